What follows belongs to an exercise in optimizing a design on an open flow for small area, a short achievable clock period and few clock cycles per item; a production flow would make more cautious choices.
Where RTL was checked, it was by simulation tests only, not by an equivalence proof against the original.
The runs stand in the order in which they began. Some may have run side by side, so a run need not build on the results above it, and the first need not be the original design.
Some runs may be left out. An edit can pass the tests and still lose a function that they never use.
Function not checked in runs 2 and 3: the RTL went through the layout flow alone.
Power is estimated from default activity; no workload was simulated.

`design.v`:
```
module crc15_frame_engine (
    input  wire        clk,
    input  wire        rst,           
    input  wire [81:0] cw,            
    output wire        o_busy,
    output wire [14:0] o_crc,
    output wire        o_f_valid,
    output wire [10:0] o_f_id,
    output wire [3:0]  o_f_dlc,
    output wire [63:0] o_f_data,
    output wire [14:0] o_f_crc,
    output wire        o_err_len,
    output wire        o_err_sticky,
    output wire [15:0] o_rpm,
    output wire [7:0]  o_speed,
    output wire [6:0]  o_throttle,
    output wire        o_brake,
    output wire [7:0]  o_coolant,
    output wire [7:0]  o_steer,
    output wire [1:0]  o_phase
);
    localparam [14:0] POLY = 15'h4599;
    localparam [2:0] OP_CLR   = 3'd1;
    localparam [2:0] OP_BIT   = 3'd2;
    localparam [2:0] OP_BUILD = 3'd3;
    localparam [2:0] OP_TICK  = 3'd4;
    localparam [1:0] PH_IDLE   = 2'd0;
    localparam [1:0] PH_ACCEL  = 2'd1;
    localparam [1:0] PH_CRUISE = 2'd2;
    localparam [1:0] PH_BRAKE  = 2'd3;
    reg [14:0] crc;
    reg [12:0] rpm;
    reg [7:0]  speed;
    reg [6:0]  throttle;
    reg        brake;
    reg [6:0]  coolant;
    reg [10:0] f_id;
    reg [3:0]  f_dlc;
    reg [63:0] f_data;
    reg [14:0] f_crc;
    reg        f_valid;
    reg [1:0]  phase;
    reg [3:0]  ticks;
    reg [2:0]  idx;
    reg        err_len;
    reg        err_sticky;
    function [14:0] crc_step;
        input [14:0] c;
        input        b;
        begin
            crc_step = {c[13:0], 1'b0} ^ ((b ^ c[14]) ? POLY : 15'h0000);
        end
    endfunction
    wire [2:0]  op      = cw[81:79];
    wire [3:0]  b_dlc   = cw[67:64];
    wire        t_man   = cw[9];
    wire        t_accel = cw[8];
    wire        t_brk   = cw[7];
    wire [6:0]  t_thr   = cw[6:0];
    wire is_build = (op == OP_BUILD);
    wire is_tick  = (op == OP_TICK);
    wire bad_len  = b_dlc[3] & (b_dlc[2:0] != 3'd0);
    wire do_build = is_build & ~bad_len;
    wire do_frame = do_build | is_tick;
    wire [7:0] keep = b_dlc[3] ? 8'hFF : (8'hFF << (4'd8 - {1'b0, b_dlc[2:0]}));
    reg  [63:0] b_masked;
    integer i;
    always @(*) begin
        for (i = 0; i < 8; i = i + 1)
            b_masked[63 - 8*i -: 8] = keep[7 - i] ? cw[63 - 8*i -: 8] : 8'h00;
    end
    reg [12:0] n_rpm;
    reg [7:0]  n_speed;
    reg [6:0]  n_throttle;
    reg        n_brake;
    reg [1:0]  n_phase;
    reg [3:0]  n_ticks;
    reg        ph_exit;
    wire [6:0]  thr_acc  = (throttle >= 7'd70) ? 7'd80 : throttle + 7'd10;
    wire [6:0]  thr_man  = (t_thr > 7'd100) ? 7'd100 : t_thr;
    wire [6:0]  thr_lin  = t_man ? thr_man : thr_acc;
    wire [12:0] rpm_lin  = 13'd850 + thr_lin * 6'd50;
    wire [12:0] rpm_b300 = (rpm >= 13'd1150) ? rpm - 13'd300 : 13'd850;
    wire [12:0] rpm_b100 = (rpm >= 13'd950)  ? rpm - 13'd100 : 13'd850;
    wire [7:0]  spd_b10  = (speed >= 8'd10) ? speed - 8'd10 : 8'd0;
    wire [7:0]  spd_b2   = (speed >= 8'd2)  ? speed - 8'd2  : 8'd0;
    wire [7:0]  spd_acc  = (speed >= 8'd95) ? ((speed >= 8'd100) ? speed : 8'd100) : speed + 8'd5;
    wire [2:0]  spd_inc  = (thr_man >= 7'd100) ? 3'd5 : (thr_man >= 7'd80) ? 3'd4 :
                           (thr_man >= 7'd60)  ? 3'd3 : (thr_man >= 7'd40) ? 3'd2 :
                           (thr_man >= 7'd20)  ? 3'd1 : 3'd0;
    wire [8:0]  spd_sum  = speed + spd_inc;
    wire [7:0]  spd_man  = (spd_sum > 9'd200) ? 8'd200 : spd_sum[7:0];
    always @(*) begin
        n_rpm      = rpm;
        n_speed    = speed;
        n_throttle = throttle;
        n_brake    = brake;
        n_phase    = phase;
        n_ticks    = ticks + 4'd1;
        ph_exit    = 1'b0;
        if (!t_man) begin
            case (phase)
                PH_IDLE: begin
                    n_rpm      = 13'd850;
                    n_throttle = 7'd0;
                    n_brake    = 1'b1;
                    ph_exit    = (ticks >= 4'd5);
                end
                PH_ACCEL: begin
                    n_throttle = thr_acc;
                    n_rpm      = rpm_lin;
                    n_speed    = spd_acc;
                    n_brake    = 1'b0;
                    ph_exit    = (speed >= 8'd95);
                end
                PH_CRUISE: begin
                    n_throttle = 7'd30;
                    n_rpm      = 13'd2350;
                    n_brake    = 1'b0;
                    ph_exit    = (ticks >= 4'd10);
                end
                default: begin
                    n_throttle = 7'd0;
                    n_brake    = 1'b1;
                    n_rpm      = rpm_b300;
                    n_speed    = spd_b10;
                    ph_exit    = (speed <= 8'd10);
                end
            endcase
            if (ph_exit) begin
                n_phase = phase + 2'd1;
                n_ticks = 4'd0;
            end
        end else begin
            n_phase = PH_BRAKE;
            n_ticks = 4'd0;
            if (t_brk) begin
                n_throttle = 7'd0;
                n_brake    = 1'b1;
                n_rpm      = rpm_b300;
                n_speed    = spd_b10;
            end else if (t_accel) begin
                n_throttle = thr_man;
                n_rpm      = rpm_lin;
                n_speed    = spd_man;
                n_brake    = 1'b0;
            end else begin
                n_throttle = 7'd0;
                n_brake    = 1'b0;
                n_rpm      = rpm_b100;
                n_speed    = spd_b2;
            end
        end
    end
    wire [6:0] n_coolant = (coolant < 7'd90) ? coolant + 7'd1 : coolant;
    reg [10:0] s_id;
    reg [3:0]  s_dlc;
    reg [15:0] s_pay;
    always @(*) begin
        case (idx)
            3'd0:    begin s_id = 11'h0C0; s_dlc = 4'd2; s_pay = {3'b000, n_rpm}; end
            3'd1:    begin s_id = 11'h0D0; s_dlc = 4'd1; s_pay = {n_speed, 8'h00}; end
            3'd2:    begin s_id = 11'h0E0; s_dlc = 4'd2; s_pay = {1'b0, n_throttle, 7'b0, n_brake}; end
            3'd3:    begin s_id = 11'h0F0; s_dlc = 4'd1; s_pay = {1'b0, n_coolant, 8'h00}; end
            default: begin s_id = 11'h100; s_dlc = 4'd1; s_pay = 16'h0000; end
        endcase
    end
    wire [2:0] n_idx = (idx == 3'd4) ? 3'd0 : idx + 3'd1;
    wire [30:0] t_al = s_dlc[1] ? {s_id, s_dlc, s_pay} : {8'h00, s_id, s_dlc, s_pay[15:8]};
    wire [142:0] b_sh = {64'd0, cw[78:0]} << {b_dlc, 3'b000};
    wire [78:0]  b_al = b_sh[142:64];
    wire [78:0] al = is_tick ? {48'd0, t_al} : b_al;
    wire [14:0] crc_new;
    assign crc_new[0] = ^(al & 79'h58cce61b2862283a5edf);
    assign crc_new[1] = ^(al & 79'h3199cc3650c45074bdbe);
    assign crc_new[2] = ^(al & 79'h6333986ca188a0e97b7c);
    assign crc_new[3] = ^(al & 79'h1eabd6c26b7369e8a827);
    assign crc_new[4] = ^(al & 79'h659b4b9ffe84fbeb0e91);
    assign crc_new[5] = ^(al & 79'h4b36973ffd09f7d61d22);
    assign crc_new[6] = ^(al & 79'h166d2e7ffa13efac3a44);
    assign crc_new[7] = ^(al & 79'h7416bae4dc45f7622a57);
    assign crc_new[8] = ^(al & 79'h30e193d290e9c6fe0a71);
    assign crc_new[9] = ^(al & 79'h61c327a521d38dfc14e2);
    assign crc_new[10] = ^(al & 79'h1b4aa9516bc533c2771b);
    assign crc_new[11] = ^(al & 79'h369552a2d78a6784ee36);
    assign crc_new[12] = ^(al & 79'h6d2aa545af14cf09dc6c);
    assign crc_new[13] = ^(al & 79'h5a554a8b5e299e13b8d8);
    assign crc_new[14] = ^(al & 79'h6c66730d9431141d2f6f);
    always @(posedge clk) begin
        if (rst) begin
            crc        <= 15'h0000;
            rpm        <= 13'd850;
            speed      <= 8'd0;
            throttle   <= 7'd0;
            brake      <= 1'b1;
            coolant    <= 7'd20;
            f_id       <= 11'd0;
            f_dlc      <= 4'd0;
            f_data     <= 64'd0;
            f_crc      <= 15'd0;
            f_valid    <= 1'b0;
            phase      <= PH_IDLE;
            ticks      <= 4'd0;
            idx        <= 3'd0;
            err_len    <= 1'b0;
            err_sticky <= 1'b0;
        end else begin
            f_valid <= do_frame;
            err_len <= is_build & bad_len;
            if (is_build & bad_len)
                err_sticky <= 1'b1;
            if (op == OP_CLR)
                crc <= 15'h0000;
            else if (op == OP_BIT)
                crc <= crc_step(crc, cw[0]);
            else if (do_frame)
                crc <= crc_new;
            if (do_frame) begin
                f_crc <= crc_new;
                if (is_tick) begin
                    f_id   <= s_id;
                    f_dlc  <= s_dlc;
                    f_data <= {s_dlc[1] ? s_pay : {s_pay[15:8], 8'h00}, 48'd0};
                end else begin
                    f_id   <= cw[78:68];
                    f_dlc  <= b_dlc;
                    f_data <= b_masked;
                end
            end
            if (is_tick) begin
                rpm      <= n_rpm;
                speed    <= n_speed;
                throttle <= n_throttle;
                brake    <= n_brake;
                coolant  <= n_coolant;
                phase    <= n_phase;
                ticks    <= n_ticks;
                idx      <= n_idx;
            end
        end
    end
    assign o_busy       = 1'b0;
    assign o_crc        = crc;
    assign o_f_valid    = f_valid;
    assign o_f_id       = f_id;
    assign o_f_dlc      = f_dlc;
    assign o_f_data     = f_data;
    assign o_f_crc      = f_crc;
    assign o_err_len    = err_len;
    assign o_err_sticky = err_sticky;
    assign o_rpm        = {3'b000, rpm};
    assign o_speed      = speed;
    assign o_throttle   = throttle;
    assign o_brake      = brake;
    assign o_coolant    = {1'b0, coolant};
    assign o_steer      = 8'd0;
    assign o_phase      = phase;
endmodule
```
`run.sh`:
```
#!/bin/bash
# synth_recipe.tcl (not shown) runs the flow's synth.tcl, then flattens the netlist and writes it again
# the make line also repeats each setting of config.mk as NAME=value (left out here)
make -C /OpenROAD-flow-scripts/flow DESIGN_CONFIG=/design/flow/config.mk WORK_HOME=/design/flow/orfs CLKGATE_MAP_FILE= SYNTH_SCRIPT=/design/flow/synth_recipe.tcl finish
```
`config.mk`:
```
export PLATFORM = sky130hd
export DESIGN_NAME = crc15_frame_engine
export DESIGN_NICKNAME = crc15_frame_engine
export VERILOG_FILES = /design/flow/design.v
export SDC_FILE = /design/flow/constraint.sdc
export NUM_CORES = 4
export LEC_CHECK = 0
export CAP_MARGIN = 20
export CORE_MARGIN = 2
export CORE_UTILIZATION = 40
export SLEW_MARGIN = 20
```
`constraint.sdc`:
```
create_clock -name core_clock -period 10.0 [get_ports {clk}]
set_input_delay 2.0000 -clock core_clock [delete_from_list [all_inputs] [get_ports {clk}]]
set_output_delay 2.0000 -clock core_clock [all_outputs]
set_load 0.01 [all_outputs]
```
==> parameters.txt, run 1 <==
Parameter                              Value

Floorplanning
  Die Width ... roughly 220 um
  Area of the core ... approximately 45000 um^2
  Floorplan die area ... 47400 um^2
  Starting Density ... 40.4%
  Ports ... roughly 250
  Number of placement rows ... 78
  Chip height ... 218 um

Timing
  Endpoints failing hold ... 0
  Total negative setup slack ... 0 ps
  Setup repair after global routing missed its margin ... no
  Relative slew margins ... 25.9%
  Max Transition Viols Final ... 0
  Setup Viol. Count Final ... 0
  Shortest period the worst path allows ... 8640 ps
  Achievable clock frequency ... roughly 120 MHz
  Tightest Pin Transition ... between 1000 and 1500 ps
  Share of the cycle needed by the critical path after routing ... 86.4%
  Worst clock skew ... 8.47 ps
  Hold Slack ... 461 ps

CTS
  Clock-pin transition on the worst setup and hold timing paths ... 60 ps
  Number of buffers added by the clock tree synthesis step ... 17
  Clock Path Buffers ... 2
  Level count of the clock H-tree ... 4
  TritonCTS clock tree ... built
  Number of setup buffers added after CTS ... 0
  Number of gates resized after cts ... 0
  Sink count of the clock tree ... 157
  Clock latency on the worst-skew pair ... around 470 ps
  CTS root buffer ... sky130_fd_sc_hd__clkbuf_16
  Hold buffer count at cts ... 0

Setup path
  Cell count of the worst reg-to-reg path ... 23
  Worst EP arrival ... roughly 9000 ps
  CP endpoint kind ... flip-flop
  Crit path required time ... 10330 ps
  Critical path type ... in -> reg
  Worst Setup Start Kind ... input port
  Reg-to-reg setup timing slack ... 3000 ps
  Crit Reg-Reg Startpoint ... throttle[1]
  Start point of the critical path ... cw[6]
  Highest fanout seen on the critical path ... 15
  Endpoint of the lowest-slack register-to-register path ... f_crc[12]

Drt
  Number of search-and-repair iterations in the first detailed-routing pass ... 7
  Total number of vias ... about 19000
  Routed length per instance ... 26.7 um
  Drt first-iter violations ... around 2700
  Post-route DRC violation count ... 0
  WL final ... 81100 um
  Via density ... 6.36
  Count of nets left with antenna violations after detail routing ... 0

Placed design
  GP Congestion ... about 1.0
  Quantity of I/O buffers inserted on ports ... 233
  Estimated wirelength of the detail-placed design ... 62400 um

Synthesis
  Cells after Synth ... ~2300
  Most common flop cell mapped by yosys ... sky130_fd_sc_hd__dfxtp_1
  Mapped cell area ... between 15000 and 20000 um^2
  Number of unique standard cell types used by synthesis ... approximately 110
  Number of enable flip-flop cells after synthesis ... 0
  Avg Synthesized Cell Area ... 7.87 um^2
  Sequential element share of the synthesized area ... 17.2%
  Yosys warns ... 1
  Flops & latches, synth ... about 160
  Async SR Flop Fraction ... 0%

Final layout
  Most common cell after layout, fill and taps aside ... sky130_fd_sc_hd__xnor2_1
  Fraction of final layout cells with drive strength greater than 1 ... around 8.0%
  Highest-count cells in the layout ignoring fill and taps ... sky130_fd_sc_hd__xnor2_1 (245), sky130_fd_sc_hd__nor2_1 (227), sky130_fd_sc_hd__clkdlybuf4s50_1 (226)
  Final net count ... about 2600
  Layout overhead on the synthesized area ... 16.3%
  Final standard cell utilization of the core ... 47.0%

Job
  Max cap viols ... 0

Global route
  Total congestion overflow after global routing ... 0
  Vias in the first global route ... ~18000
  Number of antenna violations at the first check in global routing ... 0
  GRT Resource Usage Total ... 33.3%
  Wire length of the first global-routing pass ... ~120000 um
  Maximum number of pins on one net before global-route repair ... 84

Hold path
  Number of instances on the worst hold path ... 2
  Min-Delay Endpoint ... f_crc[13]
  Startpoint of the most critical hold path ... f_crc[13]
  Worst min-delay path class ... reg -> reg

Outcome
  Result of the run ... timing/DRC/antenna clean

Pwr
  Max VDD drop ... 0.135 mV
  Static power due to leakage ... 7.73 nW
  Total power density per cell area ... roughly 190 nW/um^2
layer usage:
| layer | vias up | wire length [um] | track usage, % |
|---|---|---|---|
| met2 | 1294 | 34700 | 50.5 |
| met5 | - | 0 | 0 |
| met4 | 0 | 3950 | 15.2 |
| li1 | 8614 | - | - |
| met3 | 212 | 8740 | 6.83 |
| met1 | 9193 | 33600 | 45.3 |
where the power goes:
part | internal [mW] | total, mW | switching (mW)
logic | 1.23 | 2.58 | 1.35
clock network | 0.334 | 0.634 | 0.300
registers | 0.695 | 0.769 | 0.0738
flip-flops by register name, indices dropped and copies added (netlist names), 2 cells and up:
| signal | count |
|---|---|
| coolant | 7 |
| crc | 15 |
| f_crc | 15 |
| f_data | 64 |
| f_dlc | 4 |
| f_id | 11 |
| idx | 3 |
| phase | 2 |
| rpm | 13 |
| speed | 8 |
| throttle | 7 |
| ticks | 4 |
how the worst max path moves through the flow:
stage | endpoint | slack [ps] | depth (start not counted)
floorplan | f_crc[0] | 1720 | 27
global placement | crc[7] | 1230 | 23
detailed placement | f_crc[6] | 1030 | 24
CTS | f_crc[6] | 1510 | 24
global route | f_crc[12] | 930 | 23
finish | f_crc[12] | 1360 | 23
layout make-up:
type	instances	area (um^2)
fill	4521	23900
multi-input combinational	1927	14000
sequential	157	3140
timing repair buffer	267	2560
tap	600	751
clock buffer	22	464
inverter	52	195
clock inverter	10	82.6
antenna	3	7.51
metrics by stage:
step                      total power, mW  setup slack, ps  cells  instance area [um^2]
after global placement               3.30             1230   3003                 20700
after floorplan                      2.66             1720   2331                 18300
final                                3.98             1360   3038                 21200
after global routing                 4.19              934   3035                 21200
after detailed placement             3.32             1030   3003                 20700
after CTS                            3.96             1510   3035                 21200
cell families (layout without fill, tap and decap cells):
logic type	after synthesis	count (layout)	synth area share (%)
adders and majority gates	58	58	4.10
other	1	16	0.0205
xor gates and xnor gates	351	351	19.1
and+or+nand+nor	696	696	17.7
AOI/OAI and AO/OA	670	670	25.7
muxes	139	139	9.91
buffers and inverters	247	351	6.27
DFF	157	157	17.2
critical path, stage by stage:
cell,delay (ps)
sky130_fd_sc_hd__clkdlybuf4s50_1,950
sky130_fd_sc_hd__nand2_1,240
sky130_fd_sc_hd__o21bai_1,400
sky130_fd_sc_hd__a22o_1,290
sky130_fd_sc_hd__ha_1,260
sky130_fd_sc_hd__ha_1,280
sky130_fd_sc_hd__inv_1,50
sky130_fd_sc_hd__fa_1,520
sky130_fd_sc_hd__inv_1,40
sky130_fd_sc_hd__ha_1,340
sky130_fd_sc_hd__nor2b_1,160
sky130_fd_sc_hd__o31ai_1,500
sky130_fd_sc_hd__a21oi_1,140
sky130_fd_sc_hd__a311oi_1,480
sky130_fd_sc_hd__a211oi_1,140
sky130_fd_sc_hd__xnor2_1,190
sky130_fd_sc_hd__o21ai_0,270
sky130_fd_sc_hd__a31oi_1,230
sky130_fd_sc_hd__o21ai_1,480
sky130_fd_sc_hd__xnor3_1,460
sky130_fd_sc_hd__xnor3_1,370
sky130_fd_sc_hd__nand2_1,100
sky130_fd_sc_hd__a21oi_1,60
Yosys cell counts, drive strengths merged, types with 7 or more instances:
cell type  count  share of area (%)
and2          12               0.41
a22oi         74                3.0
o21a          15               0.62
a21oi        153                4.2
nand2b        29               0.99
nand3         41                1.1
nor3          50                1.4
mux2          32                2.0
a211oi        36                1.5
or2           10               0.36
mux2i         77                4.2
o221ai        20                1.1
nand4         10               0.34
buf           87                3.0
dfxtp        157                 17
ha            55                3.8
or3           11               0.38
o31ai         19               0.78
inv           52                1.1
a31oi         28                1.0
a221o          7               0.38
nor2         228                4.7
a221oi        20                1.0
a31o           8               0.38
mux4          30                3.7
o22ai         25               0.86
a22o           8               0.38
xor2          76                3.8
o2bb2ai        7               0.34
a211o          8               0.38
nand3b         8               0.33
o211ai        23                1.1
xnor3         25                3.1
clkbuf       108                2.2
nor4           8               0.31
xnor2        248                 12
o21ai        114                3.2
nor2b         31                1.1
a21o          12               0.49
nand2        212                4.4
nor3b          7               0.29
a32oi         14               0.67
and3          17               0.58
Testbench counts, summed over its fixed seeds: cycles 4,800, items 4,800.
==> run 2: changes to the inputs <==
--- a/design.v
+++ b/design.v
@@ -64,3 +64,16 @@
     wire do_frame = do_build | is_tick;
-    wire [7:0] keep = b_dlc[3] ? 8'hFF : (8'hFF << (4'd8 - {1'b0, b_dlc[2:0]}));
+    reg  [7:0] keep;
+    always @(*) begin
+        case (b_dlc)
+            4'd0:    keep = 8'h00;
+            4'd1:    keep = 8'h80;
+            4'd2:    keep = 8'hC0;
+            4'd3:    keep = 8'hE0;
+            4'd4:    keep = 8'hF0;
+            4'd5:    keep = 8'hF8;
+            4'd6:    keep = 8'hFC;
+            4'd7:    keep = 8'hFE;
+            default: keep = 8'hFF;
+        endcase
+    end
     reg  [63:0] b_masked;
@@ -78,6 +91,271 @@
     reg        ph_exit;
-    wire [6:0]  thr_acc  = (throttle >= 7'd70) ? 7'd80 : throttle + 7'd10;
-    wire [6:0]  thr_man  = (t_thr > 7'd100) ? 7'd100 : t_thr;
-    wire [6:0]  thr_lin  = t_man ? thr_man : thr_acc;
-    wire [12:0] rpm_lin  = 13'd850 + thr_lin * 6'd50;
+    wire [6:0]  thr_man = (t_thr > 7'd100) ? 7'd100 : t_thr;
+    wire [6:0]  thr_stp = throttle + 7'd10;
+    wire [6:0]  thr_acc = (thr_stp > 7'd80) ? 7'd80 : thr_stp;
+    reg  [12:0] rpm_man;
+    reg  [12:0] rpm_acc;
+    always @(*) begin
+        case (t_thr)
+            7'd0: rpm_man = 13'd850;
+            7'd1: rpm_man = 13'd900;
+            7'd2: rpm_man = 13'd950;
+            7'd3: rpm_man = 13'd1000;
+            7'd4: rpm_man = 13'd1050;
+            7'd5: rpm_man = 13'd1100;
+            7'd6: rpm_man = 13'd1150;
+            7'd7: rpm_man = 13'd1200;
+            7'd8: rpm_man = 13'd1250;
+            7'd9: rpm_man = 13'd1300;
+            7'd10: rpm_man = 13'd1350;
+            7'd11: rpm_man = 13'd1400;
+            7'd12: rpm_man = 13'd1450;
+            7'd13: rpm_man = 13'd1500;
+            7'd14: rpm_man = 13'd1550;
+            7'd15: rpm_man = 13'd1600;
+            7'd16: rpm_man = 13'd1650;
+            7'd17: rpm_man = 13'd1700;
+            7'd18: rpm_man = 13'd1750;
+            7'd19: rpm_man = 13'd1800;
+            7'd20: rpm_man = 13'd1850;
+            7'd21: rpm_man = 13'd1900;
+            7'd22: rpm_man = 13'd1950;
+            7'd23: rpm_man = 13'd2000;
+            7'd24: rpm_man = 13'd2050;
+            7'd25: rpm_man = 13'd2100;
+            7'd26: rpm_man = 13'd2150;
+            7'd27: rpm_man = 13'd2200;
+            7'd28: rpm_man = 13'd2250;
+            7'd29: rpm_man = 13'd2300;
+            7'd30: rpm_man = 13'd2350;
+            7'd31: rpm_man = 13'd2400;
+            7'd32: rpm_man = 13'd2450;
+            7'd33: rpm_man = 13'd2500;
+            7'd34: rpm_man = 13'd2550;
+            7'd35: rpm_man = 13'd2600;
+            7'd36: rpm_man = 13'd2650;
+            7'd37: rpm_man = 13'd2700;
+            7'd38: rpm_man = 13'd2750;
+            7'd39: rpm_man = 13'd2800;
+            7'd40: rpm_man = 13'd2850;
+            7'd41: rpm_man = 13'd2900;
+            7'd42: rpm_man = 13'd2950;
+            7'd43: rpm_man = 13'd3000;
+            7'd44: rpm_man = 13'd3050;
+            7'd45: rpm_man = 13'd3100;
+            7'd46: rpm_man = 13'd3150;
+            7'd47: rpm_man = 13'd3200;
+            7'd48: rpm_man = 13'd3250;
+            7'd49: rpm_man = 13'd3300;
+            7'd50: rpm_man = 13'd3350;
+            7'd51: rpm_man = 13'd3400;
+            7'd52: rpm_man = 13'd3450;
+            7'd53: rpm_man = 13'd3500;
+            7'd54: rpm_man = 13'd3550;
+            7'd55: rpm_man = 13'd3600;
+            7'd56: rpm_man = 13'd3650;
+            7'd57: rpm_man = 13'd3700;
+            7'd58: rpm_man = 13'd3750;
+            7'd59: rpm_man = 13'd3800;
+            7'd60: rpm_man = 13'd3850;
+            7'd61: rpm_man = 13'd3900;
+            7'd62: rpm_man = 13'd3950;
+            7'd63: rpm_man = 13'd4000;
+            7'd64: rpm_man = 13'd4050;
+            7'd65: rpm_man = 13'd4100;
+            7'd66: rpm_man = 13'd4150;
+            7'd67: rpm_man = 13'd4200;
+            7'd68: rpm_man = 13'd4250;
+            7'd69: rpm_man = 13'd4300;
+            7'd70: rpm_man = 13'd4350;
+            7'd71: rpm_man = 13'd4400;
+            7'd72: rpm_man = 13'd4450;
+            7'd73: rpm_man = 13'd4500;
+            7'd74: rpm_man = 13'd4550;
+            7'd75: rpm_man = 13'd4600;
+            7'd76: rpm_man = 13'd4650;
+            7'd77: rpm_man = 13'd4700;
+            7'd78: rpm_man = 13'd4750;
+            7'd79: rpm_man = 13'd4800;
+            7'd80: rpm_man = 13'd4850;
+            7'd81: rpm_man = 13'd4900;
+            7'd82: rpm_man = 13'd4950;
+            7'd83: rpm_man = 13'd5000;
+            7'd84: rpm_man = 13'd5050;
+            7'd85: rpm_man = 13'd5100;
+            7'd86: rpm_man = 13'd5150;
+            7'd87: rpm_man = 13'd5200;
+            7'd88: rpm_man = 13'd5250;
+            7'd89: rpm_man = 13'd5300;
+            7'd90: rpm_man = 13'd5350;
+            7'd91: rpm_man = 13'd5400;
+            7'd92: rpm_man = 13'd5450;
+            7'd93: rpm_man = 13'd5500;
+            7'd94: rpm_man = 13'd5550;
+            7'd95: rpm_man = 13'd5600;
+            7'd96: rpm_man = 13'd5650;
+            7'd97: rpm_man = 13'd5700;
+            7'd98: rpm_man = 13'd5750;
+            7'd99: rpm_man = 13'd5800;
+            7'd100: rpm_man = 13'd5850;
+            7'd101: rpm_man = 13'd5850;
+            7'd102: rpm_man = 13'd5850;
+            7'd103: rpm_man = 13'd5850;
+            7'd104: rpm_man = 13'd5850;
+            7'd105: rpm_man = 13'd5850;
+            7'd106: rpm_man = 13'd5850;
+            7'd107: rpm_man = 13'd5850;
+            7'd108: rpm_man = 13'd5850;
+            7'd109: rpm_man = 13'd5850;
+            7'd110: rpm_man = 13'd5850;
+            7'd111: rpm_man = 13'd5850;
+            7'd112: rpm_man = 13'd5850;
+            7'd113: rpm_man = 13'd5850;
+            7'd114: rpm_man = 13'd5850;
+            7'd115: rpm_man = 13'd5850;
+            7'd116: rpm_man = 13'd5850;
+            7'd117: rpm_man = 13'd5850;
+            7'd118: rpm_man = 13'd5850;
+            7'd119: rpm_man = 13'd5850;
+            7'd120: rpm_man = 13'd5850;
+            7'd121: rpm_man = 13'd5850;
+            7'd122: rpm_man = 13'd5850;
+            7'd123: rpm_man = 13'd5850;
+            7'd124: rpm_man = 13'd5850;
+            7'd125: rpm_man = 13'd5850;
+            7'd126: rpm_man = 13'd5850;
+            7'd127: rpm_man = 13'd5850;
+        endcase
+    end
+    always @(*) begin
+        case (throttle)
+            7'd0: rpm_acc = 13'd1350;
+            7'd1: rpm_acc = 13'd1400;
+            7'd2: rpm_acc = 13'd1450;
+            7'd3: rpm_acc = 13'd1500;
+            7'd4: rpm_acc = 13'd1550;
+            7'd5: rpm_acc = 13'd1600;
+            7'd6: rpm_acc = 13'd1650;
+            7'd7: rpm_acc = 13'd1700;
+            7'd8: rpm_acc = 13'd1750;
+            7'd9: rpm_acc = 13'd1800;
+            7'd10: rpm_acc = 13'd1850;
+            7'd11: rpm_acc = 13'd1900;
+            7'd12: rpm_acc = 13'd1950;
+            7'd13: rpm_acc = 13'd2000;
+            7'd14: rpm_acc = 13'd2050;
+            7'd15: rpm_acc = 13'd2100;
+            7'd16: rpm_acc = 13'd2150;
+            7'd17: rpm_acc = 13'd2200;
+            7'd18: rpm_acc = 13'd2250;
+            7'd19: rpm_acc = 13'd2300;
+            7'd20: rpm_acc = 13'd2350;
+            7'd21: rpm_acc = 13'd2400;
+            7'd22: rpm_acc = 13'd2450;
+            7'd23: rpm_acc = 13'd2500;
+            7'd24: rpm_acc = 13'd2550;
+            7'd25: rpm_acc = 13'd2600;
+            7'd26: rpm_acc = 13'd2650;
+            7'd27: rpm_acc = 13'd2700;
+            7'd28: rpm_acc = 13'd2750;
+            7'd29: rpm_acc = 13'd2800;
+            7'd30: rpm_acc = 13'd2850;
+            7'd31: rpm_acc = 13'd2900;
+            7'd32: rpm_acc = 13'd2950;
+            7'd33: rpm_acc = 13'd3000;
+            7'd34: rpm_acc = 13'd3050;
+            7'd35: rpm_acc = 13'd3100;
+            7'd36: rpm_acc = 13'd3150;
+            7'd37: rpm_acc = 13'd3200;
+            7'd38: rpm_acc = 13'd3250;
+            7'd39: rpm_acc = 13'd3300;
+            7'd40: rpm_acc = 13'd3350;
+            7'd41: rpm_acc = 13'd3400;
+            7'd42: rpm_acc = 13'd3450;
+            7'd43: rpm_acc = 13'd3500;
+            7'd44: rpm_acc = 13'd3550;
+            7'd45: rpm_acc = 13'd3600;
+            7'd46: rpm_acc = 13'd3650;
+            7'd47: rpm_acc = 13'd3700;
+            7'd48: rpm_acc = 13'd3750;
+            7'd49: rpm_acc = 13'd3800;
+            7'd50: rpm_acc = 13'd3850;
+            7'd51: rpm_acc = 13'd3900;
+            7'd52: rpm_acc = 13'd3950;
+            7'd53: rpm_acc = 13'd4000;
+            7'd54: rpm_acc = 13'd4050;
+            7'd55: rpm_acc = 13'd4100;
+            7'd56: rpm_acc = 13'd4150;
+            7'd57: rpm_acc = 13'd4200;
+            7'd58: rpm_acc = 13'd4250;
+            7'd59: rpm_acc = 13'd4300;
+            7'd60: rpm_acc = 13'd4350;
+            7'd61: rpm_acc = 13'd4400;
+            7'd62: rpm_acc = 13'd4450;
+            7'd63: rpm_acc = 13'd4500;
+            7'd64: rpm_acc = 13'd4550;
+            7'd65: rpm_acc = 13'd4600;
+            7'd66: rpm_acc = 13'd4650;
+            7'd67: rpm_acc = 13'd4700;
+            7'd68: rpm_acc = 13'd4750;
+            7'd69: rpm_acc = 13'd4800;
+            7'd70: rpm_acc = 13'd4850;
+            7'd71: rpm_acc = 13'd4850;
+            7'd72: rpm_acc = 13'd4850;
+            7'd73: rpm_acc = 13'd4850;
+            7'd74: rpm_acc = 13'd4850;
+            7'd75: rpm_acc = 13'd4850;
+            7'd76: rpm_acc = 13'd4850;
+            7'd77: rpm_acc = 13'd4850;
+            7'd78: rpm_acc = 13'd4850;
+            7'd79: rpm_acc = 13'd4850;
+            7'd80: rpm_acc = 13'd4850;
+            7'd81: rpm_acc = 13'd4850;
+            7'd82: rpm_acc = 13'd4850;
+            7'd83: rpm_acc = 13'd4850;
+            7'd84: rpm_acc = 13'd4850;
+            7'd85: rpm_acc = 13'd4850;
+            7'd86: rpm_acc = 13'd4850;
+            7'd87: rpm_acc = 13'd4850;
+            7'd88: rpm_acc = 13'd4850;
+            7'd89: rpm_acc = 13'd4850;
+            7'd90: rpm_acc = 13'd4850;
+            7'd91: rpm_acc = 13'd4850;
+            7'd92: rpm_acc = 13'd4850;
+            7'd93: rpm_acc = 13'd4850;
+            7'd94: rpm_acc = 13'd4850;
+            7'd95: rpm_acc = 13'd4850;
+            7'd96: rpm_acc = 13'd4850;
+            7'd97: rpm_acc = 13'd4850;
+            7'd98: rpm_acc = 13'd4850;
+            7'd99: rpm_acc = 13'd4850;
+            7'd100: rpm_acc = 13'd4850;
+            7'd101: rpm_acc = 13'd4850;
+            7'd102: rpm_acc = 13'd4850;
+            7'd103: rpm_acc = 13'd4850;
+            7'd104: rpm_acc = 13'd4850;
+            7'd105: rpm_acc = 13'd4850;
+            7'd106: rpm_acc = 13'd4850;
+            7'd107: rpm_acc = 13'd4850;
+            7'd108: rpm_acc = 13'd4850;
+            7'd109: rpm_acc = 13'd4850;
+            7'd110: rpm_acc = 13'd4850;
+            7'd111: rpm_acc = 13'd4850;
+            7'd112: rpm_acc = 13'd4850;
+            7'd113: rpm_acc = 13'd4850;
+            7'd114: rpm_acc = 13'd4850;
+            7'd115: rpm_acc = 13'd4850;
+            7'd116: rpm_acc = 13'd4850;
+            7'd117: rpm_acc = 13'd4850;
+            7'd118: rpm_acc = 13'd850;
+            7'd119: rpm_acc = 13'd900;
+            7'd120: rpm_acc = 13'd950;
+            7'd121: rpm_acc = 13'd1000;
+            7'd122: rpm_acc = 13'd1050;
+            7'd123: rpm_acc = 13'd1100;
+            7'd124: rpm_acc = 13'd1150;
+            7'd125: rpm_acc = 13'd1200;
+            7'd126: rpm_acc = 13'd1250;
+            7'd127: rpm_acc = 13'd1300;
+        endcase
+    end
     wire [12:0] rpm_b300 = (rpm >= 13'd1150) ? rpm - 13'd300 : 13'd850;
@@ -87,5 +365,5 @@
     wire [7:0]  spd_acc  = (speed >= 8'd95) ? ((speed >= 8'd100) ? speed : 8'd100) : speed + 8'd5;
-    wire [2:0]  spd_inc  = (thr_man >= 7'd100) ? 3'd5 : (thr_man >= 7'd80) ? 3'd4 :
-                           (thr_man >= 7'd60)  ? 3'd3 : (thr_man >= 7'd40) ? 3'd2 :
-                           (thr_man >= 7'd20)  ? 3'd1 : 3'd0;
+    wire [2:0]  spd_inc  = (t_thr >= 7'd100) ? 3'd5 : (t_thr >= 7'd80) ? 3'd4 :
+                           (t_thr >= 7'd60)  ? 3'd3 : (t_thr >= 7'd40) ? 3'd2 :
+                           (t_thr >= 7'd20)  ? 3'd1 : 3'd0;
     wire [8:0]  spd_sum  = speed + spd_inc;
@@ -110,3 +388,3 @@
                     n_throttle = thr_acc;
-                    n_rpm      = rpm_lin;
+                    n_rpm      = rpm_acc;
                     n_speed    = spd_acc;
@@ -143,3 +421,3 @@
                 n_throttle = thr_man;
-                n_rpm      = rpm_lin;
+                n_rpm      = rpm_man;
                 n_speed    = spd_man;
@@ -157,10 +435,12 @@
     reg [3:0]  s_dlc;
-    reg [15:0] s_pay;
+    reg [14:0] s_crc0;      
+    reg [15:0] t_pay;
+    reg [15:0] t_al;
     always @(*) begin
         case (idx)
-            3'd0:    begin s_id = 11'h0C0; s_dlc = 4'd2; s_pay = {3'b000, n_rpm}; end
-            3'd1:    begin s_id = 11'h0D0; s_dlc = 4'd1; s_pay = {n_speed, 8'h00}; end
-            3'd2:    begin s_id = 11'h0E0; s_dlc = 4'd2; s_pay = {1'b0, n_throttle, 7'b0, n_brake}; end
-            3'd3:    begin s_id = 11'h0F0; s_dlc = 4'd1; s_pay = {1'b0, n_coolant, 8'h00}; end
-            default: begin s_id = 11'h100; s_dlc = 4'd1; s_pay = 16'h0000; end
+            3'd0:    begin s_id = 11'h0C0; s_dlc = 4'd2; s_crc0 = 15'h6c08; t_pay = {3'b000, n_rpm};                   t_al = t_pay;                 end
+            3'd1:    begin s_id = 11'h0D0; s_dlc = 4'd1; s_crc0 = 15'h2c0d; t_pay = {n_speed, 8'h00};                  t_al = {8'h00, n_speed};      end
+            3'd2:    begin s_id = 11'h0E0; s_dlc = 4'd2; s_crc0 = 15'h51f8; t_pay = {1'b0, n_throttle, 7'b0, n_brake}; t_al = t_pay;                 end
+            3'd3:    begin s_id = 11'h0F0; s_dlc = 4'd1; s_crc0 = 15'h09bc; t_pay = {1'b0, n_coolant, 8'h00};         t_al = {9'h000, n_coolant};   end
+            default: begin s_id = 11'h100; s_dlc = 4'd1; s_crc0 = 15'h2705; t_pay = 16'h0000;                          t_al = 16'h0000;              end
         endcase
@@ -168,22 +448,53 @@
     wire [2:0] n_idx = (idx == 3'd4) ? 3'd0 : idx + 3'd1;
-    wire [30:0] t_al = s_dlc[1] ? {s_id, s_dlc, s_pay} : {8'h00, s_id, s_dlc, s_pay[15:8]};
-    wire [142:0] b_sh = {64'd0, cw[78:0]} << {b_dlc, 3'b000};
-    wire [78:0]  b_al = b_sh[142:64];
-    wire [78:0] al = is_tick ? {48'd0, t_al} : b_al;
-    wire [14:0] crc_new;
-    assign crc_new[0] = ^(al & 79'h58cce61b2862283a5edf);
-    assign crc_new[1] = ^(al & 79'h3199cc3650c45074bdbe);
-    assign crc_new[2] = ^(al & 79'h6333986ca188a0e97b7c);
-    assign crc_new[3] = ^(al & 79'h1eabd6c26b7369e8a827);
-    assign crc_new[4] = ^(al & 79'h659b4b9ffe84fbeb0e91);
-    assign crc_new[5] = ^(al & 79'h4b36973ffd09f7d61d22);
-    assign crc_new[6] = ^(al & 79'h166d2e7ffa13efac3a44);
-    assign crc_new[7] = ^(al & 79'h7416bae4dc45f7622a57);
-    assign crc_new[8] = ^(al & 79'h30e193d290e9c6fe0a71);
-    assign crc_new[9] = ^(al & 79'h61c327a521d38dfc14e2);
-    assign crc_new[10] = ^(al & 79'h1b4aa9516bc533c2771b);
-    assign crc_new[11] = ^(al & 79'h369552a2d78a6784ee36);
-    assign crc_new[12] = ^(al & 79'h6d2aa545af14cf09dc6c);
-    assign crc_new[13] = ^(al & 79'h5a554a8b5e299e13b8d8);
-    assign crc_new[14] = ^(al & 79'h6c66730d9431141d2f6f);
+    wire [14:0] t_crc;
+    assign t_crc[0]  = s_crc0[0]  ^ (^(t_al & 16'h5edf));
+    assign t_crc[1]  = s_crc0[1]  ^ (^(t_al & 16'hbdbe));
+    assign t_crc[2]  = s_crc0[2]  ^ (^(t_al & 16'h7b7c));
+    assign t_crc[3]  = s_crc0[3]  ^ (^(t_al & 16'ha827));
+    assign t_crc[4]  = s_crc0[4]  ^ (^(t_al & 16'h0e91));
+    assign t_crc[5]  = s_crc0[5]  ^ (^(t_al & 16'h1d22));
+    assign t_crc[6]  = s_crc0[6]  ^ (^(t_al & 16'h3a44));
+    assign t_crc[7]  = s_crc0[7]  ^ (^(t_al & 16'h2a57));
+    assign t_crc[8]  = s_crc0[8]  ^ (^(t_al & 16'h0a71));
+    assign t_crc[9]  = s_crc0[9]  ^ (^(t_al & 16'h14e2));
+    assign t_crc[10] = s_crc0[10] ^ (^(t_al & 16'h771b));
+    assign t_crc[11] = s_crc0[11] ^ (^(t_al & 16'hee36));
+    assign t_crc[12] = s_crc0[12] ^ (^(t_al & 16'hdc6c));
+    assign t_crc[13] = s_crc0[13] ^ (^(t_al & 16'hb8d8));
+    assign t_crc[14] = s_crc0[14] ^ (^(t_al & 16'h2f6f));
+    reg  [3:0]  sh;
+    always @(*) begin
+        case (b_dlc)
+            4'd0:    sh = 4'd8;
+            4'd1:    sh = 4'd7;
+            4'd2:    sh = 4'd6;
+            4'd3:    sh = 4'd5;
+            4'd4:    sh = 4'd4;
+            4'd5:    sh = 4'd3;
+            4'd6:    sh = 4'd2;
+            4'd7:    sh = 4'd1;
+            default: sh = 4'd0;
+        endcase
+    end
+    wire [78:0] a3 = sh[3] ? {64'd0, cw[78:64]} : cw[78:0];
+    wire [78:0] a2 = sh[2] ? {32'd0, a3[78:32]} : a3;
+    wire [78:0] a1 = sh[1] ? {16'd0, a2[78:16]} : a2;
+    wire [78:0] al = sh[0] ? {8'd0, a1[78:8]} : a1;
+    wire [14:0] b_crc;
+    assign b_crc[0] = ^(al & 79'h58cce61b2862283a5edf);
+    assign b_crc[1] = ^(al & 79'h3199cc3650c45074bdbe);
+    assign b_crc[2] = ^(al & 79'h6333986ca188a0e97b7c);
+    assign b_crc[3] = ^(al & 79'h1eabd6c26b7369e8a827);
+    assign b_crc[4] = ^(al & 79'h659b4b9ffe84fbeb0e91);
+    assign b_crc[5] = ^(al & 79'h4b36973ffd09f7d61d22);
+    assign b_crc[6] = ^(al & 79'h166d2e7ffa13efac3a44);
+    assign b_crc[7] = ^(al & 79'h7416bae4dc45f7622a57);
+    assign b_crc[8] = ^(al & 79'h30e193d290e9c6fe0a71);
+    assign b_crc[9] = ^(al & 79'h61c327a521d38dfc14e2);
+    assign b_crc[10] = ^(al & 79'h1b4aa9516bc533c2771b);
+    assign b_crc[11] = ^(al & 79'h369552a2d78a6784ee36);
+    assign b_crc[12] = ^(al & 79'h6d2aa545af14cf09dc6c);
+    assign b_crc[13] = ^(al & 79'h5a554a8b5e299e13b8d8);
+    assign b_crc[14] = ^(al & 79'h6c66730d9431141d2f6f);
+    wire [14:0] crc_new = is_tick ? t_crc : b_crc;
     always @(posedge clk) begin
@@ -222,3 +533,3 @@
                     f_dlc  <= s_dlc;
-                    f_data <= {s_dlc[1] ? s_pay : {s_pay[15:8], 8'h00}, 48'd0};
+                    f_data <= {t_pay, 48'd0};
                 end else begin
==> run 2 against run 1 <==
  * Area after synthesis grew 3.2%
  * Largest power group unchanged
  * Clock skew grew 4.3 ps
  * Critical path type unchanged
  * Die area grew 3.1%
  * Register-to-register slack gained 1600 ps
  * Highest routed layer unchanged
==> parameters.txt, run 2 <==
Parameter                              Value

Setup path
  Reg-to-reg setup timing slack ... 4640 ps (+1640 ps)
  CP endpoint kind ... flip-flop
  Endpoint of the lowest-slack register-to-register path ... crc[14]
  Highest fanout seen on the critical path ... 22 (+7)
  Worst EP arrival ... 8200 ps (-770 ps)
  Cell count of the worst reg-to-reg path ... 14 (-39%)
  Critical path type ... in -> reg
  Crit path required time ... 10350 ps (+20 ps)
  Worst Setup Start Kind ... input port
  Crit Reg-Reg Startpoint ... speed[1]

Pwr
  Max VDD drop ... 0.172 mV (+28%)
  Clock network power share ... 16.7% (+0.8 points)
  Switching share of total power ... 44.1% (+0.87 points)
  Static power due to leakage ... 7.93 nW (+2.5%)
  Total power density per cell area ... 185 nW/um^2 (-1.2%)
  Total internal power ... 2.29 mW (+1.1%)
  Logic gate share of total power ... 63.7% (-1.1 points)
  Net switching power ... 1.80 mW (+4.8%)
  Sequential power share ... 19.6% (+0.3 points)

Synthesis
  Async SR Flop Fraction ... 0% (unchanged)
  Post-synthesis share of cell area spent on xor and xnor gates ... 20.4% (+1.3 points)
  Cells after Synth ... 2552 (+10%)
  Synth cell count leaders ... sky130_fd_sc_hd__nand2_1 (278), sky130_fd_sc_hd__xnor2_1 (268), sky130_fd_sc_hd__nor2_1 (216), sky130_fd_sc_hd__a21oi_1 (205), sky130_fd_sc_hd__dfxtp_1 (169)
  Proportion of synthesized area in mux cells ... 3.19% (-6.7 points)
  Cell types with the largest area share after synthesis ... sky130_fd_sc_hd__dfxtp_1 (18%), sky130_fd_sc_hd__xnor2_1 (12%), sky130_fd_sc_hd__nand2_1 (5.5%)
  Area share of the largest cell type after synthesis ... 18.0% (+0.74 points)
  Basic-gate share of the synthesized area counting and, or, nand and nor cells ... 20.4% (+2.7 points)
  Number of unique standard cell types used by synthesis ... 96 (-8.6%)
  Most used standard cell by instance count after synthesis ... sky130_fd_sc_hd__nand2_1
  Yosys warns ... 1 (unchanged)
  Avg Synthesized Cell Area ... 7.38 um^2 (-6.2%)
  Sequential element share of the synthesized area ... 18.0% (+0.74 points)
  Share of the synthesized area in compound gates (AO/OA/AOI/OAI) ... 29.1% (+3.4 points)
  Number of enable flip-flop cells after synthesis ... 0 (unchanged)
  Flops & latches, synth ... 169 (+7.6%)
  Dominant combinational cell family by area after synthesis ... compound AO/OA/AOI/OAI gates
  Adder-cell share of the synthesized area ... 2.90% (-1.2 points)
  Most common flop cell mapped by yosys ... sky130_fd_sc_hd__dfxtp_1
  Mapped cell area ... 18800 um^2 (+3.2%)
  Leading area contributor after synthesis ... sky130_fd_sc_hd__dfxtp_1

Timing
  Worst clock skew ... 12.8 ps (+4.30 ps)
  Total negative setup slack ... 0 ps (unchanged)
  Relative slew margins ... 22.0% (-3.9 points)
  Share of the cycle needed by the critical path after routing ... 78.5% (-7.9 points)
  Tightest Pin Transition ... 1170 ps (+70.1 ps)
  Setup repair after global routing missed its margin ... no
  Endpoints failing hold ... 0 (unchanged)
  Worst-case setup margin in the final layout ... 2150 ps (+787 ps)
  Max Transition Viols Final ... 0 (unchanged)
  Setup Viol. Count Final ... 0 (unchanged)
  Achievable clock frequency ... 127 MHz (+10%)
  Shortest period the worst path allows ... 7850 ps (-787 ps)

CTS
  Level count of the clock H-tree ... 4 (unchanged)
  Hold buffer count at cts ... 0 (unchanged)
  TritonCTS clock tree ... built
  Clock Path Buffers ... 2 (unchanged)
  Clock latency on the worst-skew pair ... 500 ps (+30 ps)
  CTS root buffer ... sky130_fd_sc_hd__clkbuf_16
  Clock-pin transition on the worst setup and hold timing paths ... 80 ps (+20 ps)
  Number of gates resized after cts ... 0 (unchanged)
  Number of buffers added by the clock tree synthesis step ... 17 (unchanged)
  Sink count of the clock tree ... 169 (+7.6%)
  Number of setup buffers added after CTS ... 0 (unchanged)

Drt
  Number of search-and-repair iterations in the first detailed-routing pass ... 7 (unchanged)
  Drt first-iter violations ... 2584 (-4.0%)
  Routed length per instance ... 29.2 um (+9.5%)
  Count of nets left with antenna violations after detail routing ... 0 (unchanged)
  Total number of vias ... 21300 (+10%)
  Via density ... 6.52 (+2.6%)
  WL final ... 95600 um (+18%)
  Post-route DRC violation count ... 0 (unchanged)

Final layout
  Final net count ... 2780 (+8.4%)
  Final standard cell count with taps included and fillers excluded ... 3273 (+7.7%)
  Most common cell after layout, fill and taps aside ... sky130_fd_sc_hd__nand2_1
  Highest-count cells in the layout ignoring fill and taps ... sky130_fd_sc_hd__nand2_1 (277), sky130_fd_sc_hd__xnor2_1 (268), sky130_fd_sc_hd__clkdlybuf4s50_1 (231)
  Fraction of final layout cells with drive strength greater than 1 ... 6.04% (-2.0 points)
  Number of antenna cells inserted ... 0 (-3)
  Layout overhead on the synthesized area ... 17.1%
  Register with the highest flop count ... f_data
  Flip-flop count of the largest register after layout ... 64 (unchanged)
  Registers with the most flip-flops ... f_data x64, crc x15, f_crc x15

Placed design
  Number of cells in the design after placement ... 3241 (+7.9%)
  GP Congestion ... 1.05 (+4.5%)
  Post-placement worst setup slack ... 1770 ps (+735 ps)
  Estimated wirelength of the detail-placed design ... 71600 um (+15%)
  Quantity of I/O buffers inserted on ports ... 233 (unchanged)

Global route
  Global-route layer with the greatest usage ... met2
  Wire length of the first global-routing pass ... 139000 um (+17%)
  Vias in the first global route ... 20100 (+11%)
  Number of antenna violations at the first check in global routing ... 0 (unchanged)
  Fraction of met2 tracks used by global routing ... 58.7% (+8.2 points)
  GRT Resource Usage Total ... 37.8% (+4.5 points)
  Met1 global-route usage ... 48.8% (+3.5 points)
  Maximum number of pins on one net before global-route repair ... 74 (-12%)
  GRT met3 Usage ... 5.86% (-0.98 points)
  Total congestion overflow after global routing ... 0 (unchanged)

Floorplanning
  Ports ... 247 (unchanged)
  Die Width ... 221 um (+1.6%)
  Area of the core ... 46600 um^2 (+3.0%)
  Chip height ... 221 um (+1.6%)
  Floorplan die area ... 48900 um^2 (+3.1%)
  Number of placement rows ... 79 (+1.3%)
  Starting Density ... 40.5% (+0.060 points)

Outcome
  Result of the run ... timing/DRC/antenna clean

Hold path
  Min-Delay Endpoint ... f_data[40]
  Startpoint of the most critical hold path ... f_data[40]
  Number of instances on the worst hold path ... 2 (unchanged)
  Worst min-delay path class ... reg -> reg

Job
  Max cap viols ... 0 (unchanged)
-- run 2: layer usage --
metal / wire (um) / vias up
met2: 42100 / 1331
met1: 38400 / 10300
met3: 8310 / 314
met5: 0 / -
met4: 6850 / 0
li1: - / 9405
-- run 2: power by group through the flow --
stage	Clock, mW	Combinational (mW)	Sequential [mW]
after floorplan	0	1.79	0.808
after global placement	0	2.53	0.813
after detailed placement	0	2.52	0.813
after CTS	0.696	2.54	0.798
after global routing	0.714	2.72	0.805
final	0.683	2.60	0.801
-- run 2: kinds of logic after synthesis --
kind of cell / after synthesis
other: 1
XOR/XNOR: 391
multiplexers: 55
AND/OR/NAND/NOR: 820
AO/OA/AOI/OAI: 801
flip-flops: 169
adder cells (fa/ha/maj): 43
buffers and inverters: 272
-- run 2: final cells by class --
class,instances,area (um^2)
timing repair buffer,288,2750
clock inverter,10,81.3
multi-input combinational,2123,14400
tap,607,759
sequential,169,3380
clock buffer,22,494
inverter,54,203
fill,4730,24500
-- run 2: worst max path at each step --
stage / startpoint / to / slack [ps] / cells past startpoint
2_1_floorplan: cw[3] / f_crc[14] / 3110 / 22
3_3_place_gp: cw[3] / crc[14] / 1930 / 21
3_5_place_dp: cw[3] / crc[14] / 1770 / 21
4_1_cts: cw[3] / crc[14] / 2310 / 21
5_1_grt: cw[3] / crc[14] / 1790 / 21
6_report: cw[5] / crc[14] / 2150 / 21
-- run 2: critical path: stages --
cell and delay [ps]:
sky130_fd_sc_hd__clkdlybuf4s50_1 980, sky130_fd_sc_hd__nor2b_1 380, sky130_fd_sc_hd__nor2_1 60, sky130_fd_sc_hd__a21oi_1 120, sky130_fd_sc_hd__a221oi_1 100, sky130_fd_sc_hd__a21oi_1 190, sky130_fd_sc_hd__ha_1 210, sky130_fd_sc_hd__inv_1 60
sky130_fd_sc_hd__fa_1 440, sky130_fd_sc_hd__nand2b_1 230, sky130_fd_sc_hd__a211oi_1 360, sky130_fd_sc_hd__nand3_1 110, sky130_fd_sc_hd__a311oi_1 560, sky130_fd_sc_hd__nor2_1 240, sky130_fd_sc_hd__a31oi_1 420, sky130_fd_sc_hd__o21bai_1 190
sky130_fd_sc_hd__o221a_2 370, sky130_fd_sc_hd__xnor2_1 310, sky130_fd_sc_hd__xnor3_1 480, sky130_fd_sc_hd__a22oi_1 240, sky130_fd_sc_hd__a21oi_1 110
-- run 2: per-stage QoR --
step	util (%)	instance area [um^2]	total power, mW	hold slack (ps)
4_1_cts	47.4	22100	4.04	452
3_5_place_dp	46.2	21500	3.33	443
6_report	47.4	22100	4.09	451
5_1_grt	47.4	22100	4.24	477
3_3_place_gp	46.2	21500	3.34	439
2_1_floorplan	-	18900	2.60	469
==> run 3: changes to the inputs <==
--- a/design.v
+++ b/design.v
@@ -365,7 +365,149 @@
     wire [7:0]  spd_acc  = (speed >= 8'd95) ? ((speed >= 8'd100) ? speed : 8'd100) : speed + 8'd5;
-    wire [2:0]  spd_inc  = (t_thr >= 7'd100) ? 3'd5 : (t_thr >= 7'd80) ? 3'd4 :
-                           (t_thr >= 7'd60)  ? 3'd3 : (t_thr >= 7'd40) ? 3'd2 :
-                           (t_thr >= 7'd20)  ? 3'd1 : 3'd0;
-    wire [8:0]  spd_sum  = speed + spd_inc;
-    wire [7:0]  spd_man  = (spd_sum > 9'd200) ? 8'd200 : spd_sum[7:0];
+    wire [8:0]  spd_p1   = speed + 9'd1;
+    wire [8:0]  spd_p2   = speed + 9'd2;
+    wire [8:0]  spd_p3   = speed + 9'd3;
+    wire [8:0]  spd_p4   = speed + 9'd4;
+    wire [8:0]  spd_p5   = speed + 9'd5;
+    wire [7:0]  spd_c1   = (spd_p1 > 9'd200) ? 8'd200 : spd_p1[7:0];
+    wire [7:0]  spd_c2   = (spd_p2 > 9'd200) ? 8'd200 : spd_p2[7:0];
+    wire [7:0]  spd_c3   = (spd_p3 > 9'd200) ? 8'd200 : spd_p3[7:0];
+    wire [7:0]  spd_c4   = (spd_p4 > 9'd200) ? 8'd200 : spd_p4[7:0];
+    wire [7:0]  spd_c5   = (spd_p5 > 9'd200) ? 8'd200 : spd_p5[7:0];
+    wire [7:0]  spd_c0   = (speed > 8'd200) ? 8'd200 : speed;
+    reg  [5:0]  spd_sel;
+    always @(*) begin
+        case (t_thr)
+            7'd0: spd_sel = 6'b000001;
+            7'd1: spd_sel = 6'b000001;
+            7'd2: spd_sel = 6'b000001;
+            7'd3: spd_sel = 6'b000001;
+            7'd4: spd_sel = 6'b000001;
+            7'd5: spd_sel = 6'b000001;
+            7'd6: spd_sel = 6'b000001;
+            7'd7: spd_sel = 6'b000001;
+            7'd8: spd_sel = 6'b000001;
+            7'd9: spd_sel = 6'b000001;
+            7'd10: spd_sel = 6'b000001;
+            7'd11: spd_sel = 6'b000001;
+            7'd12: spd_sel = 6'b000001;
+            7'd13: spd_sel = 6'b000001;
+            7'd14: spd_sel = 6'b000001;
+            7'd15: spd_sel = 6'b000001;
+            7'd16: spd_sel = 6'b000001;
+            7'd17: spd_sel = 6'b000001;
+            7'd18: spd_sel = 6'b000001;
+            7'd19: spd_sel = 6'b000001;
+            7'd20: spd_sel = 6'b000010;
+            7'd21: spd_sel = 6'b000010;
+            7'd22: spd_sel = 6'b000010;
+            7'd23: spd_sel = 6'b000010;
+            7'd24: spd_sel = 6'b000010;
+            7'd25: spd_sel = 6'b000010;
+            7'd26: spd_sel = 6'b000010;
+            7'd27: spd_sel = 6'b000010;
+            7'd28: spd_sel = 6'b000010;
+            7'd29: spd_sel = 6'b000010;
+            7'd30: spd_sel = 6'b000010;
+            7'd31: spd_sel = 6'b000010;
+            7'd32: spd_sel = 6'b000010;
+            7'd33: spd_sel = 6'b000010;
+            7'd34: spd_sel = 6'b000010;
+            7'd35: spd_sel = 6'b000010;
+            7'd36: spd_sel = 6'b000010;
+            7'd37: spd_sel = 6'b000010;
+            7'd38: spd_sel = 6'b000010;
+            7'd39: spd_sel = 6'b000010;
+            7'd40: spd_sel = 6'b000100;
+            7'd41: spd_sel = 6'b000100;
+            7'd42: spd_sel = 6'b000100;
+            7'd43: spd_sel = 6'b000100;
+            7'd44: spd_sel = 6'b000100;
+            7'd45: spd_sel = 6'b000100;
+            7'd46: spd_sel = 6'b000100;
+            7'd47: spd_sel = 6'b000100;
+            7'd48: spd_sel = 6'b000100;
+            7'd49: spd_sel = 6'b000100;
+            7'd50: spd_sel = 6'b000100;
+            7'd51: spd_sel = 6'b000100;
+            7'd52: spd_sel = 6'b000100;
+            7'd53: spd_sel = 6'b000100;
+            7'd54: spd_sel = 6'b000100;
+            7'd55: spd_sel = 6'b000100;
+            7'd56: spd_sel = 6'b000100;
+            7'd57: spd_sel = 6'b000100;
+            7'd58: spd_sel = 6'b000100;
+            7'd59: spd_sel = 6'b000100;
+            7'd60: spd_sel = 6'b001000;
+            7'd61: spd_sel = 6'b001000;
+            7'd62: spd_sel = 6'b001000;
+            7'd63: spd_sel = 6'b001000;
+            7'd64: spd_sel = 6'b001000;
+            7'd65: spd_sel = 6'b001000;
+            7'd66: spd_sel = 6'b001000;
+            7'd67: spd_sel = 6'b001000;
+            7'd68: spd_sel = 6'b001000;
+            7'd69: spd_sel = 6'b001000;
+            7'd70: spd_sel = 6'b001000;
+            7'd71: spd_sel = 6'b001000;
+            7'd72: spd_sel = 6'b001000;
+            7'd73: spd_sel = 6'b001000;
+            7'd74: spd_sel = 6'b001000;
+            7'd75: spd_sel = 6'b001000;
+            7'd76: spd_sel = 6'b001000;
+            7'd77: spd_sel = 6'b001000;
+            7'd78: spd_sel = 6'b001000;
+            7'd79: spd_sel = 6'b001000;
+            7'd80: spd_sel = 6'b010000;
+            7'd81: spd_sel = 6'b010000;
+            7'd82: spd_sel = 6'b010000;
+            7'd83: spd_sel = 6'b010000;
+            7'd84: spd_sel = 6'b010000;
+            7'd85: spd_sel = 6'b010000;
+            7'd86: spd_sel = 6'b010000;
+            7'd87: spd_sel = 6'b010000;
+            7'd88: spd_sel = 6'b010000;
+            7'd89: spd_sel = 6'b010000;
+            7'd90: spd_sel = 6'b010000;
+            7'd91: spd_sel = 6'b010000;
+            7'd92: spd_sel = 6'b010000;
+            7'd93: spd_sel = 6'b010000;
+            7'd94: spd_sel = 6'b010000;
+            7'd95: spd_sel = 6'b010000;
+            7'd96: spd_sel = 6'b010000;
+            7'd97: spd_sel = 6'b010000;
+            7'd98: spd_sel = 6'b010000;
+            7'd99: spd_sel = 6'b010000;
+            7'd100: spd_sel = 6'b100000;
+            7'd101: spd_sel = 6'b100000;
+            7'd102: spd_sel = 6'b100000;
+            7'd103: spd_sel = 6'b100000;
+            7'd104: spd_sel = 6'b100000;
+            7'd105: spd_sel = 6'b100000;
+            7'd106: spd_sel = 6'b100000;
+            7'd107: spd_sel = 6'b100000;
+            7'd108: spd_sel = 6'b100000;
+            7'd109: spd_sel = 6'b100000;
+            7'd110: spd_sel = 6'b100000;
+            7'd111: spd_sel = 6'b100000;
+            7'd112: spd_sel = 6'b100000;
+            7'd113: spd_sel = 6'b100000;
+            7'd114: spd_sel = 6'b100000;
+            7'd115: spd_sel = 6'b100000;
+            7'd116: spd_sel = 6'b100000;
+            7'd117: spd_sel = 6'b100000;
+            7'd118: spd_sel = 6'b100000;
+            7'd119: spd_sel = 6'b100000;
+            7'd120: spd_sel = 6'b100000;
+            7'd121: spd_sel = 6'b100000;
+            7'd122: spd_sel = 6'b100000;
+            7'd123: spd_sel = 6'b100000;
+            7'd124: spd_sel = 6'b100000;
+            7'd125: spd_sel = 6'b100000;
+            7'd126: spd_sel = 6'b100000;
+            7'd127: spd_sel = 6'b100000;
+        endcase
+    end
+    wire [7:0]  spd_man  = ({8{spd_sel[0]}} & spd_c0) | ({8{spd_sel[1]}} & spd_c1) |
+                           ({8{spd_sel[2]}} & spd_c2) | ({8{spd_sel[3]}} & spd_c3) |
+                           ({8{spd_sel[4]}} & spd_c4) | ({8{spd_sel[5]}} & spd_c5);
     always @(*) begin
--- a/config.mk
+++ b/config.mk
@@ -10,2 +10,3 @@
 export CORE_UTILIZATION = 40
+export SETUP_SLACK_MARGIN = 3
 export SLEW_MARGIN = 20
==> run 3 against run 2 <==
  * Clock skew grew 11 ps
  * Via count grew 8.7%
  * Non-clock buffer count grew 5
  * Synthesized cell count grew 6.4%
  * Largest cell class unchanged
  * Critical path depth shrank 6
  * Utilization grew 0.29 points
  * Combinational power is essentially flat
  * Still clean on timing, DRC and antenna
  * Clock power grew 4.5%
  * Cell count grew 6.4%
==> parameters.txt, run 3 <==
Parameter                              Value

Outcome
  Result of the run ... timing/DRC/antenna clean

Placed design
  Estimated wirelength of the detail-placed design ... 77700 um (+8.5%)
  Quantity of I/O buffers inserted on ports ... 233 (unchanged)
  GP Congestion ... 1.07 (+1.9%)
  Post-placement worst setup slack ... 2080 ps (+316 ps)
  Standard cell area after detailed placement ... 22700 um^2 (+5.5%)
  Number of cells in the design after placement ... 3443 (+6.2%)

Drt
  Routed length per instance ... 29.6 um (+1.5%)
  Post-route DRC violation count ... 0 (unchanged)
  WL final ... 103000 um (+8.0%)
  Via density ... 6.66 (+2.1%)
  Number of search-and-repair iterations in the first detailed-routing pass ... 7 (unchanged)
  Drt first-iter violations ... 3077 (+19%)
  Total number of vias ... 23200 (+8.7%)
  Count of nets left with antenna violations after detail routing ... 0 (unchanged)

Job
  Max cap viols ... 0 (unchanged)

Synthesis
  Cells after Synth ... 2716 (+6.4%)
  Most used standard cell by instance count after synthesis ... sky130_fd_sc_hd__nand2_1
  Mapped cell area ... 20000 um^2 (+6.1%)
  Yosys warns ... 1 (unchanged)
  Avg Synthesized Cell Area ... 7.36 um^2 (-0.32%)
  Number of enable flip-flop cells after synthesis ... 0 (unchanged)
  Number of unique standard cell types used by synthesis ... 101 (+5.2%)
  Synth cell count leaders ... sky130_fd_sc_hd__nand2_1 (294), sky130_fd_sc_hd__xnor2_1 (247), sky130_fd_sc_hd__a21oi_1 (229), sky130_fd_sc_hd__nor2_1 (194), sky130_fd_sc_hd__dfxtp_1 (169)
  Most common flop cell mapped by yosys ... sky130_fd_sc_hd__dfxtp_1
  Flops & latches, synth ... 169 (unchanged)
  Async SR Flop Fraction ... 0% (unchanged)
  Cell types with the largest area share after synthesis ... sky130_fd_sc_hd__dfxtp_1 (17%), sky130_fd_sc_hd__xnor2_1 (11%), sky130_fd_sc_hd__a21oi_1 (5.7%)
  Sequential element share of the synthesized area ... 16.9% (-1.0 points)
  Leading area contributor after synthesis ... sky130_fd_sc_hd__dfxtp_1
  Area share of the largest cell type after synthesis ... 16.9% (-1.0 points)

Floorplanning
  Number of placement rows ... 81 (+2.5%)
  Floorplan die area ... 51800 um^2 (+6.0%)
  Area of the core ... 49200 um^2 (+5.6%)
  Die Width ... 228 um (+2.9%)
  Starting Density ... 40.7% (+0.20 points)
  Ports ... 247 (unchanged)
  Chip height ... 228 um (+2.9%)

CTS
  Clock latency on the worst-skew pair ... 510 ps (about the same)
  Number of buffers added by the clock tree synthesis step ... 17 (unchanged)
  Sink count of the clock tree ... 169 (unchanged)
  CTS root buffer ... sky130_fd_sc_hd__clkbuf_16
  Level count of the clock H-tree ... 4 (unchanged)
  Clock-pin transition on the worst setup and hold timing paths ... 70 ps (about the same)
  Clock Path Buffers ... 2 (unchanged)
  TritonCTS clock tree ... built

Timing
  Worst-case setup margin in the final layout ... 3060 ps (+907 ps)
  Tightest Pin Transition ... 1160 ps (-14.9 ps)
  Setup repair after global routing missed its margin ... yes
  Shortest period the worst path allows ... 6940 ps (-907 ps)
  Relative slew margins ... 22.7% (+0.70 points)
  Hold Slack ... 454 ps (+3.35 ps)
  Worst clock skew ... 23.6 ps (+10.9 ps)
  Max Transition Viols Final ... 0 (unchanged)
  Achievable clock frequency ... 144 MHz (+13%)
  Total negative setup slack ... 0 ps (unchanged)
  Setup Viol. Count Final ... 0 (unchanged)
  Share of the cycle needed by the critical path after routing ... 69.4% (-9.1 points)
  Endpoints failing hold ... 0 (unchanged)

Final layout
  Final net count ... 2935 (+5.6%)
  Fraction of final layout cells with drive strength greater than 1 ... 6.32% (+0.28 points)
  Register with the highest flop count ... f_data
  Number of fillers in the final layout ... 4946 (+4.6%)
  Layout overhead on the synthesized area ... 17.3%
  Final standard cell utilization of the core ... 47.7% (+0.29 points)
  Final non-filler cell area ... 23400 um^2 (+6.2%)
  Registers with the most flip-flops ... f_data x64, crc x15, f_crc x15
  Most common cell after layout, fill and taps aside ... sky130_fd_sc_hd__nand2_1
  Highest-count cells in the layout ignoring fill and taps ... sky130_fd_sc_hd__nand2_1 (293), sky130_fd_sc_hd__xnor2_1 (246), sky130_fd_sc_hd__clkdlybuf4s50_1 (230)
  Final standard cell count with taps included and fillers excluded ... 3482 (+6.4%)
  Flip-flop count of the largest register after layout ... 64 (unchanged)

Setup path
  Worst Setup Start Kind ... input port
  Slowest library cell on the worst path ... sky130_fd_sc_hd__nor3b_2
  Worst EP arrival ... 7290 ps (-910 ps)
  Cells along the critical path ... clkdlybuf4s50_1 -> buf_6 -> inv_1 -> ha_4 -> nor3b_2 -> a221oi_1 -> o21ai_0 -> xnor2_1 -> xor2_1 -> xnor3_1 -> xnor2_1 -> xnor3_1 -> xnor2_1 -> a22oi_1 -> a21oi_1
  Crit path required time ... 10340 ps (about the same)
  Highest fanout seen on the critical path ... 19 (-14%)
  CP endpoint kind ... flip-flop
  Critical path type ... in -> reg
  Family with the most delay on the worst path ... XOR/XNOR gates
  Longest individual stage delay on the worst path ... 770 ps (-210 ps)
  Most common cell type on the critical path ... sky130_fd_sc_hd__xnor2_1
  Worst Path Buf+Inv ... 3 (+1)

Global route
  Number of antenna violations at the first check in global routing ... 1 (+1)
  Maximum number of pins on one net before global-route repair ... 69 (-6.8%)
  Wire length of the first global-routing pass ... 148000 um (+6.3%)
  Vias in the first global route ... 21100 (+4.9%)
  Total congestion overflow after global routing ... 0 (unchanged)
  GRT Resource Usage Total ... 39.0% (+1.1 points)

Pwr
  Max VDD drop ... 0.227 mV (+32%)
  Total power density per cell area ... 177 nW/um^2 (-4.6%)
  Total Power ... 4.14 mW (+1.3%)
  Static power due to leakage ... 8.53 nW (+7.6%)

Hold path
  Worst min-delay path class ... reg -> reg
## run 3: changes by cell type after synthesis, sizes merged, moves of 12 or more
cell    previous run  this run
a31oi             42        59
o211ai            21        36
a211oi            56        43
nor2b             42        25
nand3             70       107
nand2            278       294
a22o              11        25
xnor2            269       248
a211o              7        24
and2              20        32
buf               90        75
clkbuf           128       163
a21oi            206       229
nor2             216       194
## run 3: cell families (layout without fill, tap and decap cells)
logic type	after synthesis	after routing	synth area share, %
DFF	169	169	16.9
muxes	62	62	3.26
buffers and inverters	286	372	5.88
xor gates and xnor gates	385	385	19.4
AOI/OAI and AO/OA	895	896	30.7
adders and majority gates	47	47	2.94
and+or+nand+nor	871	872	20.8
other	1	15	0.0188
## run 3: what timing repair did
item,4_1_cts,5_1_grt
cloned,1,1
endpoints found under the hold margin,0,0
setup buffers,2,2
setup endpoints to repair,26,34
hold buffers,0,0
gates resized for setup,12,20
pin swaps,2,5
## run 3: path summary, 6_finish.rpt
kind	from	to	slack, ps	depth (start not counted)
min reg2reg	f_data[46]	f_data[46]	450	2
max reg2reg	speed[0]	crc[2]	4230	14
min	f_data[46]	f_data[46]	450	2
max	cw[64]	f_crc[6]	3060	15
## run 3: power breakdown
group	switching [mW]	total (mW)	internal, mW
combinational	1.39	2.63	1.24
sequential	0.0638	0.796	0.732
clock	0.359	0.714	0.354
## run 3: metal layers
| layer | GRT usage [%] | up-vias | wire [um] |
|---|---|---|---|
| li1 | - | 10100 | - |
| met1 | 55.9 | 11100 | 44800 |
| met2 | 56.6 | 1658 | 42700 |
| met3 | 9.12 | 266 | 12100 |
| met4 | 13.6 | 2 | 3730 |
| met5 | 0 | - | 11 |
## run 3: layout make-up
cell class / instances / area (um^2) / area share [%]
sequential: 169 / 3380 / 14.4
multi-input combinational: 2275 / 15700 / 66.9
antenna: 2 / 5.00 / 0.0213
inverter: 48 / 180 / 0.768
timing repair buffer: 293 / 2780 / 11.8
clock inverter: 14 / 159 / 0.678
clock buffer: 17 / 425 / 1.81
tap: 664 / 831 / 3.54
## run 3: worst reg2reg max path, cell delays in order (launching register included)
cell and delay [ps]:
sky130_fd_sc_hd__dfxtp_1 870, sky130_fd_sc_hd__inv_1 330, sky130_fd_sc_hd__ha_1 350, sky130_fd_sc_hd__nand4b_1 210
sky130_fd_sc_hd__xnor2_1 200, sky130_fd_sc_hd__a21o_1 230, sky130_fd_sc_hd__a311o_1 300, sky130_fd_sc_hd__a2111oi_0 840
sky130_fd_sc_hd__o21a_1 530, sky130_fd_sc_hd__o21ai_0 310, sky130_fd_sc_hd__or4_1 590, sky130_fd_sc_hd__nand4_1 230
sky130_fd_sc_hd__nor2_1 70, sky130_fd_sc_hd__mux2i_1 400, sky130_fd_sc_hd__a41oi_1 190
==> run 4: changes to the inputs <==
--- a/design.v
+++ b/design.v
@@ -91,7 +91,3 @@
     reg        ph_exit;
-    wire [6:0]  thr_man = (t_thr > 7'd100) ? 7'd100 : t_thr;
-    wire [6:0]  thr_stp = throttle + 7'd10;
-    wire [6:0]  thr_acc = (thr_stp > 7'd80) ? 7'd80 : thr_stp;
     reg  [12:0] rpm_man;
-    reg  [12:0] rpm_acc;
     always @(*) begin
@@ -228,291 +224,225 @@
     end
+    wire [6:0]  thr_man = (t_thr > 7'd100) ? 7'd100 : t_thr;
+    wire [6:0]  thr_acc = (throttle >= 7'd70) ? 7'd80 : throttle + 7'd10;
+    wire [12:0] rpm_acc = (throttle >= 7'd70) ? 13'd4850 : rpm + 13'd500;
+    wire        coast   = t_man & ~t_brk;
+    wire [12:0] rpm_sub = rpm - (coast ? 13'd100 : 13'd300);
+    wire        rpm_low = coast ? (rpm < 13'd950) : (rpm < 13'd1150);
+    wire [12:0] rpm_dec = rpm_low ? 13'd850 : rpm_sub;
+    wire [7:0]  spd_sub = speed - (coast ? 8'd2 : 8'd10);
+    wire        spd_low = coast ? (speed < 8'd2) : (speed < 8'd10);
+    wire [7:0]  spd_dec = spd_low ? 8'd0 : spd_sub;
+    wire [7:0]  spd_acc = (speed >= 8'd95) ? ((speed >= 8'd100) ? speed : 8'd100) : speed + 8'd5;
+    reg  [2:0]  spd_inc;
     always @(*) begin
-        case (throttle)
-            7'd0: rpm_acc = 13'd1350;
-            7'd1: rpm_acc = 13'd1400;
-            7'd2: rpm_acc = 13'd1450;
-            7'd3: rpm_acc = 13'd1500;
-            7'd4: rpm_acc = 13'd1550;
-            7'd5: rpm_acc = 13'd1600;
-            7'd6: rpm_acc = 13'd1650;
-            7'd7: rpm_acc = 13'd1700;
-            7'd8: rpm_acc = 13'd1750;
-            7'd9: rpm_acc = 13'd1800;
-            7'd10: rpm_acc = 13'd1850;
-            7'd11: rpm_acc = 13'd1900;
-            7'd12: rpm_acc = 13'd1950;
-            7'd13: rpm_acc = 13'd2000;
-            7'd14: rpm_acc = 13'd2050;
-            7'd15: rpm_acc = 13'd2100;
-            7'd16: rpm_acc = 13'd2150;
-            7'd17: rpm_acc = 13'd2200;
-            7'd18: rpm_acc = 13'd2250;
-            7'd19: rpm_acc = 13'd2300;
-            7'd20: rpm_acc = 13'd2350;
-            7'd21: rpm_acc = 13'd2400;
-            7'd22: rpm_acc = 13'd2450;
-            7'd23: rpm_acc = 13'd2500;
-            7'd24: rpm_acc = 13'd2550;
-            7'd25: rpm_acc = 13'd2600;
-            7'd26: rpm_acc = 13'd2650;
-            7'd27: rpm_acc = 13'd2700;
-            7'd28: rpm_acc = 13'd2750;
-            7'd29: rpm_acc = 13'd2800;
-            7'd30: rpm_acc = 13'd2850;
-            7'd31: rpm_acc = 13'd2900;
-            7'd32: rpm_acc = 13'd2950;
-            7'd33: rpm_acc = 13'd3000;
-            7'd34: rpm_acc = 13'd3050;
-            7'd35: rpm_acc = 13'd3100;
-            7'd36: rpm_acc = 13'd3150;
-            7'd37: rpm_acc = 13'd3200;
-            7'd38: rpm_acc = 13'd3250;
-            7'd39: rpm_acc = 13'd3300;
-            7'd40: rpm_acc = 13'd3350;
-            7'd41: rpm_acc = 13'd3400;
-            7'd42: rpm_acc = 13'd3450;
-            7'd43: rpm_acc = 13'd3500;
-            7'd44: rpm_acc = 13'd3550;
-            7'd45: rpm_acc = 13'd3600;
-            7'd46: rpm_acc = 13'd3650;
-            7'd47: rpm_acc = 13'd3700;
-            7'd48: rpm_acc = 13'd3750;
-            7'd49: rpm_acc = 13'd3800;
-            7'd50: rpm_acc = 13'd3850;
-            7'd51: rpm_acc = 13'd3900;
-            7'd52: rpm_acc = 13'd3950;
-            7'd53: rpm_acc = 13'd4000;
-            7'd54: rpm_acc = 13'd4050;
-            7'd55: rpm_acc = 13'd4100;
-            7'd56: rpm_acc = 13'd4150;
-            7'd57: rpm_acc = 13'd4200;
-            7'd58: rpm_acc = 13'd4250;
-            7'd59: rpm_acc = 13'd4300;
-            7'd60: rpm_acc = 13'd4350;
-            7'd61: rpm_acc = 13'd4400;
-            7'd62: rpm_acc = 13'd4450;
-            7'd63: rpm_acc = 13'd4500;
-            7'd64: rpm_acc = 13'd4550;
-            7'd65: rpm_acc = 13'd4600;
-            7'd66: rpm_acc = 13'd4650;
-            7'd67: rpm_acc = 13'd4700;
-            7'd68: rpm_acc = 13'd4750;
-            7'd69: rpm_acc = 13'd4800;
-            7'd70: rpm_acc = 13'd4850;
-            7'd71: rpm_acc = 13'd4850;
-            7'd72: rpm_acc = 13'd4850;
-            7'd73: rpm_acc = 13'd4850;
-            7'd74: rpm_acc = 13'd4850;
-            7'd75: rpm_acc = 13'd4850;
-            7'd76: rpm_acc = 13'd4850;
-            7'd77: rpm_acc = 13'd4850;
-            7'd78: rpm_acc = 13'd4850;
-            7'd79: rpm_acc = 13'd4850;
-            7'd80: rpm_acc = 13'd4850;
-            7'd81: rpm_acc = 13'd4850;
-            7'd82: rpm_acc = 13'd4850;
-            7'd83: rpm_acc = 13'd4850;
-            7'd84: rpm_acc = 13'd4850;
-            7'd85: rpm_acc = 13'd4850;
-            7'd86: rpm_acc = 13'd4850;
-            7'd87: rpm_acc = 13'd4850;
-            7'd88: rpm_acc = 13'd4850;
-            7'd89: rpm_acc = 13'd4850;
-            7'd90: rpm_acc = 13'd4850;
-            7'd91: rpm_acc = 13'd4850;
-            7'd92: rpm_acc = 13'd4850;
-            7'd93: rpm_acc = 13'd4850;
-            7'd94: rpm_acc = 13'd4850;
-            7'd95: rpm_acc = 13'd4850;
-            7'd96: rpm_acc = 13'd4850;
-            7'd97: rpm_acc = 13'd4850;
-            7'd98: rpm_acc = 13'd4850;
-            7'd99: rpm_acc = 13'd4850;
-            7'd100: rpm_acc = 13'd4850;
-            7'd101: rpm_acc = 13'd4850;
-            7'd102: rpm_acc = 13'd4850;
-            7'd103: rpm_acc = 13'd4850;
-            7'd104: rpm_acc = 13'd4850;
-            7'd105: rpm_acc = 13'd4850;
-            7'd106: rpm_acc = 13'd4850;
-            7'd107: rpm_acc = 13'd4850;
-            7'd108: rpm_acc = 13'd4850;
-            7'd109: rpm_acc = 13'd4850;
-            7'd110: rpm_acc = 13'd4850;
-            7'd111: rpm_acc = 13'd4850;
-            7'd112: rpm_acc = 13'd4850;
-            7'd113: rpm_acc = 13'd4850;
-            7'd114: rpm_acc = 13'd4850;
-            7'd115: rpm_acc = 13'd4850;
-            7'd116: rpm_acc = 13'd4850;
-            7'd117: rpm_acc = 13'd4850;
-            7'd118: rpm_acc = 13'd850;
-            7'd119: rpm_acc = 13'd900;
-            7'd120: rpm_acc = 13'd950;
-            7'd121: rpm_acc = 13'd1000;
-            7'd122: rpm_acc = 13'd1050;
-            7'd123: rpm_acc = 13'd1100;
-            7'd124: rpm_acc = 13'd1150;
-            7'd125: rpm_acc = 13'd1200;
-            7'd126: rpm_acc = 13'd1250;
-            7'd127: rpm_acc = 13'd1300;
+        case (t_thr)
+            7'd0: spd_inc = 3'd0;
+            7'd1: spd_inc = 3'd0;
+            7'd2: spd_inc = 3'd0;
+            7'd3: spd_inc = 3'd0;
+            7'd4: spd_inc = 3'd0;
+            7'd5: spd_inc = 3'd0;
+            7'd6: spd_inc = 3'd0;
+            7'd7: spd_inc = 3'd0;
+            7'd8: spd_inc = 3'd0;
+            7'd9: spd_inc = 3'd0;
+            7'd10: spd_inc = 3'd0;
+            7'd11: spd_inc = 3'd0;
+            7'd12: spd_inc = 3'd0;
+            7'd13: spd_inc = 3'd0;
+            7'd14: spd_inc = 3'd0;
+            7'd15: spd_inc = 3'd0;
+            7'd16: spd_inc = 3'd0;
+            7'd17: spd_inc = 3'd0;
+            7'd18: spd_inc = 3'd0;
+            7'd19: spd_inc = 3'd0;
+            7'd20: spd_inc = 3'd1;
+            7'd21: spd_inc = 3'd1;
+            7'd22: spd_inc = 3'd1;
+            7'd23: spd_inc = 3'd1;
+            7'd24: spd_inc = 3'd1;
+            7'd25: spd_inc = 3'd1;
+            7'd26: spd_inc = 3'd1;
+            7'd27: spd_inc = 3'd1;
+            7'd28: spd_inc = 3'd1;
+            7'd29: spd_inc = 3'd1;
+            7'd30: spd_inc = 3'd1;
+            7'd31: spd_inc = 3'd1;
+            7'd32: spd_inc = 3'd1;
+            7'd33: spd_inc = 3'd1;
+            7'd34: spd_inc = 3'd1;
+            7'd35: spd_inc = 3'd1;
+            7'd36: spd_inc = 3'd1;
+            7'd37: spd_inc = 3'd1;
+            7'd38: spd_inc = 3'd1;
+            7'd39: spd_inc = 3'd1;
+            7'd40: spd_inc = 3'd2;
+            7'd41: spd_inc = 3'd2;
+            7'd42: spd_inc = 3'd2;
+            7'd43: spd_inc = 3'd2;
+            7'd44: spd_inc = 3'd2;
+            7'd45: spd_inc = 3'd2;
+            7'd46: spd_inc = 3'd2;
+            7'd47: spd_inc = 3'd2;
+            7'd48: spd_inc = 3'd2;
+            7'd49: spd_inc = 3'd2;
+            7'd50: spd_inc = 3'd2;
+            7'd51: spd_inc = 3'd2;
+            7'd52: spd_inc = 3'd2;
+            7'd53: spd_inc = 3'd2;
+            7'd54: spd_inc = 3'd2;
+            7'd55: spd_inc = 3'd2;
+            7'd56: spd_inc = 3'd2;
+            7'd57: spd_inc = 3'd2;
+            7'd58: spd_inc = 3'd2;
+            7'd59: spd_inc = 3'd2;
+            7'd60: spd_inc = 3'd3;
+            7'd61: spd_inc = 3'd3;
+            7'd62: spd_inc = 3'd3;
+            7'd63: spd_inc = 3'd3;
+            7'd64: spd_inc = 3'd3;
+            7'd65: spd_inc = 3'd3;
+            7'd66: spd_inc = 3'd3;
+            7'd67: spd_inc = 3'd3;
+            7'd68: spd_inc = 3'd3;
+            7'd69: spd_inc = 3'd3;
+            7'd70: spd_inc = 3'd3;
+            7'd71: spd_inc = 3'd3;
+            7'd72: spd_inc = 3'd3;
+            7'd73: spd_inc = 3'd3;
+            7'd74: spd_inc = 3'd3;
+            7'd75: spd_inc = 3'd3;
+            7'd76: spd_inc = 3'd3;
+            7'd77: spd_inc = 3'd3;
+            7'd78: spd_inc = 3'd3;
+            7'd79: spd_inc = 3'd3;
+            7'd80: spd_inc = 3'd4;
+            7'd81: spd_inc = 3'd4;
+            7'd82: spd_inc = 3'd4;
+            7'd83: spd_inc = 3'd4;
+            7'd84: spd_inc = 3'd4;
+            7'd85: spd_inc = 3'd4;
+            7'd86: spd_inc = 3'd4;
+            7'd87: spd_inc = 3'd4;
+            7'd88: spd_inc = 3'd4;
+            7'd89: spd_inc = 3'd4;
+            7'd90: spd_inc = 3'd4;
+            7'd91: spd_inc = 3'd4;
+            7'd92: spd_inc = 3'd4;
+            7'd93: spd_inc = 3'd4;
+            7'd94: spd_inc = 3'd4;
+            7'd95: spd_inc = 3'd4;
+            7'd96: spd_inc = 3'd4;
+            7'd97: spd_inc = 3'd4;
+            7'd98: spd_inc = 3'd4;
+            7'd99: spd_inc = 3'd4;
+            7'd100: spd_inc = 3'd5;
+            7'd101: spd_inc = 3'd5;
+            7'd102: spd_inc = 3'd5;
+            7'd103: spd_inc = 3'd5;
+            7'd104: spd_inc = 3'd5;
+            7'd105: spd_inc = 3'd5;
+            7'd106: spd_inc = 3'd5;
+            7'd107: spd_inc = 3'd5;
+            7'd108: spd_inc = 3'd5;
+            7'd109: spd_inc = 3'd5;
+            7'd110: spd_inc = 3'd5;
+            7'd111: spd_inc = 3'd5;
+            7'd112: spd_inc = 3'd5;
+            7'd113: spd_inc = 3'd5;
+            7'd114: spd_inc = 3'd5;
+            7'd115: spd_inc = 3'd5;
+            7'd116: spd_inc = 3'd5;
+            7'd117: spd_inc = 3'd5;
+            7'd118: spd_inc = 3'd5;
+            7'd119: spd_inc = 3'd5;
+            7'd120: spd_inc = 3'd5;
+            7'd121: spd_inc = 3'd5;
+            7'd122: spd_inc = 3'd5;
+            7'd123: spd_inc = 3'd5;
+            7'd124: spd_inc = 3'd5;
+            7'd125: spd_inc = 3'd5;
+            7'd126: spd_inc = 3'd5;
+            7'd127: spd_inc = 3'd5;
         endcase
     end
-    wire [12:0] rpm_b300 = (rpm >= 13'd1150) ? rpm - 13'd300 : 13'd850;
-    wire [12:0] rpm_b100 = (rpm >= 13'd950)  ? rpm - 13'd100 : 13'd850;
-    wire [7:0]  spd_b10  = (speed >= 8'd10) ? speed - 8'd10 : 8'd0;
-    wire [7:0]  spd_b2   = (speed >= 8'd2)  ? speed - 8'd2  : 8'd0;
-    wire [7:0]  spd_acc  = (speed >= 8'd95) ? ((speed >= 8'd100) ? speed : 8'd100) : speed + 8'd5;
-    wire [8:0]  spd_p1   = speed + 9'd1;
-    wire [8:0]  spd_p2   = speed + 9'd2;
-    wire [8:0]  spd_p3   = speed + 9'd3;
-    wire [8:0]  spd_p4   = speed + 9'd4;
-    wire [8:0]  spd_p5   = speed + 9'd5;
-    wire [7:0]  spd_c1   = (spd_p1 > 9'd200) ? 8'd200 : spd_p1[7:0];
-    wire [7:0]  spd_c2   = (spd_p2 > 9'd200) ? 8'd200 : spd_p2[7:0];
-    wire [7:0]  spd_c3   = (spd_p3 > 9'd200) ? 8'd200 : spd_p3[7:0];
-    wire [7:0]  spd_c4   = (spd_p4 > 9'd200) ? 8'd200 : spd_p4[7:0];
-    wire [7:0]  spd_c5   = (spd_p5 > 9'd200) ? 8'd200 : spd_p5[7:0];
-    wire [7:0]  spd_c0   = (speed > 8'd200) ? 8'd200 : speed;
-    reg  [5:0]  spd_sel;
+    reg  [3:0]  spd_lo;
     always @(*) begin
-        case (t_thr)
-            7'd0: spd_sel = 6'b000001;
-            7'd1: spd_sel = 6'b000001;
-            7'd2: spd_sel = 6'b000001;
-            7'd3: spd_sel = 6'b000001;
-            7'd4: spd_sel = 6'b000001;
-            7'd5: spd_sel = 6'b000001;
-            7'd6: spd_sel = 6'b000001;
-            7'd7: spd_sel = 6'b000001;
-            7'd8: spd_sel = 6'b000001;
-            7'd9: spd_sel = 6'b000001;
-            7'd10: spd_sel = 6'b000001;
-            7'd11: spd_sel = 6'b000001;
-            7'd12: spd_sel = 6'b000001;
-            7'd13: spd_sel = 6'b000001;
-            7'd14: spd_sel = 6'b000001;
-            7'd15: spd_sel = 6'b000001;
-            7'd16: spd_sel = 6'b000001;
-            7'd17: spd_sel = 6'b000001;
-            7'd18: spd_sel = 6'b000001;
-            7'd19: spd_sel = 6'b000001;
-            7'd20: spd_sel = 6'b000010;
-            7'd21: spd_sel = 6'b000010;
-            7'd22: spd_sel = 6'b000010;
-            7'd23: spd_sel = 6'b000010;
-            7'd24: spd_sel = 6'b000010;
-            7'd25: spd_sel = 6'b000010;
-            7'd26: spd_sel = 6'b000010;
-            7'd27: spd_sel = 6'b000010;
-            7'd28: spd_sel = 6'b000010;
-            7'd29: spd_sel = 6'b000010;
-            7'd30: spd_sel = 6'b000010;
-            7'd31: spd_sel = 6'b000010;
-            7'd32: spd_sel = 6'b000010;
-            7'd33: spd_sel = 6'b000010;
-            7'd34: spd_sel = 6'b000010;
-            7'd35: spd_sel = 6'b000010;
-            7'd36: spd_sel = 6'b000010;
-            7'd37: spd_sel = 6'b000010;
-            7'd38: spd_sel = 6'b000010;
-            7'd39: spd_sel = 6'b000010;
-            7'd40: spd_sel = 6'b000100;
-            7'd41: spd_sel = 6'b000100;
-            7'd42: spd_sel = 6'b000100;
-            7'd43: spd_sel = 6'b000100;
-            7'd44: spd_sel = 6'b000100;
-            7'd45: spd_sel = 6'b000100;
-            7'd46: spd_sel = 6'b000100;
-            7'd47: spd_sel = 6'b000100;
-            7'd48: spd_sel = 6'b000100;
-            7'd49: spd_sel = 6'b000100;
-            7'd50: spd_sel = 6'b000100;
-            7'd51: spd_sel = 6'b000100;
-            7'd52: spd_sel = 6'b000100;
-            7'd53: spd_sel = 6'b000100;
-            7'd54: spd_sel = 6'b000100;
-            7'd55: spd_sel = 6'b000100;
-            7'd56: spd_sel = 6'b000100;
-            7'd57: spd_sel = 6'b000100;
-            7'd58: spd_sel = 6'b000100;
-            7'd59: spd_sel = 6'b000100;
-            7'd60: spd_sel = 6'b001000;
-            7'd61: spd_sel = 6'b001000;
-            7'd62: spd_sel = 6'b001000;
-            7'd63: spd_sel = 6'b001000;
-            7'd64: spd_sel = 6'b001000;
-            7'd65: spd_sel = 6'b001000;
-            7'd66: spd_sel = 6'b001000;
-            7'd67: spd_sel = 6'b001000;
-            7'd68: spd_sel = 6'b001000;
-            7'd69: spd_sel = 6'b001000;
-            7'd70: spd_sel = 6'b001000;
-            7'd71: spd_sel = 6'b001000;
-            7'd72: spd_sel = 6'b001000;
-            7'd73: spd_sel = 6'b001000;
-            7'd74: spd_sel = 6'b001000;
-            7'd75: spd_sel = 6'b001000;
-            7'd76: spd_sel = 6'b001000;
-            7'd77: spd_sel = 6'b001000;
-            7'd78: spd_sel = 6'b001000;
-            7'd79: spd_sel = 6'b001000;
-            7'd80: spd_sel = 6'b010000;
-            7'd81: spd_sel = 6'b010000;
-            7'd82: spd_sel = 6'b010000;
-            7'd83: spd_sel = 6'b010000;
-            7'd84: spd_sel = 6'b010000;
-            7'd85: spd_sel = 6'b010000;
-            7'd86: spd_sel = 6'b010000;
-            7'd87: spd_sel = 6'b010000;
-            7'd88: spd_sel = 6'b010000;
-            7'd89: spd_sel = 6'b010000;
-            7'd90: spd_sel = 6'b010000;
-            7'd91: spd_sel = 6'b010000;
-            7'd92: spd_sel = 6'b010000;
-            7'd93: spd_sel = 6'b010000;
-            7'd94: spd_sel = 6'b010000;
-            7'd95: spd_sel = 6'b010000;
-            7'd96: spd_sel = 6'b010000;
-            7'd97: spd_sel = 6'b010000;
-            7'd98: spd_sel = 6'b010000;
-            7'd99: spd_sel = 6'b010000;
-            7'd100: spd_sel = 6'b100000;
-            7'd101: spd_sel = 6'b100000;
-            7'd102: spd_sel = 6'b100000;
-            7'd103: spd_sel = 6'b100000;
-            7'd104: spd_sel = 6'b100000;
-            7'd105: spd_sel = 6'b100000;
-            7'd106: spd_sel = 6'b100000;
-            7'd107: spd_sel = 6'b100000;
-            7'd108: spd_sel = 6'b100000;
-            7'd109: spd_sel = 6'b100000;
-            7'd110: spd_sel = 6'b100000;
-            7'd111: spd_sel = 6'b100000;
-            7'd112: spd_sel = 6'b100000;
-            7'd113: spd_sel = 6'b100000;
-            7'd114: spd_sel = 6'b100000;
-            7'd115: spd_sel = 6'b100000;
-            7'd116: spd_sel = 6'b100000;
-            7'd117: spd_sel = 6'b100000;
-            7'd118: spd_sel = 6'b100000;
-            7'd119: spd_sel = 6'b100000;
-            7'd120: spd_sel = 6'b100000;
-            7'd121: spd_sel = 6'b100000;
-            7'd122: spd_sel = 6'b100000;
-            7'd123: spd_sel = 6'b100000;
-            7'd124: spd_sel = 6'b100000;
-            7'd125: spd_sel = 6'b100000;
-            7'd126: spd_sel = 6'b100000;
-            7'd127: spd_sel = 6'b100000;
+        case ({speed[2:0], spd_inc})
+            6'd0: spd_lo = 4'd0;
+            6'd1: spd_lo = 4'd1;
+            6'd2: spd_lo = 4'd2;
+            6'd3: spd_lo = 4'd3;
+            6'd4: spd_lo = 4'd4;
+            6'd5: spd_lo = 4'd5;
+            6'd6: spd_lo = 4'd6;
+            6'd7: spd_lo = 4'd7;
+            6'd8: spd_lo = 4'd1;
+            6'd9: spd_lo = 4'd2;
+            6'd10: spd_lo = 4'd3;
+            6'd11: spd_lo = 4'd4;
+            6'd12: spd_lo = 4'd5;
+            6'd13: spd_lo = 4'd6;
+            6'd14: spd_lo = 4'd7;
+            6'd15: spd_lo = 4'd8;
+            6'd16: spd_lo = 4'd2;
+            6'd17: spd_lo = 4'd3;
+            6'd18: spd_lo = 4'd4;
+            6'd19: spd_lo = 4'd5;
+            6'd20: spd_lo = 4'd6;
+            6'd21: spd_lo = 4'd7;
+            6'd22: spd_lo = 4'd8;
+            6'd23: spd_lo = 4'd9;
+            6'd24: spd_lo = 4'd3;
+            6'd25: spd_lo = 4'd4;
+            6'd26: spd_lo = 4'd5;
+            6'd27: spd_lo = 4'd6;
+            6'd28: spd_lo = 4'd7;
+            6'd29: spd_lo = 4'd8;
+            6'd30: spd_lo = 4'd9;
+            6'd31: spd_lo = 4'd10;
+            6'd32: spd_lo = 4'd4;
+            6'd33: spd_lo = 4'd5;
+            6'd34: spd_lo = 4'd6;
+            6'd35: spd_lo = 4'd7;
+            6'd36: spd_lo = 4'd8;
+            6'd37: spd_lo = 4'd9;
+            6'd38: spd_lo = 4'd10;
+            6'd39: spd_lo = 4'd11;
+            6'd40: spd_lo = 4'd5;
+            6'd41: spd_lo = 4'd6;
+            6'd42: spd_lo = 4'd7;
+            6'd43: spd_lo = 4'd8;
+            6'd44: spd_lo = 4'd9;
+            6'd45: spd_lo = 4'd10;
+            6'd46: spd_lo = 4'd11;
+            6'd47: spd_lo = 4'd12;
+            6'd48: spd_lo = 4'd6;
+            6'd49: spd_lo = 4'd7;
+            6'd50: spd_lo = 4'd8;
+            6'd51: spd_lo = 4'd9;
+            6'd52: spd_lo = 4'd10;
+            6'd53: spd_lo = 4'd11;
+            6'd54: spd_lo = 4'd12;
+            6'd55: spd_lo = 4'd13;
+            6'd56: spd_lo = 4'd7;
+            6'd57: spd_lo = 4'd8;
+            6'd58: spd_lo = 4'd9;
+            6'd59: spd_lo = 4'd10;
+            6'd60: spd_lo = 4'd11;
+            6'd61: spd_lo = 4'd12;
+            6'd62: spd_lo = 4'd13;
+            6'd63: spd_lo = 4'd14;
         endcase
     end
-    wire [7:0]  spd_man  = ({8{spd_sel[0]}} & spd_c0) | ({8{spd_sel[1]}} & spd_c1) |
-                           ({8{spd_sel[2]}} & spd_c2) | ({8{spd_sel[3]}} & spd_c3) |
-                           ({8{spd_sel[4]}} & spd_c4) | ({8{spd_sel[5]}} & spd_c5);
+    wire [4:0]  spd_hi1  = speed[7:3] + 5'd1;
+    wire [7:0]  spd_sum  = {spd_lo[3] ? spd_hi1 : speed[7:3], spd_lo[2:0]};
+    wire [7:0]  spd_room = 8'd200 - speed;
+    wire        spd_cap  = (speed >= 8'd196) & (spd_inc > spd_room[2:0]);
+    wire [7:0]  spd_man  = spd_cap ? 8'd200 : spd_sum;
     always @(*) begin
-        n_rpm      = rpm;
+        n_rpm      = rpm_dec;
         n_speed    = speed;
-        n_throttle = throttle;
-        n_brake    = brake;
+        n_throttle = 7'd0;
+        n_brake    = 1'b0;
         n_phase    = phase;
@@ -524,3 +454,2 @@
                     n_rpm      = 13'd850;
-                    n_throttle = 7'd0;
                     n_brake    = 1'b1;
@@ -532,3 +461,2 @@
                     n_speed    = spd_acc;
-                    n_brake    = 1'b0;
                     ph_exit    = (speed >= 8'd95);
@@ -538,3 +466,2 @@
                     n_rpm      = 13'd2350;
-                    n_brake    = 1'b0;
                     ph_exit    = (ticks >= 4'd10);
@@ -542,6 +469,4 @@
                 default: begin
-                    n_throttle = 7'd0;
                     n_brake    = 1'b1;
-                    n_rpm      = rpm_b300;
-                    n_speed    = spd_b10;
+                    n_speed    = spd_dec;
                     ph_exit    = (speed <= 8'd10);
@@ -557,6 +482,4 @@
             if (t_brk) begin
-                n_throttle = 7'd0;
                 n_brake    = 1'b1;
-                n_rpm      = rpm_b300;
-                n_speed    = spd_b10;
+                n_speed    = spd_dec;
             end else if (t_accel) begin
@@ -565,8 +488,4 @@
                 n_speed    = spd_man;
-                n_brake    = 1'b0;
             end else begin
-                n_throttle = 7'd0;
-                n_brake    = 1'b0;
-                n_rpm      = rpm_b100;
-                n_speed    = spd_b2;
+                n_speed    = spd_dec;
             end
--- a/config.mk
+++ b/config.mk
@@ -9,4 +9,4 @@
 export CORE_MARGIN = 2
-export CORE_UTILIZATION = 40
-export SETUP_SLACK_MARGIN = 3
+export CORE_UTILIZATION = 55
+export SETUP_SLACK_MARGIN = 4
 export SLEW_MARGIN = 20
==> run 4 against run 3 <==
  * Via count fell by 10%
  * Clock power rose by 1%
  * Cell count fell by 17%
  * Largest cell class unchanged
  * Highest routed layer is now met4
==> parameters.txt, run 4 <==
Parameter                              Value

Outcome
  Result of the run ... timing/DRC/antenna clean

Synthesis
  Cells after Synth ... 2296 (-15%)
  Number of unique standard cell types used by synthesis ... 103 (+2.0%)
  Cell types with the largest area share after synthesis ... sky130_fd_sc_hd__dfxtp_1 (18%), sky130_fd_sc_hd__xnor2_1 (12%), sky130_fd_sc_hd__xnor3_1 (5.4%)
  Sequential element share of the synthesized area ... 17.9% (+0.95 points)
  Async SR Flop Fraction ... 0% (unchanged)
  Synth cell count leaders ... sky130_fd_sc_hd__xnor2_1 (246), sky130_fd_sc_hd__nand2_1 (237), sky130_fd_sc_hd__a21oi_1 (183), sky130_fd_sc_hd__nor2_1 (183), sky130_fd_sc_hd__dfxtp_1 (157)
  Area share of the largest cell type after synthesis ... 17.9% (+0.95 points)
  Number of enable flip-flop cells after synthesis ... 0 (unchanged)
  Most common flop cell mapped by yosys ... sky130_fd_sc_hd__dfxtp_1
  Avg Synthesized Cell Area ... 7.66 um^2 (+4.1%)
  Flops & latches, synth ... 157 (-7.1%)
  Mapped cell area ... 17600 um^2 (-12%)
  Yosys warns ... 1 (unchanged)
  Leading area contributor after synthesis ... sky130_fd_sc_hd__dfxtp_1
  Most used standard cell by instance count after synthesis ... sky130_fd_sc_hd__xnor2_1

Timing
  Endpoints failing hold ... 0 (unchanged)
  Max Transition Viols Final ... 0 (unchanged)
  Share of the cycle needed by the critical path after routing ... 60.8% (-8.6 points)
  Worst-case setup margin in the final layout ... 3920 ps (+862 ps)
  Relative slew margins ... 26.9% (+4.2 points)
  Worst clock skew ... 16.9 ps (-6.74 ps)
  Tightest Pin Transition ... 1090 ps (-61.0 ps)
  Shortest period the worst path allows ... 6080 ps (-862 ps)
  Total negative setup slack ... 0 ps (unchanged)
  Setup Viol. Count Final ... 0 (unchanged)
  Setup repair after global routing missed its margin ... yes
  Achievable clock frequency ... 164 MHz (+14%)

Setup path
  Reg-to-reg setup timing slack ... 5100 ps (+870 ps)
  Worst EP arrival ... 6470 ps (-820 ps)
  Crit Reg-Reg Startpoint ... speed[1]
  Endpoint of the lowest-slack register-to-register path ... crc[0]
  CP endpoint kind ... flip-flop
  Cells along the critical path ... clkdlybuf4s15_2 -> inv_2 -> ha_4 -> buf_6 -> nor3_1 -> buf_4 -> o21ai_1 -> o221ai_1 -> mux2i_1 -> a21boi_2 -> xor2_1 -> xnor3_2 -> xor2_1 -> xnor2_1 -> xnor2_1 -> nand2_1 -> a211oi_2
  Highest fanout seen on the critical path ... 37 (+18)
  Longest individual stage delay on the worst path ... 520 ps (-250 ps)
  Cell count of the worst reg-to-reg path ... 16 (+2)
  Slowest library cell on the worst path ... sky130_fd_sc_hd__xnor3_2
  Critical path type ... in -> reg
  Worst Setup Start Kind ... input port
  Crit path required time ... 10390 ps (+50 ps)

CTS
  Sink count of the clock tree ... 157 (-7.1%)
  Clock-pin transition on the worst setup and hold timing paths ... 70 ps (about the same)
  Hold buffer count at cts ... 0 (unchanged)
  Clock latency on the worst-skew pair ... 470 ps (-40 ps)
  TritonCTS clock tree ... built
  CTS root buffer ... sky130_fd_sc_hd__clkbuf_16
  Level count of the clock H-tree ... 4 (unchanged)
  Clock Path Buffers ... 2 (unchanged)
  Number of buffers added by the clock tree synthesis step ... 17 (unchanged)

Floorplanning
  Area of the core ... 31600 um^2 (-36%)
  Number of placement rows ... 65 (-20%)
  Chip height ... 183 um (-20%)
  Ports ... 247 (unchanged)
  Floorplan die area ... 33400 um^2 (-35%)
  Starting Density ... 55.7% (+15 points)
  Die Width ... 183 um (-20%)

Final layout
  Registers with the most flip-flops ... f_data x64, crc x15, f_crc x15
  Fraction of final layout cells with drive strength greater than 1 ... 14.7% (+8.3 points)
  Flip-flop count of the largest register after layout ... 64 (unchanged)
  Layout overhead on the synthesized area ... 27.9%
  Most common cell after layout, fill and taps aside ... sky130_fd_sc_hd__nand2_1
  Register with the highest flop count ... f_data
  Highest-count cells in the layout ignoring fill and taps ... sky130_fd_sc_hd__nand2_1 (235), sky130_fd_sc_hd__clkdlybuf4s50_1 (220), sky130_fd_sc_hd__xnor2_1 (219)
  Final net count ... 2621 (-11%)
  Final non-filler cell area ... 22500 um^2 (-4.1%)

Pwr
  Max VDD drop ... 0.203 mV (-11%)
  Total power density per cell area ... 194 nW/um^2 (+9.6%)
  Static power due to leakage ... 8.47 nW (-0.72%)
  Total Power ... 4.35 mW (+5.1%)

Placed design
  GP Congestion ... 1.08 (+1.0%)
  Estimated wirelength of the detail-placed design ... 60100 um (-23%)
  Standard cell area after detailed placement ... 20000 um^2 (-12%)
  Quantity of I/O buffers inserted on ports ... 233 (unchanged)
  Post-placement worst setup slack ... 2120 ps (+32.8 ps)

Drt
  Number of search-and-repair iterations in the first detailed-routing pass ... 8 (+1)
  Total number of vias ... 20800 (-10%)
  Count of nets left with antenna violations after detail routing ... 0 (unchanged)
  WL final ... 85500 um (-17%)
  Routed length per instance ... 29.4 um (-0.75%)
  Via density ... 7.16 (+7.6%)
  Drt first-iter violations ... 3719 (+21%)
  Post-route DRC violation count ... 0 (unchanged)

Hold path
  Startpoint of the most critical hold path ... f_id[1]
  Number of instances on the worst hold path ... 2 (unchanged)
  Min-Delay Endpoint ... f_id[1]
  Worst min-delay path class ... reg -> reg

Global route
  Maximum number of pins on one net before global-route repair ... 75 (+8.7%)
  Number of antenna violations at the first check in global routing ... 0 (-1)
  Total congestion overflow after global routing ... 0 (unchanged)
  Wire length of the first global-routing pass ... 124000 um (-16%)
  Vias in the first global route ... 19400 (-8.0%)
  GRT Resource Usage Total ... 49.5% (+11 points)

Job
  Max cap viols ... 0 (unchanged)
run 4: cell types whose count changed after synthesis, sizes merged, moves of 12 or more:
| cell | before | now |
|---|---|---|
| buf | 75 | 93 |
| nand2 | 294 | 238 |
| dfxtp | 169 | 157 |
| a221o | 22 | 9 |
| a21oi | 229 | 184 |
| and2 | 32 | 9 |
| a211o | 24 | 5 |
| o21ai | 137 | 125 |
| nand3 | 107 | 88 |
| a31oi | 59 | 43 |
| clkbuf | 163 | 104 |
run 4: worst max path at each step:
stage | from | end | slack, ps | depth (start not counted)
detailed placement | cw[64] | crc[3] | 2120 | 18
global placement | cw[64] | crc[3] | 2150 | 18
global route | cw[64] | crc[7] | 3950 | 19
finish | cw[65] | f_crc[6] | 3920 | 17
CTS | cw[64] | crc[7] | 4000 | 17
floorplan | cw[4] | crc[1] | 4000 | 24
run 4: power breakdown:
part,internal [mW],switching (mW)
registers,0.677,0.0612
clock network,0.379,0.343
logic,1.38,1.51
run 4: cells by family (layout without fill, tap and decap cells):
family	after synthesis	after routing	share of synthesized area, %
simple gates	701	701	18.6
other cells	1	14	0.0213
mux	65	65	4.03
compound gates	697	698	27.2
fa+ha+maj	48	48	3.44
xor+xnor	384	384	22.7
buf+inv	243	436	6.13
flops	157	157	17.9
run 4: final cells by class:
cell class                 instances  area, um^2
inverter                          46         195
timing repair buffer             359        3590
antenna                            1        2.50
multi-input combinational       1909       14500
clock buffer                      17         425
clock inverter                    14         175
tap                              402         503
fill                            2483        9070
sequential                       157        3140
run 4: routing by layer:
layer	global-route usage [%]	wire length [um]	vias to the layer above
met5	0	0	-
met4	33.4	7390	0
met3	12.8	11800	549
met2	75.6	36200	1991
met1	61.5	30000	9606
li1	-	-	8663
run 4: worst max-delay path: cells and delay by family:
kind	cells	cell delay, ps
xor+xnor	5	1490
mux	1	180
simple gates	2	310
buf+inv	4	990
fa+ha+maj	1	190
compound gates	4	1290
run 4: stage by stage:
step | hold slack (ps) | util (%) | cells
after floorplan | 469 | - | 2308
after global placement | 441 | 63.2 | 2784
after detailed placement | 446 | 63.2 | 2784
after CTS | 456 | 68.6 | 2861
after global routing | 474 | 71.3 | 2904
final | 458 | 71.3 | 2905
run 4: timing repair:
action | 4_1_cts | 5_1_grt
gates resized for setup | 145 | 95
endpoints found under the setup margin | 36 | 30
setup buffers | 39 | 40
gates cloned | 7 | 3
pin swaps | 31 | 40
Testbench counts for the RTL of run 4, summed over its fixed seeds: cycles 4,800, items 4,800.

==> port drivers added, routing unchanged <==
Ports are ideal in the flow. The routed layouts listed here were re-timed in OpenROAD.
Step 1 assumes that a clkbuf_16 drives the clock port and a buf_2 every other input.
Step 2 adds t to the input delays and takes it off the output delays; t is the mean of the earliest and latest rising clock arrival at the registers after step 1. Input paths then give back, and output paths get back, about the clock's delay inside the block.
Three values: ideal, step 1, step 2; two values: the first two.
run	t (ns)	slack for setup (ns)	hold WS [ns]	pins driven straight from the clock port
run 1	0.520	1.362 / 1.364 / 0.844	0.461 / 0.461 / 0.461	1
run 2	0.557	2.149 / 2.191 / 1.633	0.451 / 0.451 / 0.451	1
run 3	0.551	3.056 / 3.080 / 2.529	0.454 / 0.454 / 0.454	1
run 4	0.522	3.917 / 3.948 / 3.425	0.458 / 0.458 / 0.458	1
After both steps setup and hold are still met in every run listed. The setup slack of run 3, which loses most, moves by +0.024 ns with the drivers and by -0.527 ns with both steps.
